Context: an optimization exercise on an open-source flow, tuned for small area. The choices shown serve that exercise and are no tape-out recipe. Only simulation tests tie the RTL to the original design; equivalence was not proved. Order is by start time. A run may have started before the one above it ended, and the first run may already hold edits. Not every run is shown, and edits may drop behaviour that the tests do not exercise. Power and IR drop assume default switching activity.

`flow/config.mk`:
```
export PLATFORM = sky130hd
export DESIGN_NAME = lnav_deframer
export DESIGN_NICKNAME = lnav_deframer
export VERILOG_FILES = /design/flow/design.v
export SDC_FILE = /design/flow/constraint.sdc
export NUM_CORES = 4
export LEC_CHECK = 0
export CAP_MARGIN = 20
export CORE_MARGIN = 2
export CORE_UTILIZATION = 40
export SLEW_MARGIN = 20
```
`flow/constraint.sdc`:
```
create_clock -name core_clock -period 8.0 [get_ports {clk}]
set_input_delay 1.6000 -clock core_clock [delete_from_list [all_inputs] [get_ports {clk}]]
set_output_delay 1.6000 -clock core_clock [all_outputs]
set_load 0.01 [all_outputs]
```
`flow/design.v`:
```
module lnav_deframer (
    input  wire         clk,
    input  wire         rst,             
    input  wire [7:0]   in_data,
    input  wire         in_valid,
    output wire         in_ready,
    output wire [719:0] out_record,
    output wire         out_valid,
    input  wire         out_ready,
    input  wire [3:0]   status_index,
    output wire         status_bit
);
    localparam [7:0] ESC   = 8'h10;
    localparam [7:0] START = 8'h02;
    localparam [7:0] END   = 8'h03;
    localparam [6:0] FRAME_LEN = 7'd93;   
    localparam [6:0] SHIFT_LEN = 7'd92;   
    localparam [1:0] S_IDLE       = 2'd0;
    localparam [1:0] S_ESC_SEEN   = 2'd1;
    localparam [1:0] S_IN_FRAME   = 2'd2;
    localparam [1:0] S_IN_FRAME_E = 2'd3;
    reg [1:0]   state;
    reg [6:0]   buf_len;
    reg [7:0]   buf_xor;                  
    reg         id_ok;                    
    reg         out_pending;
    reg [719:0] rec;                      
    wire step = in_valid && !out_pending;
    wire is_esc   = (in_data == ESC);
    wire is_start = (in_data == START);
    wire is_end   = (in_data == END);
    reg       do_append;
    reg       do_clear;
    reg       do_dispatch;
    reg [1:0] next_state;
    always @(*) begin
        do_append   = 1'b0;
        do_clear    = 1'b0;
        do_dispatch = 1'b0;
        next_state  = state;
        case (state)
            S_IDLE: begin
                if (is_esc) next_state = S_ESC_SEEN;
            end
            S_ESC_SEEN: begin
                do_clear   = 1'b1;
                next_state = is_start ? S_IN_FRAME : S_IDLE;
            end
            S_IN_FRAME: begin
                if (is_esc) next_state = S_IN_FRAME_E;
                else        do_append  = 1'b1;
            end
            default: begin  
                if (is_esc) begin
                    do_append   = 1'b1;
                    next_state  = S_IN_FRAME;
                end else if (is_start) begin
                    do_clear    = 1'b1;
                    next_state  = S_IN_FRAME;
                end else begin
                    do_dispatch = is_end;
                    do_clear    = 1'b1;
                    next_state  = S_IDLE;
                end
            end
        endcase
    end
    wire frame_ok = (buf_xor == 8'h00) && (buf_len == FRAME_LEN) && id_ok;
    always @(posedge clk) begin
        if (rst) begin
            state   <= S_IDLE;
            buf_len <= 7'd0;
            buf_xor <= 8'h00;
        end else if (step) begin
            state <= next_state;
            if (do_clear) begin
                buf_len <= 7'd0;
                buf_xor <= 8'h00;
            end else if (do_append) begin
                if (buf_len != 7'd127) buf_len <= buf_len + 7'd1;
                buf_xor <= buf_xor ^ in_data;
            end
        end
    end
    always @(posedge clk) begin
        if (step && do_append) begin
            if (buf_len == 7'd0)
                id_ok <= (in_data[1:0] == 2'b00);
            else if (buf_len == 7'd1)
                id_ok <= id_ok && (in_data == 8'hE0);
        end
    end
    always @(posedge clk) begin
        if (step && do_append && buf_len < SHIFT_LEN)
            rec <= {in_data, rec[719:8]};
    end
    always @(posedge clk) begin
        if (rst) begin
            out_pending <= 1'b0;
        end else if (step && do_dispatch && frame_ok) begin
            out_pending <= 1'b1;
        end else if (out_pending && out_ready) begin
            out_pending <= 1'b0;
        end
    end
    assign in_ready   = !out_pending;
    assign out_valid  = out_pending;
    assign out_record = rec;
    assign status_bit = rec[704 + status_index];
endmodule
```
`flow/run.sh`:
```
#!/bin/bash
# synth_recipe.tcl (not shown) runs the flow's synth.tcl, then flattens the netlist and writes it again
# the make line also repeats each setting of config.mk as NAME=value (left out here)
make -C /OpenROAD-flow-scripts/flow DESIGN_CONFIG=/design/flow/config.mk WORK_HOME=/design/flow/orfs CLKGATE_MAP_FILE= SYNTH_SCRIPT=/design/flow/synth_recipe.tcl finish
```
==> metrics.log, run 1 <==
INFO  metric final_cell_mix = sky130_fd_sc_hd__clkdlybuf4s50_1, sky130_fd_sc_hd__edfxtp_1, sky130_fd_sc_hd__clkbuf_16, sky130_fd_sc_hd__clkinv_1, sky130_fd_sc_hd__dfxtp_1
INFO  metric number_of_gates_resized_after_cts = 0
INFO  metric max-clock-path-buffers = 3
INFO  metric cts_sink_cnt = approximately 740
INFO  metric drt.antenna.violating_nets = 0
INFO  metric holdWs = 423 ps
INFO  metric mostFrequentLayoutCell = sky130_fd_sc_hd__clkdlybuf4s50_1
INFO  metric placedCellCount = about 2400
INFO  metric tritoncts = done
INFO  metric final_core_utilization = 0.598
INFO  metric route.detailed.drc = 0
INFO  metric final_cells = 2506
INFO  metric dp.final_hpwl = 48800 um
INFO  metric syn-mean-instance-area = ~26 sq um
INFO  metric rsz0062_at_grt = false
INFO  metric path_clk_slew = ~60 ps
INFO  metric async_reset_ff_frac = 0
INFO  metric num_io_pins = 739
INFO  metric critical_path_class = in2out
INFO  metric synth_enable_flop_cells = roughly 700
INFO  metric setup-violations-final = 0
INFO  metric postSynthNetCount = a little under 900
INFO  metric count_of_synthesis_stage_warnings_from_yosys = 1
INFO  metric first_global_vias = roughly 12000
INFO  metric synth-seq-area-share = 0.957
INFO  metric clk_root_buffer_cell = sky130_fd_sc_hd__clkbuf_16
INFO  metric grt_pass1_wl = about 90000 um
INFO  metric outcome = complete, no violations
INFO  metric fin_worst_skew = ~27 ps
INFO  metric place_congestion = between 0.8 and 0.9
INFO  metric drtPass1Iterations = 5
INFO  metric final.fill_count = approximately 4200
INFO  metric final_design_area_no_fill = 33800 sq um
INFO  metric grt_overflow = 0
INFO  metric worst_setup_path_start_kind = input port
INFO  metric finalNetCount = 1711
INFO  metric synth_ff_type = sky130_fd_sc_hd__edfxtp_1
INFO  metric grt_start_max_net_pins = 203
INFO  metric dieHeight = between 200 and 250 um
INFO  metric design.core.area = 56600 sq um
INFO  metric areaGrowthSynthToFinish = 47.1%
INFO  metric holdBufCountCts = 0
INFO  metric critical_path_peak_fanout = 4
INFO  metric insertion_delay = approximately 600 ps
INFO  metric fp-row-count = 87
INFO  metric area.sequential = approximately 22000 sq um
INFO  metric vias = 12100
INFO  metric drive_gt1_frac = 0.0738
INFO  metric dr.first_iter.drc_count = roughly 920
INFO  metric maxSlewViolCount = 0
INFO  metric minimum_clock_period_after_layout = between 5000 and 6000 ps
INFO  metric finalCritPeriodShare = 0.675
INFO  metric crit_path_end_kind = output pin
INFO  metric multi_input_gate_area_in_the_final_layout = 976 sq um
INFO  metric tightest_slew = between 1000 and 1500 ps
INFO  metric antenna_found_initial = 2
INFO  metric postSynthRegisterBits = 739
INFO  metric post_synth_instance_area = 23000 sq um
INFO  metric die_w = about 240 um
INFO  metric slew_headroom = 0.203
INFO  metric groute.usage.overall = 0.214
INFO  metric hp-class = reg2reg
INFO  metric synthesis.instances = between 800 and 900
INFO  metric initial_utilization = 0.406
INFO  metric cp.arrival = 3800 ps
INFO  metric timing.fmax = between 0.15 and 0.2 GHz
INFO  metric tritoncts_buffer_count = slightly below 80
INFO  metric crit_required = around 6400 ps
INFO  metric max-cap-violations = 0
INFO  metric postCtsSetupRepairBufs = 0
INFO  metric viasPerCell = between 4 and 5
INFO  metric cts-htree-levels = 3
INFO  metric place.port_buffers = 738
INFO  metric routedWlPerCell = around 26 um
INFO  metric final_hold_violation_count = 0
INFO  metric post_synth_num_cell_types = between 40 and 50
INFO  metric dpl_cell_area = 31500 sq um
INFO  metric dieArea = a little under 60000 sq um
INFO  metric finalWirelength = 66100 um
-- critical path, stage by stage --
cell                              delay, ps
sky130_fd_sc_hd__clkdlybuf4s50_1        620
sky130_fd_sc_hd__mux4_2                 550
sky130_fd_sc_hd__mux4_2                 530
sky130_fd_sc_hd__clkdlybuf4s50_1        510
-- path summary, 6_finish.rpt --
path | startpoint | to | slack (ps) | depth (start not counted)
worst max-delay path | status_index[0] | status_bit | 2600 | 4
worst min-delay path | rec[75]$_DFFE_PP_ | rec[67]$_DFFE_PP_ | 420 | 0
worst max register to register | out_pending$_SDFFE_PP0P_ | rec[231]$_DFFE_PP_ | 5440 | 4
worst min register to register | rec[75]$_DFFE_PP_ | rec[67]$_DFFE_PP_ | 420 | 0
-- Yosys cell counts (2+ instances only) --
cell,n,area (sq um)
sky130_fd_sc_hd__edfxtp_1,721,21700
sky130_fd_sc_hd__dfxtp_1,18,360
sky130_fd_sc_hd__nor3_1,11,55.1
sky130_fd_sc_hd__nor3b_1,9,67.6
sky130_fd_sc_hd__nand4_1,8,50.1
sky130_fd_sc_hd__a21boi_0,7,52.6
sky130_fd_sc_hd__inv_1,7,26.3
sky130_fd_sc_hd__mux2_2,7,78.8
sky130_fd_sc_hd__nand3_1,7,35.0
sky130_fd_sc_hd__nor2_1,6,22.5
sky130_fd_sc_hd__a21oi_1,5,25.0
sky130_fd_sc_hd__mux4_2,5,113
sky130_fd_sc_hd__nor2b_1,5,31.3
sky130_fd_sc_hd__o21ai_0,5,25.0
sky130_fd_sc_hd__clkbuf_1,4,15.0
sky130_fd_sc_hd__or4_1,4,30.0
sky130_fd_sc_hd__a22oi_1,3,22.5
sky130_fd_sc_hd__ha_1,3,37.5
sky130_fd_sc_hd__nand2_1,3,11.3
sky130_fd_sc_hd__or3_1,3,18.8
sky130_fd_sc_hd__a31oi_1,2,12.5
sky130_fd_sc_hd__a32oi_1,2,17.5
sky130_fd_sc_hd__and3_1,2,12.5
sky130_fd_sc_hd__and3b_1,2,17.5
sky130_fd_sc_hd__and4_1,2,17.5
sky130_fd_sc_hd__nand2b_1,2,12.5
sky130_fd_sc_hd__nor4_1,2,12.5
sky130_fd_sc_hd__o41ai_1,2,17.5
-- sequential cells by signal, summed over array words and instances (netlist names) --
register     cells
out_pending      1
buf_xor          8
rec            720
buf_len          7
id_ok            1
state            2
-- layer usage --
layer | GRT usage | vias up | wire length [um]
li1 | - | 5217 | -
met1 | 0.233 | 6233 | 22900
met2 | 0.375 | 569 | 34400
met3 | 0.106 | 66 | 7520
met4 | 0.0491 | 2 | 1150
met5 | 0 | - | 13
-- area by class of cell --
type                            instances  share of cell area
Antenna cell                            1           0.0000740
Clock buffer                           89              0.0583
Clock inverter                         47              0.0113
Inverter                                7            0.000777
Multi-Input combinational cell        121              0.0289
Sequential cell                       739               0.651
Tap cell                              756              0.0280
Timing Repair Buffer                  746               0.222
-- logic make-up after synthesis --
logic type,share of synthesized area
xor gates and xnor gates,0.000381
muxes,0.00833
and+or+nand+nor,0.0190
adders and majority gates,0.00163
buffers and inverters,0.00250
DFF,0.957
AOI/OAI and AO/OA,0.0107
-- through the flow --
step,TNS [ps],setup WS [ps]
after floorplan,-4534900,-6300
after global placement,0,2600
after detailed placement,0,2600
after CTS,0,2600
after global routing,0,2560
final,0,2600
Power of run 1 is not shown: the default activity estimate is doubtful for this run.
==> run 2, diff against run 1 <==
--- a/flow/design.v
+++ b/flow/design.v
@@ -14,7 +14,6 @@
     localparam [7:0] START = 8'h02;
     localparam [7:0] END   = 8'h03;
     localparam [6:0] FRAME_LEN = 7'd93;   
-    localparam [6:0] SHIFT_LEN = 7'd92;   
     localparam [1:0] S_IDLE       = 2'd0;
     localparam [1:0] S_ESC_SEEN   = 2'd1;
     localparam [1:0] S_IN_FRAME   = 2'd2;
@@ -90,9 +89,11 @@
                 id_ok <= id_ok && (in_data == 8'hE0);
         end
     end
+    integer p;
     always @(posedge clk) begin
-        if (step && do_append && buf_len < SHIFT_LEN)
-            rec <= {in_data, rec[719:8]};
+        if (step && do_append)
+            for (p = 2; p < 92; p = p + 1)
+                if (buf_len == p) rec[8*(p-2) +: 8] <= in_data;
     end
     always @(posedge clk) begin
         if (rst) begin
==> metrics.log, run 2 <==
INFO  metric routedWlPerCell = 30.4 um (was 26.4 um)
INFO  metric global_route.usage.met3 = 0.0668 (was 0.106)
INFO  metric worst_setup_path_endpoint = status_bit (unchanged)
INFO  metric dpl_cell_area = 31800 sq um (was 31500 sq um)
INFO  metric p_leak = 11.1 nW
INFO  metric timing.fmax = 0.187 GHz (was 0.185 GHz)
INFO  metric dr.first_iter.drc_count = 1060 (was 915)
INFO  metric areaGrowthSynthToFinish = 46.3% (was 47.1%)
INFO  metric largest_register = rec (unchanged)
INFO  metric cp_top_family = buffers and inverters (unchanged)
INFO  metric rsz0062_at_grt = false (unchanged)
INFO  metric drive_gt1_frac = 0.0773 (was 0.0738)
INFO  metric fin_worst_skew = 19.6 ps (was 27.1 ps)
INFO  metric global_route.usage.met2 = 0.448 (was 0.375)
INFO  metric final_hold_violation_count = 0 (unchanged)
INFO  metric syn-mean-instance-area = 23.6 sq um (was 26.3 sq um)
INFO  metric finalWirelength = 79800 um (was 66100 um)
INFO  metric synth_ff_type = sky130_fd_sc_hd__edfxtp_1 (unchanged)
INFO  metric max-clock-path-buffers = 3 (unchanged)
INFO  metric synth_compound_gate_area_share = 0.00947 (was 0.0107)
INFO  metric viasPerCell = 5.04 (was 4.82)
INFO  metric groute.usage.overall = 0.258 (was 0.214)
INFO  metric path_clk_slew = 50 ps (was 60 ps)
INFO  metric proportion_of_synthesized_area_in_mux_cells = 0.00481 (was 0.00833)
INFO  metric grt_overflow = 0 (unchanged)
INFO  metric grt_pass1_wl = 107000 um (was 90400 um)
INFO  metric synth.top_cell.area_share = 0.925 (was 0.942)
INFO  metric first_global_vias = 13000 (was 12100)
INFO  metric r2r_end = rec[478]$_DFFE_PP_ (was rec[231]$_DFFE_PP_)
INFO  metric count_of_synthesis_stage_warnings_from_yosys = 1 (unchanged)
INFO  metric crit_chain = clkdlybuf4s50_1 -> mux4_2 -> mux4_2 -> clkdlybuf4s50_1 (unchanged)
INFO  metric drt.antenna.violating_nets = 0 (unchanged)
INFO  metric critPathBufInv = 2 (unchanged)
INFO  metric dp.final_hpwl = 54700 um (was 48800 um)
INFO  metric power.share.combinational = 0.014
INFO  metric postSynthRegisterBits = 739 (unchanged)
INFO  metric clk_root_buffer_cell = sky130_fd_sc_hd__clkbuf_16 (unchanged)
INFO  metric finalSetupTns = 0 ps (unchanged)
INFO  metric final_design_area_no_fill = 34200 sq um (was 33800 sq um)
INFO  metric minimum_clock_period_after_layout = 5330 ps (was 5400 ps)
INFO  metric maxSlewViolCount = 0 (unchanged)
INFO  metric cellInternalPower = between 6 and 7 mW
INFO  metric design.core.area = 57800 sq um (was 56600 sq um)
INFO  metric crit_path_end_kind = output pin (unchanged)
INFO  metric max_vdd_drop = roughly 0.00027 V
INFO  metric switching_part_of_the_total_power = 0.193
INFO  metric rrSetupSlack = 4690 ps (was 5440 ps)
INFO  metric critical_path.reg2reg.startpoint = state[0]$_SDFFE_PP0P_ (was out_pending$_SDFFE_PP0P_)
INFO  metric post_synth_instance_area = 23400 sq um (was 23000 sq um)
INFO  metric tritoncts_buffer_count = 75 (was 77)
INFO  metric outcome = complete, no violations (unchanged)
INFO  metric seq_power_share = 0.544
INFO  metric initial_utilization = 0.405 (was 0.406)
INFO  metric slowest_cell_on_crit_path = sky130_fd_sc_hd__clkdlybuf4s50_1 (unchanged)
INFO  metric synthesis.instances = 993 (was 874)
INFO  metric vias = 13200 (was 12100)
INFO  metric synth_comb_area_leader = simple AND/OR/NAND/NOR gates (unchanged)
INFO  metric hp-class = reg2reg (unchanged)
INFO  metric holdBufCountCts = 0 (unchanged)
INFO  metric final_core_utilization = 0.592 (was 0.598)
INFO  metric r2r_cells = 6 (was 4)
INFO  metric timing.critical_path.slowest_cell_delay = 620 ps (about the same)
INFO  metric cts-htree-levels = 3 (unchanged)
INFO  metric largest_reg_flops = 720 (unchanged)
INFO  metric die_w = 246 um (was 244 um)
INFO  metric final.fill_count = 4209 (was 4187)
INFO  metric cp.arrival = 3730 ps (was 3800 ps)
INFO  metric tightest_slew = 1140 ps (was 1190 ps)
INFO  metric place.port_buffers = 738 (unchanged)
INFO  metric antenna_found_initial = 1 (was 2)
INFO  metric pwr-share-clk = 0.443
INFO  metric xor_xnor_fraction_of_synth_area = 0.00225 (was 0.000381)
INFO  metric gr-max-usage-layer = met2 (unchanged)
INFO  metric fp-row-count = 88 (was 87)
INFO  metric number_of_gates_resized_after_cts = 0 (unchanged)
INFO  metric max-cap-violations = 0 (unchanged)
INFO  metric antenna_cells = 0 (was 1)
INFO  metric postSynthNetCount = 1013 (was 893)
INFO  metric route.detailed.drc = 0 (unchanged)
INFO  metric tritoncts = done (unchanged)
INFO  metric synth-seq-area-share = 0.941 (was 0.957)
INFO  metric synth_top_cells_by_count = sky130_fd_sc_hd__edfxtp_1, sky130_fd_sc_hd__nor2_1, sky130_fd_sc_hd__nand2_1 (was sky130_fd_sc_hd__edfxtp_1, sky130_fd_sc_hd__dfxtp_1, sky130_fd_sc_hd__nor3_1)
INFO  metric place_congestion = 0.862 (was 0.887)
INFO  metric critPathLaunch = status_index[0] (unchanged)
INFO  metric use_met1 = 0.316 (was 0.233)
INFO  metric critical_path_peak_fanout = 4 (unchanged)
INFO  metric power_switching = 1.51 mW
INFO  metric crit_required = 6400 ps (about the same)
INFO  metric drtPass1Iterations = 4 (was 5)
INFO  metric final_cell_mix = sky130_fd_sc_hd__clkdlybuf4s50_1, sky130_fd_sc_hd__edfxtp_1, sky130_fd_sc_hd__nor2_1, sky130_fd_sc_hd__clkbuf_16, sky130_fd_sc_hd__nand2_1 (was sky130_fd_sc_hd__clkdlybuf4s50_1, sky130_fd_sc_hd__edfxtp_1, sky130_fd_sc_hd__clkbuf_16, sky130_fd_sc_hd__clkinv_1, sky130_fd_sc_hd__dfxtp_1)
INFO  metric dieHeight = 246 um (was 244 um)
INFO  metric async_reset_ff_frac = 0 (unchanged)
INFO  metric finalCritPeriodShare = 0.667 (was 0.675)
INFO  metric power_density = between 200 and 250 nW/um^2
INFO  metric final_cells = 2628 (was 2506)
INFO  metric synth_largest_area_cell = sky130_fd_sc_hd__edfxtp_1 (unchanged)
INFO  metric mostFrequentLayoutCell = sky130_fd_sc_hd__clkdlybuf4s50_1 (unchanged)
INFO  metric post-synth-top-count-cell = sky130_fd_sc_hd__edfxtp_1 (unchanged)
INFO  metric post_synth_num_cell_types = 43 (was 45)
INFO  metric critical_path_class = in2out (unchanged)
INFO  metric worst_setup_path_start_kind = input port (unchanged)
INFO  metric num_io_pins = 739 (unchanged)
INFO  metric holdWs = 491 ps (was 423 ps)
INFO  metric finalNetCount = 1830 (was 1711)
INFO  metric placedCellCount = 2496 (was 2369)
INFO  metric synth-simple-area-share = 0.0368 (was 0.0190)
INFO  metric slew_headroom = 0.238 (was 0.203)
INFO  metric layout_top_registers = rec: 720 flops, buf_xor: 8 flops, buf_len: 7 flops (unchanged)
INFO  metric insertion_delay = 610 ps (was 600 ps)
INFO  metric synth.top_cells.by_area = sky130_fd_sc_hd__edfxtp_1, sky130_fd_sc_hd__nor2_1, sky130_fd_sc_hd__dfxtp_1 (was sky130_fd_sc_hd__edfxtp_1, sky130_fd_sc_hd__dfxtp_1, sky130_fd_sc_hd__mux4_2)
INFO  metric synth-adder-area-share = 0.00214 (was 0.00163)
INFO  metric cts_sink_cnt = 739 (unchanged)
INFO  metric postCtsSetupRepairBufs = 0 (unchanged)
INFO  metric dieArea = 60400 sq um (was 59400 sq um)
INFO  metric critical_path_depth = 4 (unchanged)
INFO  metric synth_enable_flop_cells = 721 (unchanged)
INFO  metric grt_start_max_net_pins = 57 (was 203)
INFO  metric setup-violations-final = 0 (unchanged)
-- run 2: changes by cell type in the layout (fill, tap and decap cells not counted), moves of 8 or more --
cell                              before  now
sky130_fd_sc_hd__o21ai_0               5   14
sky130_fd_sc_hd__clkdlybuf4s50_1     738  730
sky130_fd_sc_hd__buf_4                 3   23
sky130_fd_sc_hd__clkinv_1             24   16
sky130_fd_sc_hd__nand2_1               3   32
sky130_fd_sc_hd__nor2_1                6   99
-- run 2: layer usage --
metal  share of wire  vias up
met5               0        -
met4           0.028        0
met2            0.52      650
met3           0.075      117
li1                -     5540
met1            0.38     6937
-- run 2: cell families (layout without fill, tap and decap cells) --
kind of cell    count (synthesis)  count (layout)
simple gates                  183             183
compound gates                 36              36
buf+inv                        20             890
xor+xnor                        6               6
flops                         739             739
mux                             5               5
fa+ha+maj                       4               4
-- run 2: metrics by stage --
stage / power [mW] / worst slack [ps]
after floorplan: 4.34 / 3840
after global placement: 4.44 / 2670
after detailed placement: 4.44 / 2510
after CTS: 7.87 / 2650
after global routing: 8.03 / 2590
final: 7.81 / 2670
-- run 2: worst register-to-register path: stages (launching register included) --
cell	delay, ps
sky130_fd_sc_hd__dfxtp_1	410
sky130_fd_sc_hd__inv_1	120
sky130_fd_sc_hd__nand3_1	130
sky130_fd_sc_hd__nor3b_2	510
sky130_fd_sc_hd__nand2_1	720
sky130_fd_sc_hd__buf_4	480
sky130_fd_sc_hd__nor2_1	580
-- run 2: area by class of cell --
class | count | area [sq um] | area share
inverters | 6 | 22.5 | 0.000658
multi-input cells | 234 | 1300 | 0.0381
well taps | 765 | 957 | 0.0280
flip-flops and latches | 739 | 22000 | 0.643
clock buffers | 86 | 1980 | 0.0579
repair buffers | 754 | 7480 | 0.219
clock inverters | 44 | 454 | 0.0133
-- run 2: worst min-delay path by stage --
stage	startpoint	to	slack [ps]	depth (start not counted)
finish	buf_xor[2]$_SDFFE_PP0P_	buf_xor[2]$_SDFFE_PP0P_	490	1
floorplan	buf_xor[7]$_SDFFE_PP0P_	buf_xor[7]$_SDFFE_PP0P_	450	1
global route	buf_xor[7]$_SDFFE_PP0P_	buf_xor[7]$_SDFFE_PP0P_	520	1
detailed placement	buf_xor[2]$_SDFFE_PP0P_	buf_xor[2]$_SDFFE_PP0P_	480	1
global placement	buf_xor[2]$_SDFFE_PP0P_	buf_xor[2]$_SDFFE_PP0P_	470	1
CTS	buf_xor[2]$_SDFFE_PP0P_	buf_xor[2]$_SDFFE_PP0P_	490	1
-- run 2: power by group through the flow --
stage	registers, mW	logic, mW	clock network [mW]
detailed placement	4.33	0.111	0
floorplan	4.33	0.00837	0
finish	4.24	0.107	3.45
global route	4.24	0.115	3.67
global placement	4.33	0.112	0
CTS	4.24	0.111	3.52
==> run 3, diff against run 2 <==
--- a/flow/design.v
+++ b/flow/design.v
@@ -14,6 +14,7 @@
     localparam [7:0] START = 8'h02;
     localparam [7:0] END   = 8'h03;
     localparam [6:0] FRAME_LEN = 7'd93;   
+    localparam [6:0] SHIFT_LEN = 7'd92;   
     localparam [1:0] S_IDLE       = 2'd0;
     localparam [1:0] S_ESC_SEEN   = 2'd1;
     localparam [1:0] S_IN_FRAME   = 2'd2;
@@ -89,11 +90,9 @@
                 id_ok <= id_ok && (in_data == 8'hE0);
         end
     end
-    integer p;
     always @(posedge clk) begin
-        if (step && do_append)
-            for (p = 2; p < 92; p = p + 1)
-                if (buf_len == p) rec[8*(p-2) +: 8] <= in_data;
+        if (step && do_append && buf_len < SHIFT_LEN)
+            rec <= {in_data, rec[719:8]};
     end
     always @(posedge clk) begin
         if (rst) begin
--- a/flow/config.mk
+++ b/flow/config.mk
@@ -7,5 +7,7 @@
 export LEC_CHECK = 0
 export CAP_MARGIN = 20
 export CORE_MARGIN = 2
-export CORE_UTILIZATION = 40
+export CORE_UTILIZATION = 65
+export CTS_BUF_LIST = sky130_fd_sc_hd__clkbuf_4
+export CTS_CLUSTER_SIZE = 30
 export SLEW_MARGIN = 20
==> metrics.log, run 3 <==
INFO  metric run.stop_error = [ERROR PPL-0024] Number of IO pins (739) exceeds maximum number of available positions (688). Increase the die perimeter from 768.26um to 1005.04um.
INFO  metric synth_largest_area_cell = sky130_fd_sc_hd__edfxtp_1 (unchanged)
INFO  metric synth_ff_type = sky130_fd_sc_hd__edfxtp_1 (unchanged)
INFO  metric postSynthNetCount = 893 (was 1013)
INFO  metric fp-row-count = 68 (was 88)
INFO  metric synthesis.instances = 874 (was 993)
INFO  metric postSynthRegisterBits = 739 (unchanged)
INFO  metric post-synth-top-count-cell = sky130_fd_sc_hd__edfxtp_1 (unchanged)
INFO  metric outcome = stopped before the end (was complete, no violations)
INFO  metric post_synth_num_cell_types = 45 (was 43)
INFO  metric post_synth_instance_area = 23000 sq um (was 23400 sq um)
INFO  metric synth.top_cells.by_area = sky130_fd_sc_hd__edfxtp_1, sky130_fd_sc_hd__dfxtp_1, sky130_fd_sc_hd__mux4_2 (was sky130_fd_sc_hd__edfxtp_1, sky130_fd_sc_hd__nor2_1, sky130_fd_sc_hd__dfxtp_1)
INFO  metric initial_utilization = 0.662 (was 0.405)
INFO  metric synth_top_cells_by_count = sky130_fd_sc_hd__edfxtp_1, sky130_fd_sc_hd__dfxtp_1, sky130_fd_sc_hd__nor3_1 (was sky130_fd_sc_hd__edfxtp_1, sky130_fd_sc_hd__nor2_1, sky130_fd_sc_hd__nand2_1)
INFO  metric haltStage = 3_2_place_iop
INFO  metric synth_enable_flop_cells = 721 (unchanged)
INFO  metric die_w = 192 um (was 246 um)
INFO  metric dieHeight = 192 um (was 246 um)
INFO  metric syn-mean-instance-area = 26.3 sq um (was 23.6 sq um)
INFO  metric synth-seq-area-share = 0.957 (was 0.941)
INFO  metric synth.top_cell.area_share = 0.942 (was 0.925)
INFO  metric async_reset_ff_frac = 0 (unchanged)
INFO  metric count_of_synthesis_stage_warnings_from_yosys = 1 (unchanged)
run 3: kinds of logic after synthesis:
group,after synthesis,share of synthesized area
flops,739,0.957
simple gates,71,0.0190
compound gates,34,0.0107
buf+inv,14,0.00250
mux,12,0.00833
fa+ha+maj,3,0.00163
xor+xnor,1,0.000381
==> run 4, diff against run 3 <==
==> flow/flow/run.sh (new file) <==
#!/bin/bash
# Standard layout with two changes: the port buffers are the smallest buffer
# (buf_1) instead of the resizer's default pick, and clock tree synthesis adds
# no dummy loads. Each tool's output goes to its own log under orfs/logs; the
# make output goes to flow_make.log.
set -euo pipefail
bash standard.sh \
  "BUFFER_PORTS_ARGS=-buffer_cell sky130_fd_sc_hd__buf_1" \
  "CTS_ARGS=-sink_clustering_enable -repair_clock_nets -sink_clustering_size 30 -buf_list sky130_fd_sc_hd__clkbuf_4 -dont_use_dummy_load" \
  finish > flow_make.log 2>&1
==> flow/standard.sh (new file) <==
#!/bin/bash
# synth_recipe.tcl (not shown) runs the flow's synth.tcl, then flattens the netlist and writes it again
# the make line also repeats each setting of config.mk as NAME=value (left out here)
make -C /OpenROAD-flow-scripts/flow DESIGN_CONFIG=/design/flow/config.mk WORK_HOME=/design/flow/orfs CLKGATE_MAP_FILE= SYNTH_SCRIPT=/design/flow/synth_recipe.tcl "${@:-finish}"
removed: flow/run.sh
==> metrics.log, run 4 <==
INFO  metric run.stop_error = [ERROR PPL-0024] Number of IO pins (739) exceeds maximum number of available positions (688). Increase the die perimeter from 768.26um to 1005.04um. (unchanged)
INFO  metric synthesis.instances = 874 (unchanged)
INFO  metric synth_largest_area_cell = sky130_fd_sc_hd__edfxtp_1 (unchanged)
INFO  metric syn-mean-instance-area = 26.3 sq um (unchanged)
INFO  metric synth.top_cell.area_share = 0.942 (unchanged)
INFO  metric count_of_synthesis_stage_warnings_from_yosys = 1 (unchanged)
INFO  metric postSynthNetCount = 893 (unchanged)
INFO  metric synth_ff_type = sky130_fd_sc_hd__edfxtp_1 (unchanged)
INFO  metric synth_enable_flop_cells = 721 (unchanged)
INFO  metric synth_top_cells_by_count = sky130_fd_sc_hd__edfxtp_1, sky130_fd_sc_hd__dfxtp_1, sky130_fd_sc_hd__nor3_1 (unchanged)
INFO  metric post_synth_num_cell_types = 45 (unchanged)
INFO  metric outcome = stopped before the end (unchanged)
INFO  metric synth-seq-area-share = 0.957 (unchanged)
INFO  metric post-synth-top-count-cell = sky130_fd_sc_hd__edfxtp_1 (unchanged)
INFO  metric dieHeight = 192 um (unchanged)
INFO  metric initial_utilization = 0.662 (unchanged)
INFO  metric synth.top_cells.by_area = sky130_fd_sc_hd__edfxtp_1, sky130_fd_sc_hd__dfxtp_1, sky130_fd_sc_hd__mux4_2 (unchanged)
INFO  metric haltStage = 3_2_place_iop (unchanged)
INFO  metric async_reset_ff_frac = 0 (unchanged)
INFO  metric postSynthRegisterBits = 739 (unchanged)
INFO  metric post_synth_instance_area = 23000 sq um (unchanged)
INFO  metric die_w = 192 um (unchanged)
INFO  metric fp-row-count = 68 (unchanged)
[run 4: cell counts after synthesis]
No cell type changed its count.
[run 4: cells by family after synthesis]
logic type / count (synthesis) / synth area share
DFF: 739 / 0.957
and+or+nand+nor: 71 / 0.0190
AOI/OAI and AO/OA: 34 / 0.0107
buffers and inverters: 14 / 0.00250
muxes: 12 / 0.00833
adders and majority gates: 3 / 0.00163
xor gates and xnor gates: 1 / 0.000381
==> run 5, diff against run 4 <==
==> flow/run.sh (new file) <==
#!/bin/bash
# synth_recipe.tcl (not shown) runs the flow's synth.tcl, then flattens the netlist and writes it again
# the make line also repeats each setting of config.mk as NAME=value (left out here)
make -C /OpenROAD-flow-scripts/flow DESIGN_CONFIG=/design/flow/config.mk WORK_HOME=/design/flow/orfs CLKGATE_MAP_FILE= SYNTH_SCRIPT=/design/flow/synth_recipe.tcl finish
--- a/flow/config.mk
+++ b/flow/config.mk
@@ -6,8 +6,8 @@
 export NUM_CORES = 4
 export LEC_CHECK = 0
 export CAP_MARGIN = 20
-export CORE_MARGIN = 2
-export CORE_UTILIZATION = 65
+export CORE_AREA = 2 2 108 398
 export CTS_BUF_LIST = sky130_fd_sc_hd__clkbuf_4
 export CTS_CLUSTER_SIZE = 30
+export DIE_AREA = 0 0 110 400
 export SLEW_MARGIN = 20
removed: flow/flow/run.sh
removed: flow/standard.sh
==> metrics.log, run 5 <==
INFO  metric min_to = rec[408]$_DFFE_PP_
INFO  metric maxSlewViolCount = 0
INFO  metric design.core.area = approximately 42000 sq um
INFO  metric xor_xnor_fraction_of_synth_area = 0.000381 (unchanged)
INFO  metric dieArea = 44000 sq um
INFO  metric number_of_gates_resized_after_cts = 0
INFO  metric mostFrequentLayoutCell = sky130_fd_sc_hd__clkdlybuf4s50_1
INFO  metric synth_largest_area_cell = sky130_fd_sc_hd__edfxtp_1 (unchanged)
INFO  metric global_route.usage.met3 = 0.155
INFO  metric post_synth_instance_area = 23000 sq um (unchanged)
INFO  metric fin_worst_skew = 69.4 ps
INFO  metric count_of_synthesis_stage_warnings_from_yosys = 1 (unchanged)
INFO  metric max-cap-violations = 0
INFO  metric async_reset_ff_frac = 0 (unchanged)
INFO  metric r2r_cells = 4
INFO  metric fp-row-count = 145 (was 68)
INFO  metric tightest_slew = approximately 1100 ps
INFO  metric hold_start = rec[416]$_DFFE_PP_
INFO  metric vias = about 13000
INFO  metric minimum_clock_period_after_layout = about 5500 ps
INFO  metric largest_reg_flops = between 700 and 800
INFO  metric route.detailed.drc = 0
INFO  metric syn-mean-instance-area = 26.3 sq um (unchanged)
INFO  metric antenna_found_initial = 4
INFO  metric hp-class = reg2reg
INFO  metric timing.fmax = 0.183 GHz
INFO  metric rsz0062_at_grt = false
INFO  metric grt_overflow = 0
INFO  metric groute.usage.overall = 0.301
INFO  metric path_clk_slew = around 90 ps
INFO  metric synth_comb_area_leader = simple AND/OR/NAND/NOR gates (unchanged)
INFO  metric initial_utilization = 0.553 (was 0.662)
INFO  metric cp.arrival = around 3900 ps
INFO  metric synth_top_cells_by_count = sky130_fd_sc_hd__edfxtp_1, sky130_fd_sc_hd__dfxtp_1, sky130_fd_sc_hd__nor3_1 (unchanged)
INFO  metric post-synth-top-count-cell = sky130_fd_sc_hd__edfxtp_1 (unchanged)
INFO  metric synth-adder-area-share = 0.00163 (unchanged)
INFO  metric r2r_end = rec[77]$_DFFE_PP_
INFO  metric synth.top_cells.by_area = sky130_fd_sc_hd__edfxtp_1, sky130_fd_sc_hd__dfxtp_1, sky130_fd_sc_hd__mux4_2 (unchanged)
INFO  metric die_w = 110 um (was 192 um)
INFO  metric finalNetCount = between 1500 and 2000
INFO  metric largest_register = rec
INFO  metric insertion_delay = a little over 900 ps
INFO  metric drive_gt1_frac = 0.132
INFO  metric synth_ff_type = sky130_fd_sc_hd__edfxtp_1 (unchanged)
INFO  metric dp.final_hpwl = 47400 um
INFO  metric cts_sink_cnt = between 700 and 800
INFO  metric routedWlPerCell = ~28 um
INFO  metric drt.antenna.violating_nets = 0
INFO  metric postCtsSetupRepairBufs = 0
INFO  metric max-clock-path-buffers = 4
INFO  metric tritoncts_buffer_count = between 150 and 200
INFO  metric worst_setup_path_start_kind = input port
INFO  metric worst_setup_timing_slack_at_the_placement_stage = around 2500 ps
INFO  metric cts-htree-levels = 4
INFO  metric place.port_buffers = around 740
INFO  metric postSynthRegisterBits = 739 (unchanged)
INFO  metric synth-simple-area-share = 0.0190 (unchanged)
INFO  metric first_global_vias = around 14000
INFO  metric synth.top_cell.area_share = 0.942 (unchanged)
INFO  metric areaGrowthSynthToFinish = 43.2%
INFO  metric crit_path_end_kind = output pin
INFO  metric gr-max-usage-layer = met2
INFO  metric layout_top_registers = rec: 720 flops, buf_xor: 8 flops, buf_len: 7 flops
INFO  metric finalSetupTns = 0 ps
INFO  metric critical_path.reg2reg.startpoint = out_pending$_SDFFE_PP0P_
INFO  metric holdBufCountCts = 0
INFO  metric synth_enable_flop_cells = 721 (unchanged)
INFO  metric postSynthNetCount = 893 (unchanged)
INFO  metric finalWorstSetupSlack = roughly 2500 ps
INFO  metric dieHeight = 400 um (was 192 um)
INFO  metric synth-seq-area-share = 0.957 (unchanged)
INFO  metric drtPass1Iterations = 5
INFO  metric slew_headroom = 0.256
INFO  metric crit_required = approximately 6400 ps
INFO  metric num_io_pins = 739
INFO  metric grt_pass1_wl = about 90000 um
INFO  metric tritoncts = done
INFO  metric setup-violations-final = 0
INFO  metric critical_path_class = in2out
INFO  metric viasPerCell = 5.40
INFO  metric use_met1 = 0.330
INFO  metric dr.first_iter.drc_count = 1259
INFO  metric final_cell_mix = sky130_fd_sc_hd__clkdlybuf4s50_1, sky130_fd_sc_hd__edfxtp_1, sky130_fd_sc_hd__clkbuf_4, sky130_fd_sc_hd__clkinv_1, sky130_fd_sc_hd__dfxtp_1
INFO  metric clk_root_buffer_cell = sky130_fd_sc_hd__clkbuf_4
INFO  metric finalWirelength = between 60000 and 70000 um
INFO  metric hold_depth = 0
INFO  metric place_congestion = approximately 0.88
INFO  metric global_route.usage.met2 = 0.484
INFO  metric finalCritPeriodShare = 0.684
INFO  metric final_hold_violation_count = 0
INFO  metric grt_start_max_net_pins = 197
INFO  metric synthesis.instances = 874 (unchanged)
INFO  metric outcome = complete, no violations (was stopped before the end)
INFO  metric critical_path_peak_fanout = 4
INFO  metric proportion_of_synthesized_area_in_mux_cells = 0.00833 (unchanged)
INFO  metric post_synth_num_cell_types = 45 (unchanged)
INFO  metric synth_compound_gate_area_share = 0.0107 (unchanged)
INFO  metric rrSetupSlack = slightly below 5000 ps
==> run 5: cell counts after synthesis <==
Identical to the previous run, type by type.
==> run 5: cell type report <==
type                            instances  area [sq um]
Fill cell                            2346          8630
Antenna cell                            1          2.50
Inverter                                7          26.3
Tap cell                              514           643
Timing Repair Buffer                  746          7490
Clock buffer                          212          1590
Clock inverter                         40           181
Multi-Input combinational cell        121           976
Sequential cell                       739         22000
==> run 5: kinds of logic after synthesis <==
kind of cell               count (synthesis)
buffers and inverters                     14
and+or+nand+nor                           71
DFF                                      739
muxes                                     12
adders and majority gates                  3
AOI/OAI and AO/OA                         34
xor gates and xnor gates                   1
==> run 5: worst max path at each step <==
stage                          from               end  slack [ps]
floorplan                in_data[1]  rec[0]$_DFFE_PP_       -6300
global placement    status_index[0]        status_bit        2540
detailed placement  status_index[0]        status_bit        2510
CTS                 status_index[0]        status_bit        2510
global route        status_index[0]        status_bit        2460
finish              status_index[0]        status_bit        2530
==> run 5: per-stage QoR <==
step | cells | hold WS (ps) | area (sq um) | util
2_1_floorplan | 874 | 471 | 23000 | -
3_3_place_gp | 2127 | 433 | 31100 | 0.750
3_5_place_dp | 2127 | 431 | 31100 | 0.750
4_1_cts | 2379 | 430 | 32900 | 0.792
5_1_grt | 2380 | 436 | 32900 | 0.792
6_report | 2380 | 418 | 32900 | 0.792
==> run 5: worst max-delay path, stage by stage <==
cell and delay [ps]:
sky130_fd_sc_hd__clkdlybuf4s50_1 620, sky130_fd_sc_hd__mux4_2 540, sky130_fd_sc_hd__mux4_2 470, sky130_fd_sc_hd__clkdlybuf4s50_1 630
==> run 5: routing by layer <==
layer  routed length [um]  up-vias
li1                     -     5428
met1                21000     6337
met2                33500      947
met3                 9480      135
met4                 2560        0
met5                    0        -
Power of run 5 is not shown: the default activity estimate is doubtful for this run.
==> run 6, diff against run 5 <==
==> flow/flow/run.sh (new file) <==
#!/bin/bash
# Standard layout with two changes: the port buffers are the smallest buffer
# (buf_1) instead of the resizer's default pick, and clock tree synthesis adds
# no dummy loads. Each tool's output goes to its own log under orfs/logs; the
# make output goes to flow_make.log.
set -euo pipefail
bash standard.sh \
  "BUFFER_PORTS_ARGS=-buffer_cell sky130_fd_sc_hd__buf_1" \
  "CTS_ARGS=-sink_clustering_enable -repair_clock_nets -sink_clustering_size 30 -buf_list sky130_fd_sc_hd__clkbuf_4 -dont_use_dummy_load" \
  finish > flow_make.log 2>&1
==> flow/standard.sh (new file) <==
#!/bin/bash
# synth_recipe.tcl (not shown) runs the flow's synth.tcl, then flattens the netlist and writes it again
# the make line also repeats each setting of config.mk as NAME=value (left out here)
make -C /OpenROAD-flow-scripts/flow DESIGN_CONFIG=/design/flow/config.mk WORK_HOME=/design/flow/orfs CLKGATE_MAP_FILE= SYNTH_SCRIPT=/design/flow/synth_recipe.tcl "${@:-finish}"
--- a/flow/config.mk
+++ b/flow/config.mk
@@ -5,6 +5,7 @@
 export SDC_FILE = /design/flow/constraint.sdc
 export NUM_CORES = 4
 export LEC_CHECK = 0
+export ABC_AREA = 1
 export CAP_MARGIN = 20
 export CORE_AREA = 2 2 108 398
 export CTS_BUF_LIST = sky130_fd_sc_hd__clkbuf_4
removed: flow/run.sh
==> metrics.log, run 6 <==
INFO  metric drtPass1Iterations = 4 (was 5)
INFO  metric synth_largest_area_cell = sky130_fd_sc_hd__edfxtp_1 (unchanged)
INFO  metric final.fill_count = 2940 (was 2346)
INFO  metric minimum_clock_period_after_layout = 4310 ps (was 5470 ps)
INFO  metric min_to = rec[56]$_DFFE_PP_ (was rec[408]$_DFFE_PP_)
INFO  metric async_reset_ff_frac = 0 (unchanged)
INFO  metric viasPerCell = 5.38 (was 5.40)
INFO  metric postSynthRegisterBits = 739 (unchanged)
INFO  metric final_hold_violation_count = 0 (unchanged)
INFO  metric number_of_gates_resized_after_cts = 0 (unchanged)
INFO  metric max-clock-path-buffers = 4 (unchanged)
INFO  metric crit_path_frequent_cell = sky130_fd_sc_hd__buf_1
INFO  metric post_synth_num_cell_types = 34 (was 45)
INFO  metric crit_required = 6400 ps (about the same)
INFO  metric timing.critical_path.slowest_cell_delay = 400 ps (was 630 ps)
INFO  metric dp.final_hpwl = 43000 um (was 47400 um)
INFO  metric syn-mean-instance-area = 24.9 sq um (was 26.3 sq um)
INFO  metric clk_root_buffer_cell = sky130_fd_sc_hd__clkbuf_4 (unchanged)
INFO  metric largest_reg_flops = 720 (unchanged)
INFO  metric die_w = 110 um (unchanged)
INFO  metric synth_enable_flop_cells = 721 (unchanged)
INFO  metric synth-seq-area-share = 0.952 (was 0.957)
INFO  metric tritoncts_buffer_count = 147 (was 152)
INFO  metric max-cap-violations = 0 (unchanged)
INFO  metric hp-class = reg2reg (unchanged)
INFO  metric rsz0062_at_grt = false (unchanged)
INFO  metric count_of_synthesis_stage_warnings_from_yosys = 1 (unchanged)
INFO  metric setup-violations-final = 0 (unchanged)
INFO  metric synth_ff_type = sky130_fd_sc_hd__edfxtp_1 (unchanged)
INFO  metric num_io_pins = 739 (unchanged)
INFO  metric initial_utilization = 0.557 (was 0.553)
INFO  metric critical_path_class = in2out (unchanged)
INFO  metric grt_start_max_net_pins = 201 (was 197)
INFO  metric layout_top_registers = rec: 720 flops, buf_xor: 8 flops, buf_len: 7 flops (unchanged)
INFO  metric fp-row-count = 145 (unchanged)
INFO  metric finalNetCount = 1835 (was 1786)
INFO  metric critPathBufInv = 2 (unchanged)
INFO  metric dieArea = 44000 sq um (unchanged)
INFO  metric tritoncts = done (unchanged)
INFO  metric hold_depth = 0 (unchanged)
INFO  metric tightest_slew = 1090 ps (was 1110 ps)
INFO  metric slowest_cell_on_crit_path = sky130_fd_sc_hd__buf_1 (was sky130_fd_sc_hd__clkdlybuf4s50_1)
INFO  metric crit_chain = buf_1 -> mux2i_1 -> o21ai_0 -> o211ai_1 -> nand2_1 -> buf_1 (was clkdlybuf4s50_1 -> mux4_2 -> mux4_2 -> clkdlybuf4s50_1)
INFO  metric place.port_buffers = 738 (unchanged)
INFO  metric routedWlPerCell = 25.9 um (was 28.0 um)
INFO  metric finalCritPeriodShare = 0.539 (was 0.684)
INFO  metric cts_sink_cnt = 739 (unchanged)
INFO  metric areaGrowthSynthToFinish = 20.0% (was 43.2%)
INFO  metric place_congestion = 0.914 (was 0.881)
INFO  metric critical_path.reg2reg.startpoint = state[0]$_SDFFE_PP0P_ (was out_pending$_SDFFE_PP0P_)
INFO  metric mostFrequentLayoutCell = sky130_fd_sc_hd__buf_1 (was sky130_fd_sc_hd__clkdlybuf4s50_1)
INFO  metric post_synth_instance_area = 23100 sq um (was 23000 sq um)
INFO  metric r2r_end = rec[229]$_DFFE_PP_ (was rec[77]$_DFFE_PP_)
INFO  metric path_clk_slew = 70 ps (was 90 ps)
INFO  metric antenna_found_initial = 2 (was 4)
INFO  metric final_core_utilization = 0.668 (was 0.792)
INFO  metric crit_path_end_kind = output pin (unchanged)
INFO  metric r2r_cells = 6 (was 4)
INFO  metric slew_headroom = 0.272 (was 0.256)
INFO  metric holdBufCountCts = 0 (unchanged)
INFO  metric critical_path_peak_fanout = 12 (was 4)
INFO  metric design.core.area = 41500 sq um (unchanged)
INFO  metric worst_setup_path_start_kind = input port (unchanged)
INFO  metric hold_start = rec[64]$_DFFE_PP_ (was rec[416]$_DFFE_PP_)
INFO  metric post-synth-top-count-cell = sky130_fd_sc_hd__edfxtp_1 (unchanged)
INFO  metric final_cell_mix = sky130_fd_sc_hd__buf_1, sky130_fd_sc_hd__edfxtp_1, sky130_fd_sc_hd__clkbuf_4, sky130_fd_sc_hd__nand2_1, sky130_fd_sc_hd__inv_1 (was sky130_fd_sc_hd__clkdlybuf4s50_1, sky130_fd_sc_hd__edfxtp_1, sky130_fd_sc_hd__clkbuf_4, sky130_fd_sc_hd__clkinv_1, sky130_fd_sc_hd__dfxtp_1)
INFO  metric rrSetupSlack = 4820 ps (was 4900 ps)
INFO  metric outcome = complete, no violations (unchanged)
INFO  metric fin_worst_skew = 68.0 ps (was 69.4 ps)
INFO  metric route.detailed.drc = 0 (unchanged)
INFO  metric cp_top_family = buffers and inverters (unchanged)
INFO  metric first_global_vias = 13000 (was 13600)
INFO  metric grt_overflow = 0 (unchanged)
INFO  metric dr.first_iter.drc_count = 1114 (was 1259)
INFO  metric maxSlewViolCount = 0 (unchanged)
INFO  metric postCtsSetupRepairBufs = 0 (unchanged)
INFO  metric synth.top_cells.by_area = sky130_fd_sc_hd__edfxtp_1, sky130_fd_sc_hd__dfxtp_1, sky130_fd_sc_hd__nand3_2 (was sky130_fd_sc_hd__edfxtp_1, sky130_fd_sc_hd__dfxtp_1, sky130_fd_sc_hd__mux4_2)
INFO  metric groute.usage.overall = 0.268 (was 0.301)
INFO  metric largest_register = rec (unchanged)
INFO  metric synth.top_cell.area_share = 0.936 (was 0.942)
INFO  metric postSynthNetCount = 946 (was 893)
INFO  metric cts-htree-levels = 4 (unchanged)
INFO  metric cp.arrival = 2710 ps (was 3870 ps)
INFO  metric vias = 12500 (was 12800)
INFO  metric grt_pass1_wl = 83500 um (was 92600 um)
INFO  metric drive_gt1_frac = 0.108 (was 0.132)
INFO  metric synthesis.instances = 927 (was 874)
INFO  metric timing.fmax = 0.232 GHz (was 0.183 GHz)
INFO  metric dieHeight = 400 um (unchanged)
INFO  metric insertion_delay = 900 ps (was 910 ps)
INFO  metric finalWirelength = 60400 um (was 66600 um)
INFO  metric synth_top_cells_by_count = sky130_fd_sc_hd__edfxtp_1, sky130_fd_sc_hd__nand2_1, sky130_fd_sc_hd__inv_1 (was sky130_fd_sc_hd__edfxtp_1, sky130_fd_sc_hd__dfxtp_1, sky130_fd_sc_hd__nor3_1)
INFO  metric drt.antenna.violating_nets = 0 (unchanged)
run 6: cell count changes after synthesis, moves of 8 or more:
| cell | delta |
|---|---|
| sky130_fd_sc_hd__nand2_1 | +27 |
| sky130_fd_sc_hd__a21oi_1 | +14 |
| sky130_fd_sc_hd__nor3b_1 | -9 |
| sky130_fd_sc_hd__inv_1 | +18 |
| sky130_fd_sc_hd__nor3_1 | -8 |
| sky130_fd_sc_hd__nor2_1 | +13 |
| sky130_fd_sc_hd__nand3_2 | +13 |
run 6: layout make-up:
class	instances	area, sq um	area share
clock buffers	147	1100	0.0398
well taps	514	643	0.0232
multi-input cells	152	976	0.0352
inverters	31	144	0.00518
repair buffers	745	2870	0.104
diodes	2	5.00	0.000180
flip-flops and latches	739	22000	0.793
run 6: worst max path at each step:
stage                                    end  depth (start not counted)            start  slack [ps]
final                             status_bit                          6  status_index[0]        3690
after global routing              status_bit                          7  status_index[0]        3540
after CTS                         status_bit                          6  status_index[0]        3710
after detailed placement  rec[387]$_DFFE_PP_                          8       in_data[2]        3380
after global placement    rec[257]$_DFFE_PP_                          8       in_data[2]        3510
after floorplan             rec[0]$_DFFE_PP_                          7       in_data[2]       -5260
run 6: metal layers:
metal | wire length, um | up-vias | track usage
li1 | - | 5392 | -
met1 | 19900 | 6126 | 0.301
met2 | 30000 | 870 | 0.431
met3 | 7860 | 143 | 0.116
met4 | 2660 | 0 | 0.132
met5 | 0 | - | 0
run 6: worst reg2reg max path: cells and delay by family, from the launching register on:
kind                   cells  cell delay (ps)
AND/OR/NAND/NOR            4             1170
buffers and inverters      1              740
AO/OA/AOI/OAI              1              100
flip-flops                 1              550
run 6: cells by family after synthesis:
kind of cell | count (synthesis) | share of synthesized area
DFF | 739 | 0.952
and+or+nand+nor | 98 | 0.0247
AOI/OAI and AO/OA | 38 | 0.00947
buffers and inverters | 36 | 0.00725
xor gates and xnor gates | 9 | 0.00341
muxes | 4 | 0.00173
adders and majority gates | 3 | 0.00162
run 6: metrics by stage:
stage / cell area [sq um] / setup TNS, ps / hold WS, ps / setup WS [ps] / std cells
CTS: 27800 / 0 / 400 / 3710 / 2328
detailed placement: 26600 / 0 / 430 / 3380 / 2181
floorplan: 23200 / -3790410 / 469 / -5260 / 927
finish: 27800 / 0 / 403 / 3690 / 2330
global route: 27800 / 0 / 423 / 3540 / 2330
global placement: 26600 / 0 / 431 / 3510 / 2181
Power of run 6 is not shown: the default activity estimate is doubtful for this run.
==> run 7, diff against run 6 <==
--- a/flow/design.v
+++ b/flow/design.v
@@ -30,12 +30,11 @@
     wire is_start = (in_data == START);
     wire is_end   = (in_data == END);
     reg       do_append;
-    reg       do_clear;
     reg       do_dispatch;
     reg [1:0] next_state;
+    wire      do_clear = state[0] && is_start;    
     always @(*) begin
         do_append   = 1'b0;
-        do_clear    = 1'b0;
         do_dispatch = 1'b0;
         next_state  = state;
         case (state)
@@ -43,7 +42,6 @@
                 if (is_esc) next_state = S_ESC_SEEN;
             end
             S_ESC_SEEN: begin
-                do_clear   = 1'b1;
                 next_state = is_start ? S_IN_FRAME : S_IDLE;
             end
             S_IN_FRAME: begin
@@ -55,11 +53,9 @@
                     do_append   = 1'b1;
                     next_state  = S_IN_FRAME;
                 end else if (is_start) begin
-                    do_clear    = 1'b1;
                     next_state  = S_IN_FRAME;
                 end else begin
                     do_dispatch = is_end;
-                    do_clear    = 1'b1;
                     next_state  = S_IDLE;
                 end
             end
@@ -67,17 +63,18 @@
     end
     wire frame_ok = (buf_xor == 8'h00) && (buf_len == FRAME_LEN) && id_ok;
     always @(posedge clk) begin
-        if (rst) begin
-            state   <= S_IDLE;
-            buf_len <= 7'd0;
-            buf_xor <= 8'h00;
-        end else if (step) begin
+        if (rst)
+            state <= S_IDLE;
+        else if (step)
             state <= next_state;
+    end
+    always @(posedge clk) begin
+        if (step) begin
             if (do_clear) begin
                 buf_len <= 7'd0;
                 buf_xor <= 8'h00;
             end else if (do_append) begin
-                if (buf_len != 7'd127) buf_len <= buf_len + 7'd1;
+                if (!(buf_len[6] && buf_len[5])) buf_len <= buf_len + 7'd1;
                 buf_xor <= buf_xor ^ in_data;
             end
         end
--- a/flow/flow/run.sh
+++ b/flow/flow/run.sh
@@ -6,5 +6,5 @@
 set -euo pipefail
 bash standard.sh \
   "BUFFER_PORTS_ARGS=-buffer_cell sky130_fd_sc_hd__buf_1" \
-  "CTS_ARGS=-sink_clustering_enable -repair_clock_nets -sink_clustering_size 30 -buf_list sky130_fd_sc_hd__clkbuf_4 -dont_use_dummy_load" \
+  "CTS_ARGS=-sink_clustering_enable -repair_clock_nets -sink_clustering_size 20 -sink_clustering_max_diameter 45 -buf_list sky130_fd_sc_hd__clkbuf_8 -dont_use_dummy_load" \
   finish > flow_make.log 2>&1
==> metrics.log, run 7 <==
INFO  metric outcome = complete, no violations (unchanged)
INFO  metric critical_path_peak_fanout = 16 (was 12)
INFO  metric grt_start_max_net_pins = 205 (was 201)
INFO  metric max-clock-path-buffers = 3 (was 4)
INFO  metric drive_gt1_frac = 0.0348 (was 0.108)
INFO  metric number_of_gates_resized_after_cts = 0 (unchanged)
INFO  metric r2r_end = rec[641]$_DFFE_PP_ (was rec[229]$_DFFE_PP_)
INFO  metric slew_headroom = 0.174 (was 0.272)
INFO  metric hold_depth = 0 (unchanged)
INFO  metric holdBufCountCts = 0 (unchanged)
INFO  metric min_to = rec[459]$_DFFE_PP_ (was rec[56]$_DFFE_PP_)
INFO  metric timing.fmax = 0.230 GHz (was 0.232 GHz)
INFO  metric rrSetupSlack = 4910 ps (was 4820 ps)
INFO  metric minimum_clock_period_after_layout = 4360 ps (was 4310 ps)
INFO  metric postCtsSetupRepairBufs = 0 (unchanged)
INFO  metric mostFrequentLayoutCell = sky130_fd_sc_hd__buf_1 (unchanged)
INFO  metric async_reset_ff_frac = 0 (unchanged)
INFO  metric synth.top_cells.by_area = sky130_fd_sc_hd__edfxtp_1, sky130_fd_sc_hd__nor2_1, sky130_fd_sc_hd__inv_1 (was sky130_fd_sc_hd__edfxtp_1, sky130_fd_sc_hd__dfxtp_1, sky130_fd_sc_hd__nand3_2)
INFO  metric synth.top_cell.area_share = 0.964 (was 0.936)
INFO  metric num_io_pins = 739 (unchanged)
INFO  metric routedWlPerCell = 26.4 um (was 25.9 um)
INFO  metric tightest_slew = 1240 ps (was 1090 ps)
INFO  metric post_synth_num_cell_types = 24 (was 34)
INFO  metric synth-seq-area-share = 0.967 (was 0.952)
INFO  metric finalCritPeriodShare = 0.545 (was 0.539)
INFO  metric rsz0062_at_grt = false (unchanged)
INFO  metric initial_utilization = 0.552 (was 0.557)
INFO  metric place.port_buffers = 738 (unchanged)
INFO  metric r2r_cells = 5 (was 6)
INFO  metric route.detailed.drc = 0 (unchanged)
INFO  metric finalWirelength = 57600 um (was 60400 um)
INFO  metric postSynthRegisterBits = 739 (unchanged)
INFO  metric multi_input_gate_area_in_the_final_layout = 661 sq um (was 976 sq um)
INFO  metric synthesis.instances = 887 (was 927)
INFO  metric postSynthNetCount = 906 (was 946)
INFO  metric final_core_utilization = 0.650 (was 0.668)
INFO  metric grt_pass1_wl = 78300 um (was 83500 um)
INFO  metric worst_setup_path_start_kind = input port (unchanged)
INFO  metric grt_overflow = 0 (unchanged)
INFO  metric synth_largest_area_cell = sky130_fd_sc_hd__edfxtp_1 (unchanged)
INFO  metric largest_register = rec (unchanged)
INFO  metric cp.arrival = 2760 ps (was 2710 ps)
INFO  metric tritoncts = done (unchanged)
INFO  metric insertion_delay = 630 ps (was 900 ps)
INFO  metric path_clk_slew = 110 ps (was 70 ps)
INFO  metric max-cap-violations = 0 (unchanged)
INFO  metric groute.usage.overall = 0.250 (was 0.268)
INFO  metric dr.first_iter.drc_count = 1001 (was 1114)
INFO  metric dieArea = 44000 sq um (unchanged)
INFO  metric dp.final_hpwl = 42400 um (was 43000 um)
INFO  metric hp-class = reg2reg (unchanged)
INFO  metric critical_path.reg2reg.startpoint = out_pending$_SDFFE_PP0P_ (was state[0]$_SDFFE_PP0P_)
INFO  metric clk_root_buffer_cell = sky130_fd_sc_hd__clkbuf_8 (was sky130_fd_sc_hd__clkbuf_4)
INFO  metric die_w = 110 um (unchanged)
INFO  metric critical_path_class = in2out (unchanged)
INFO  metric cts_sink_cnt = 739 (unchanged)
INFO  metric syn-mean-instance-area = 25.8 sq um (was 24.9 sq um)
INFO  metric crit_path_end_kind = output pin (unchanged)
INFO  metric drtPass1Iterations = 5 (was 4)
INFO  metric synth_top_cells_by_count = sky130_fd_sc_hd__edfxtp_1, sky130_fd_sc_hd__nor2_1, sky130_fd_sc_hd__inv_1 (was sky130_fd_sc_hd__edfxtp_1, sky130_fd_sc_hd__nand2_1, sky130_fd_sc_hd__inv_1)
INFO  metric first_global_vias = 11700 (was 13000)
INFO  metric antenna_found_initial = 3 (was 2)
INFO  metric fp-row-count = 145 (unchanged)
INFO  metric post_synth_instance_area = 22900 sq um (was 23100 sq um)
INFO  metric place_congestion = 0.889 (was 0.914)
INFO  metric final.fill_count = 2937 (was 2940)
INFO  metric final_hold_violation_count = 0 (unchanged)
INFO  metric synth_enable_flop_cells = 736 (was 721)
INFO  metric area.sequential = 22200 sq um (was 22000 sq um)
INFO  metric viasPerCell = 5.31 (was 5.38)
INFO  metric cts-htree-levels = 2 (was 4)
INFO  metric hold_start = rec[467]$_DFFE_PP_ (was rec[64]$_DFFE_PP_)
INFO  metric fin_worst_skew = 39.5 ps (was 68.0 ps)
INFO  metric tritoncts_buffer_count = 42 (was 147)
INFO  metric layout_top_registers = rec: 720 flops, buf_xor: 8 flops, buf_len: 7 flops (unchanged)
INFO  metric vias = 11600 (was 12500)
INFO  metric dieHeight = 400 um (unchanged)
INFO  metric design.core.area = 41500 sq um (unchanged)
INFO  metric maxSlewViolCount = 0 (unchanged)
INFO  metric count_of_synthesis_stage_warnings_from_yosys = 1 (unchanged)
INFO  metric areaGrowthSynthToFinish = 17.8% (was 20.0%)
INFO  metric crit_required = 6400 ps (about the same)
INFO  metric largest_reg_flops = 720 (unchanged)
INFO  metric final_cell_mix = sky130_fd_sc_hd__buf_1, sky130_fd_sc_hd__edfxtp_1, sky130_fd_sc_hd__clkbuf_8, sky130_fd_sc_hd__nor2_1, sky130_fd_sc_hd__inv_1 (was sky130_fd_sc_hd__buf_1, sky130_fd_sc_hd__edfxtp_1, sky130_fd_sc_hd__clkbuf_4, sky130_fd_sc_hd__nand2_1, sky130_fd_sc_hd__inv_1)
INFO  metric setup-violations-final = 0 (unchanged)
INFO  metric post-synth-top-count-cell = sky130_fd_sc_hd__edfxtp_1 (unchanged)
INFO  metric synth_ff_type = sky130_fd_sc_hd__edfxtp_1 (unchanged)
INFO  metric drt.antenna.violating_nets = 0 (unchanged)
INFO  metric finalNetCount = 1687 (was 1835)
## run 7: cell types whose count changed after synthesis, sizes merged, moves of 8 or more
cell,before,now
nand2,38,25
a21oi,23,6
edfxtp,721,736
dfxtp,18,3
xnor2,1,9
nor2,22,35
## run 7: final cells by class
cell class	count	area share
clock buffers	42	0.0214
repair buffers	743	0.106
inverters	24	0.00334
diodes	1	0.0000927
well taps	514	0.0238
flip-flops and latches	739	0.821
multi-input cells	118	0.0245
## run 7: how the worst max path moves through the flow
stage	depth (start not counted)	slack [ps]	to	from
after floorplan	6	-5300	rec[0]$_DFFE_PP_	in_data[2]
final	7	3640	status_bit	status_index[0]
after detailed placement	8	3330	rec[149]$_DFFE_PP_	in_data[4]
after global routing	7	3530	status_bit	status_index[0]
after global placement	8	3480	rec[637]$_DFFE_PP_	in_data[4]
after CTS	7	3660	status_bit	status_index[0]
## run 7: cells by family (layout without fill, tap and decap cells)
family | count (synthesis) | in the layout | synth area share
xor+xnor | 12 | 12 | 0.00459
simple gates | 85 | 85 | 0.0167
compound gates | 18 | 18 | 0.00464
other cells | 0 | 1 | 0
flops | 739 | 739 | 0.967
buf+inv | 30 | 809 | 0.00546
fa+ha+maj | 3 | 3 | 0.00164
## run 7: per-layer routing
| metal | global-route usage | share of wire |
|---|---|---|
| met2 | 0.408 | 0.49 |
| met5 | 0 | 0.00023 |
| met1 | 0.301 | 0.35 |
| met3 | 0.0926 | 0.12 |
| met4 | 0.0920 | 0.035 |
## run 7: worst max-delay path: stages
cell and delay, ps:
sky130_fd_sc_hd__buf_1 410, sky130_fd_sc_hd__a21oi_1 140, sky130_fd_sc_hd__o21ai_0 100, sky130_fd_sc_hd__nand3_1 110, sky130_fd_sc_hd__nand3_1 100, sky130_fd_sc_hd__nand2_1 130
sky130_fd_sc_hd__buf_1 170
## run 7: stage by stage
step	hold slack (ps)	setup slack, ps	TNS (ps)	cell area, sq um	std cells
floorplan	455	-5300	-3817660	22900	887
global placement	431	3480	0	26400	2138
detailed placement	429	3330	0	26400	2138
CTS	439	3660	0	27000	2180
global route	466	3530	0	27000	2181
finish	448	3640	0	27000	2181
Power of run 7 is not shown: the default activity estimate is doubtful for this run.
==> run 8, diff against run 7 <==
--- a/flow/flow/run.sh
+++ b/flow/flow/run.sh
@@ -6,5 +6,5 @@
 set -euo pipefail
 bash standard.sh \
   "BUFFER_PORTS_ARGS=-buffer_cell sky130_fd_sc_hd__buf_1" \
-  "CTS_ARGS=-sink_clustering_enable -repair_clock_nets -sink_clustering_size 20 -sink_clustering_max_diameter 45 -buf_list sky130_fd_sc_hd__clkbuf_8 -dont_use_dummy_load" \
+  "CTS_ARGS=-sink_clustering_enable -repair_clock_nets -sink_clustering_size 16 -sink_clustering_max_diameter 40 -buf_list sky130_fd_sc_hd__clkbuf_8 -dont_use_dummy_load" \
   finish > flow_make.log 2>&1
==> flow/config.mk (replaced) <==
export PLATFORM = sky130hd
export DESIGN_NAME = lnav_deframer
export DESIGN_NICKNAME = lnav_deframer
export VERILOG_FILES = /design/flow/design.v
export SDC_FILE = /design/flow/constraint.sdc
export NUM_CORES = 4
export LEC_CHECK = 0
export CAP_MARGIN = 20
export CORE_AREA = 2 2 82 420
export DIE_AREA = 0 0 84 422
export SLEW_MARGIN = 20
==> metrics.log, run 8 <==
INFO  metric final_cell_mix = sky130_fd_sc_hd__buf_1, sky130_fd_sc_hd__edfxtp_1, sky130_fd_sc_hd__clkbuf_8, sky130_fd_sc_hd__nor2_1, sky130_fd_sc_hd__xnor2_1 (was sky130_fd_sc_hd__buf_1, sky130_fd_sc_hd__edfxtp_1, sky130_fd_sc_hd__clkbuf_8, sky130_fd_sc_hd__nor2_1, sky130_fd_sc_hd__inv_1)
INFO  metric syn-mean-instance-area = 27.5 sq um (was 25.8 sq um)
INFO  metric first_global_vias = 11400 (was 11700)
INFO  metric vias = 11700 (was 11600)
INFO  metric slew_headroom = 0.318 (was 0.174)
INFO  metric r2r_cells = 6 (was 5)
INFO  metric max-cap-violations = 0 (unchanged)
INFO  metric dieArea = 35400 sq um (was 44000 sq um)
INFO  metric synthesis.instances = 830 (was 887)
INFO  metric slowest_cell_on_crit_path = sky130_fd_sc_hd__mux4_2 (was sky130_fd_sc_hd__buf_1)
INFO  metric placedCellCount = 1961 (was 2138)
INFO  metric hp-class = reg2reg (unchanged)
INFO  metric post-synth-top-count-cell = sky130_fd_sc_hd__edfxtp_1 (unchanged)
INFO  metric synth_largest_area_cell = sky130_fd_sc_hd__edfxtp_1 (unchanged)
INFO  metric hold_depth = 0 (unchanged)
INFO  metric synth_enable_flop_cells = 736 (unchanged)
INFO  metric crit_path_frequent_cell = sky130_fd_sc_hd__buf_1
INFO  metric critical_path_depth = 6 (was 7)
INFO  metric fin_worst_skew = 57.8 ps (was 39.5 ps)
INFO  metric critical_path_peak_fanout = 4 (was 16)
INFO  metric synth.top_cells.by_area = sky130_fd_sc_hd__edfxtp_1, sky130_fd_sc_hd__mux4_1, sky130_fd_sc_hd__xnor2_1 (was sky130_fd_sc_hd__edfxtp_1, sky130_fd_sc_hd__nor2_1, sky130_fd_sc_hd__inv_1)
INFO  metric synth-seq-area-share = 0.971 (was 0.967)
INFO  metric largest_reg_flops = 720 (unchanged)
INFO  metric place.port_buffers = 738 (unchanged)
INFO  metric maxSlewViolCount = 0 (unchanged)
INFO  metric grt_pass1_wl = 76400 um (was 78300 um)
INFO  metric postSynthRegisterBits = 739 (unchanged)
INFO  metric drtPass1Iterations = 5 (unchanged)
INFO  metric design.core.area = 33100 sq um (was 41500 sq um)
INFO  metric synth.top_cell.area_share = 0.968 (was 0.964)
INFO  metric tightest_slew = 1020 ps (was 1240 ps)
INFO  metric crit_required = 6400 ps (about the same)
INFO  metric dr.first_iter.drc_count = 1103 (was 1001)
INFO  metric number_of_gates_resized_after_cts = 0 (unchanged)
INFO  metric timing.fmax = 0.220 GHz (was 0.230 GHz)
INFO  metric hold_start = rec[344]$_DFFE_PP_ (was rec[467]$_DFFE_PP_)
INFO  metric synth_top_cells_by_count = sky130_fd_sc_hd__edfxtp_1, sky130_fd_sc_hd__nor2_1, sky130_fd_sc_hd__xnor2_1 (was sky130_fd_sc_hd__edfxtp_1, sky130_fd_sc_hd__nor2_1, sky130_fd_sc_hd__inv_1)
INFO  metric path_clk_slew = 90 ps (was 110 ps)
INFO  metric place_congestion = 0.895 (was 0.889)
INFO  metric route.detailed.drc = 0 (unchanged)
INFO  metric minimum_clock_period_after_layout = 4550 ps (was 4360 ps)
INFO  metric tritoncts_buffer_count = 52 (was 42)
INFO  metric finalCritPeriodShare = 0.568 (was 0.545)
INFO  metric antenna_found_initial = 1 (was 3)
INFO  metric clk_root_buffer_cell = sky130_fd_sc_hd__clkbuf_8 (unchanged)
INFO  metric finalWirelength = 53900 um (was 57600 um)
INFO  metric synth_ff_type = sky130_fd_sc_hd__edfxtp_1 (unchanged)
INFO  metric holdBufCountCts = 0 (unchanged)
INFO  metric tritoncts = done (unchanged)
INFO  metric viasPerCell = 5.80 (was 5.31)
INFO  metric dieHeight = 422 um (was 400 um)
INFO  metric worst_setup_path_start_kind = input port (unchanged)
INFO  metric routedWlPerCell = 26.7 um (was 26.4 um)
INFO  metric max-clock-path-buffers = 3 (unchanged)
INFO  metric num_io_pins = 739 (unchanged)
INFO  metric cts_sink_cnt = 739 (unchanged)
INFO  metric critical_path.reg2reg.startpoint = buf_len[2]$_SDFFCE_PN0P_ (was out_pending$_SDFFE_PP0P_)
INFO  metric largest_register = rec (unchanged)
INFO  metric critPathBufInv = 2 (unchanged)
INFO  metric rsz0062_at_grt = false (unchanged)
INFO  metric initial_utilization = 0.689 (was 0.552)
INFO  metric postSynthNetCount = 849 (was 906)
INFO  metric cts-htree-levels = 2 (unchanged)
INFO  metric crit_chain = buf_1 -> mux4_2 -> nor2b_1 -> a211oi_2 -> a21oi_1 -> buf_1 (was buf_1 -> a21oi_1 -> o21ai_0 -> nand3_1 -> nand3_1 -> nand2_1 -> buf_1)
INFO  metric mostFrequentLayoutCell = sky130_fd_sc_hd__buf_1 (unchanged)
INFO  metric min_to = rec[336]$_DFFE_PP_ (was rec[459]$_DFFE_PP_)
INFO  metric finalSetupTns = 0 ps (unchanged)
INFO  metric timing.critical_path.slowest_cell_delay = 540 ps (was 410 ps)
INFO  metric rrSetupSlack = 4850 ps (was 4910 ps)
INFO  metric post_synth_instance_area = 22800 sq um (was 22900 sq um)
INFO  metric fp-row-count = 153 (was 145)
INFO  metric outcome = complete, no violations (unchanged)
INFO  metric critical_path_class = in2out (unchanged)
INFO  metric r2r_end = rec[21]$_DFFE_PP_ (was rec[641]$_DFFE_PP_)
INFO  metric drive_gt1_frac = 0.0424 (was 0.0348)
INFO  metric insertion_delay = 620 ps (was 630 ps)
INFO  metric post_synth_num_cell_types = 36 (was 24)
INFO  metric holdWs = 398 ps (was 448 ps)
INFO  metric dp.final_hpwl = 38700 um (was 42400 um)
INFO  metric die_w = 84 um (was 110 um)
INFO  metric final_hold_violation_count = 0 (unchanged)
INFO  metric count_of_synthesis_stage_warnings_from_yosys = 1 (unchanged)
INFO  metric postCtsSetupRepairBufs = 0 (unchanged)
INFO  metric cp.arrival = 2950 ps (was 2760 ps)
INFO  metric layout_top_registers = rec: 720 flops, buf_xor: 8 flops, buf_len: 7 flops (unchanged)
INFO  metric areaGrowthSynthToFinish = 17.9% (was 17.8%)
INFO  metric cp_top_family = multiplexers (was buffers and inverters)
INFO  metric final_cells = 2014 (was 2181)
INFO  metric grt_overflow = 0 (unchanged)
INFO  metric crit_path_end_kind = output pin (unchanged)
INFO  metric drt.antenna.violating_nets = 0 (unchanged)
INFO  metric groute.usage.overall = 0.300 (was 0.250)
INFO  metric finalNetCount = 1647 (was 1687)
INFO  metric async_reset_ff_frac = 0 (unchanged)
INFO  metric grt_start_max_net_pins = 199 (was 205)
INFO  metric setup-violations-final = 0 (unchanged)
-- run 8: cell families after synthesis --
| family | Yosys count | synth area share |
|---|---|---|
| AOI/OAI and AO/OA | 13 | 0.00400 |
| xor gates and xnor gates | 13 | 0.00499 |
| adders and majority gates | 3 | 0.00164 |
| buffers and inverters | 6 | 0.00121 |
| DFF | 739 | 0.971 |
| muxes | 6 | 0.00537 |
| and+or+nand+nor | 50 | 0.0119 |
-- run 8: metrics by stage --
step / setup slack, ps / area, sq um / util
6_report: 3450 / 26900 / 0.812
5_1_grt: 3390 / 26900 / 0.812
4_1_cts: 3450 / 26900 / 0.812
3_5_place_dp: 3140 / 26200 / 0.791
3_3_place_gp: 3240 / 26200 / 0.791
2_1_floorplan: -5470 / 22900 / -
-- run 8: area by class of cell --
| cell class | count | area (sq um) |
|---|---|---|
| diodes | 1 | 2.50 |
| clock buffers | 52 | 716 |
| fillers | 1651 | 6220 |
| inverters | 4 | 15.0 |
| multi-input cells | 85 | 668 |
| flip-flops and latches | 739 | 22200 |
| well taps | 387 | 484 |
| repair buffers | 746 | 2860 |
-- run 8: worst max-delay path by stage --
stage | from | endpoint | slack [ps]
CTS | status_index[0] | status_bit | 3450
global route | status_index[0] | status_bit | 3390
detailed placement | in_data[2] | rec[12]$_DFFE_PP_ | 3140
global placement | in_data[1] | rec[53]$_DFFE_PP_ | 3240
floorplan | in_data[2] | rec[0]$_DFFE_PP_ | -5470
finish | status_index[0] | status_bit | 3450
-- run 8: metal layers --
metal  vias up  GRT usage  wire, um
li1       4901          -         -
met1      5753      0.379     18000
met2       930      0.493     27500
met3       102     0.0909      6340
met4         0      0.112      2030
met5         -          0         0
-- run 8: worst reg2reg max path, stage by stage (launching register included) --
cell and delay, ps:
sky130_fd_sc_hd__edfxtp_1 480, sky130_fd_sc_hd__and3_1 240, sky130_fd_sc_hd__o21ai_0 160, sky130_fd_sc_hd__nand2_1 110
sky130_fd_sc_hd__nor2_4 320, sky130_fd_sc_hd__buf_4 740, sky130_fd_sc_hd__buf_4 720
Power of run 8 is not shown: the default activity estimate is doubtful for this run.
==> run 9, diff against run 8 <==
--- a/flow/flow/run.sh
+++ b/flow/flow/run.sh
@@ -6,5 +6,5 @@
 set -euo pipefail
 bash standard.sh \
   "BUFFER_PORTS_ARGS=-buffer_cell sky130_fd_sc_hd__buf_1" \
-  "CTS_ARGS=-sink_clustering_enable -repair_clock_nets -sink_clustering_size 16 -sink_clustering_max_diameter 40 -buf_list sky130_fd_sc_hd__clkbuf_8 -dont_use_dummy_load" \
+  "CTS_ARGS=-sink_clustering_enable -repair_clock_nets -sink_clustering_size 18 -sink_clustering_max_diameter 35 -buf_list sky130_fd_sc_hd__clkbuf_8 -dont_use_dummy_load" \
   finish > flow_make.log 2>&1
==> metrics.log, run 9 <==
INFO  metric outcome = complete, no violations (unchanged)
INFO  metric min_to = rec[552]$_DFFE_PP_ (was rec[336]$_DFFE_PP_)
INFO  metric max-clock-path-buffers = 3 (unchanged)
INFO  metric grt_overflow = 0 (unchanged)
INFO  metric crit_required = 6400 ps (about the same)
INFO  metric first_global_vias = 11400 (about the same)
INFO  metric met3_wirelength = 6180 um (was 6340 um)
INFO  metric critical_path.reg2reg.startpoint = buf_len[2]$_SDFFCE_PN0P_ (unchanged)
INFO  metric path_clk_slew = 110 ps (was 90 ps)
INFO  metric largest_register = rec (unchanged)
INFO  metric layout_top_registers = rec: 720 flops, buf_xor: 8 flops, buf_len: 7 flops (unchanged)
INFO  metric hold_start = rec[560]$_DFFE_PP_ (was rec[344]$_DFFE_PP_)
INFO  metric finalNetCount = 1642 (was 1647)
INFO  metric largest_reg_flops = 720 (unchanged)
INFO  metric finalWorstSetupSlack = 3450 ps (about the same)
INFO  metric mostFrequentLayoutCell = sky130_fd_sc_hd__buf_1 (unchanged)
INFO  metric antenna_found_initial = 1 (unchanged)
INFO  metric final.fill_count = 1674 (was 1651)
INFO  metric slowest_cell_on_crit_path = sky130_fd_sc_hd__mux4_2 (unchanged)
INFO  metric number_of_gates_resized_after_cts = 0 (unchanged)
INFO  metric postSynthNetCount = 849 (unchanged)
INFO  metric async_reset_ff_frac = 0 (unchanged)
INFO  metric cts_sink_cnt = 739 (unchanged)
INFO  metric tritoncts_buffer_count = 47 (was 52)
INFO  metric multi_input_gate_area_in_the_final_layout = 668 sq um (unchanged)
INFO  metric dieHeight = 422 um (unchanged)
INFO  metric dieArea = 35400 sq um (unchanged)
INFO  metric postCtsSetupRepairBufs = 0 (unchanged)
INFO  metric synthesis.instances = 830 (unchanged)
INFO  metric post-synth-top-count-cell = sky130_fd_sc_hd__edfxtp_1 (unchanged)
INFO  metric slew_headroom = 0.300 (was 0.318)
INFO  metric synth-seq-area-share = 0.971 (unchanged)
INFO  metric placedCellCount = 1961 (unchanged)
INFO  metric top_layer_used = met4 (unchanged)
INFO  metric final_hold_violation_count = 0 (unchanged)
INFO  metric areaGrowthSynthToFinish = 17.6% (was 17.9%)
INFO  metric worst_setup_timing_slack_at_the_placement_stage = 3140 ps (unchanged)
INFO  metric groute.usage.overall = 0.297 (was 0.300)
INFO  metric drt-met1-wl = 18100 um (was 18000 um)
INFO  metric area.sequential = 22200 sq um (unchanged)
INFO  metric synth.top_cells.by_area = sky130_fd_sc_hd__edfxtp_1, sky130_fd_sc_hd__mux4_1, sky130_fd_sc_hd__xnor2_1 (unchanged)
INFO  metric dr.first_iter.drc_count = 883 (was 1103)
INFO  metric drt.antenna.violating_nets = 0 (unchanged)
INFO  metric count_of_synthesis_stage_warnings_from_yosys = 1 (unchanged)
INFO  metric routed-wl-met2 = 27100 um (was 27500 um)
INFO  metric synth_enable_flop_cells = 736 (unchanged)
INFO  metric setup-violations-final = 0 (unchanged)
INFO  metric post_synth_instance_area = 22800 sq um (unchanged)
INFO  metric holdBufCountCts = 0 (unchanged)
INFO  metric viasPerCell = 5.80 (about the same)
INFO  metric timing.critical_path.slowest_cell_delay = 540 ps (about the same)
INFO  metric worst_setup_path_start_kind = input port (unchanged)
INFO  metric synth_top_cells_by_count = sky130_fd_sc_hd__edfxtp_1, sky130_fd_sc_hd__nor2_1, sky130_fd_sc_hd__xnor2_1 (unchanged)
INFO  metric initial_utilization = 0.689 (unchanged)
INFO  metric cp.arrival = 2950 ps (about the same)
INFO  metric crit_chain = buf_1 -> mux4_2 -> nor2b_1 -> a211oi_2 -> a21oi_1 -> buf_1 (unchanged)
INFO  metric dp.final_hpwl = 38700 um (unchanged)
INFO  metric num_io_pins = 739 (unchanged)
INFO  metric place.port_buffers = 738 (unchanged)
INFO  metric vias = 11600 (was 11700)
INFO  metric hold_depth = 0 (unchanged)
INFO  metric cp_top_family = multiplexers (unchanged)
INFO  metric critPathBufInv = 2 (unchanged)
INFO  metric routedWlPerCell = 26.6 um (was 26.7 um)
INFO  metric timing.fmax = 0.220 GHz (about the same)
INFO  metric finalCritPeriodShare = 0.569 (was 0.568)
INFO  metric die_w = 84 um (unchanged)
INFO  metric grt_pass1_wl = 76000 um (was 76400 um)
INFO  metric rrSetupSlack = 4820 ps (was 4850 ps)
INFO  metric rsz0062_at_grt = false (unchanged)
INFO  metric finalSetupTns = 0 ps (unchanged)
INFO  metric synth.top_cell.area_share = 0.968 (unchanged)
INFO  metric clk_root_buffer_cell = sky130_fd_sc_hd__clkbuf_8 (unchanged)
INFO  metric r2r_cells = 6 (unchanged)
INFO  metric synth_ff_type = sky130_fd_sc_hd__edfxtp_1 (unchanged)
INFO  metric cts-htree-levels = 2 (unchanged)
INFO  metric final_cell_mix = sky130_fd_sc_hd__buf_1, sky130_fd_sc_hd__edfxtp_1, sky130_fd_sc_hd__clkbuf_8, sky130_fd_sc_hd__nor2_1, sky130_fd_sc_hd__xnor2_1 (unchanged)
INFO  metric hp-class = reg2reg (unchanged)
INFO  metric route.detailed.drc = 0 (unchanged)
INFO  metric insertion_delay = 620 ps (about the same)
INFO  metric critical_path_class = in2out (unchanged)
INFO  metric final_cells = 2009 (was 2014)
INFO  metric syn-mean-instance-area = 27.5 sq um (unchanged)
INFO  metric minimum_clock_period_after_layout = 4550 ps (about the same)
INFO  metric crit_path_frequent_cell = sky130_fd_sc_hd__buf_1 (unchanged)
INFO  metric critical_path_peak_fanout = 4 (unchanged)
INFO  metric maxSlewViolCount = 0 (unchanged)
INFO  metric postSynthRegisterBits = 739 (unchanged)
INFO  metric synth_largest_area_cell = sky130_fd_sc_hd__edfxtp_1 (unchanged)
INFO  metric tightest_slew = 1050 ps (was 1020 ps)
INFO  metric post_synth_num_cell_types = 36 (unchanged)
INFO  metric max-cap-violations = 0 (unchanged)
INFO  metric drtPass1Iterations = 5 (unchanged)
INFO  metric crit_path_end_kind = output pin (unchanged)
INFO  metric r2r_end = rec[12]$_DFFE_PP_ (was rec[21]$_DFFE_PP_)
INFO  metric fp-row-count = 153 (unchanged)
INFO  metric place_congestion = 0.895 (unchanged)
INFO  metric design.core.area = 33100 sq um (unchanged)
INFO  metric holdWs = 383 ps (was 398 ps)
INFO  metric finalWirelength = 53500 um (was 53900 um)
INFO  metric fin_worst_skew = 72.3 ps (was 57.8 ps)
INFO  metric drive_gt1_frac = 0.0395 (was 0.0424)
INFO  metric tritoncts = done (unchanged)
INFO  metric grt_start_max_net_pins = 199 (unchanged)
## run 9: how the worst max path moves through the flow
stage / start / endpoint / slack [ps] / cells past startpoint
6_report: status_index[0] / status_bit / 3450 / 6
5_1_grt: status_index[0] / status_bit / 3390 / 6
4_1_cts: status_index[0] / status_bit / 3450 / 6
3_5_place_dp: in_data[2] / rec[12]$_DFFE_PP_ / 3140 / 7
3_3_place_gp: in_data[1] / rec[53]$_DFFE_PP_ / 3240 / 7
2_1_floorplan: in_data[2] / rec[0]$_DFFE_PP_ / -5470 / 4
## run 9: layout make-up
cell class	instances	area share
antenna	1	0.0000933
inverter	4	0.000560
tap	387	0.0180
clock buffer	47	0.0241
sequential	739	0.826
multi-input combinational	85	0.0249
timing repair buffer	746	0.106
## run 9: cell families (layout without fill, tap and decap cells)
logic type	count (synthesis)	count (layout)	share of synthesized area
buffers and inverters	6	797	0.00121
adders and majority gates	3	3	0.00164
xor gates and xnor gates	13	13	0.00499
DFF	739	739	0.971
AOI/OAI and AO/OA	13	13	0.00400
muxes	6	6	0.00537
other	0	1	0
and+or+nand+nor	50	50	0.0119
## run 9: stage by stage
| stage | instance area, sq um | utilization |
|---|---|---|
| 5_1_grt | 26800 | 0.810 |
| 3_5_place_dp | 26200 | 0.791 |
| 3_3_place_gp | 26200 | 0.791 |
| 6_report | 26800 | 0.810 |
| 4_1_cts | 26800 | 0.810 |
| 2_1_floorplan | 22900 | - |
## run 9: routing by layer
layer | GRT usage | vias up
li1 | - | 4890
met1 | 0.378 | 5777
met2 | 0.486 | 877
met3 | 0.0894 | 99
met4 | 0.117 | 0
met5 | 0 | -
Power of run 9 is not shown: the default activity estimate is doubtful for this run.

## re-timing with driven ports
No port has a modelled driver above. Below, the same layouts with a new extraction and two added sets of constraints. Step 1 (the two cells are an assumption about what drives the block):
set clk [get_ports {clk}]
set_driving_cell -lib_cell sky130_fd_sc_hd__clkbuf_16 $clk
set_driving_cell -lib_cell sky130_fd_sc_hd__buf_2 [delete_from_list [all_inputs] $clk]
Step 2 times the ports against the registers' clock, not the clock port: input delays grow and output delays shrink by t, the midpoint of the rising clock arrivals with the driver on. Three values: ideal, step 1, step 2; two values: the first two.
run | t, ns | slack for setup (ns) | worst setup path at the end | clock arrival spread, ns | slew at the worst register clock pin (ns)
run 1 | 0.647 | 2.600 / 2.517 / 2.517 | input to output | 0.028 / 0.028 | 0.06 / 0.06
run 2 | 0.661 | 2.665 / 2.605 / 2.553 | input to register | 0.025 / 0.025 | 0.07 / 0.07
run 5 | 0.916 | 2.529 / 2.391 / 2.391 | input to output | 0.075 / 0.075 | 0.10 / 0.10
run 6 | 0.917 | 3.689 / 3.594 / 3.332 | input to register | 0.089 / 0.088 | 0.09 / 0.09
run 7 | 0.669 | 3.643 / 3.552 / 3.312 | input to register | 0.044 / 0.044 | 0.12 / 0.12
run 8 | 0.667 | 3.452 / 3.413 / 3.150 | input to register | 0.080 / 0.080 | 0.11 / 0.11
run 9 | 0.649 | 3.449 / 3.410 / 3.153 | input to register | 0.084 / 0.084 | 0.12 / 0.12
After both steps every run listed still meets setup and hold. The setup slack of run 6, which loses most, moves by -0.095 ns with the drivers and by -0.357 ns with both steps.
